What follows belongs to an exercise in optimizing a design on an open flow for small area, a short achievable clock period and few clock cycles per item; a production flow would make more cautious choices. Where RTL was checked, it was by simulation tests only, not by an equivalence proof against the original. Order is by start time. A run may have started before the one above it ended, and the first run may already hold edits. Not every run is shown, and edits may drop behaviour that the tests do not exercise. For run 4, only the layout was checked, not whether the RTL still works. Power is estimated from default activity; no workload was simulated.

==> design.v <==
module se05x_rx_check (
    input  wire        clk,
    input  wire        rst,             
    input  wire        in_valid,
    output wire        in_ready,
    input  wire [31:0] in_data,
    output reg         res_valid,
    output reg  [3:0]  res_status,      
    output reg  [1:0]  res_kind,        
    output reg  [7:0]  res_pcb,
    output reg  [7:0]  res_len,
    output reg  [15:0] res_crc,         
    output reg         res_seq_mismatch,
    output reg         res_rx_seq,      
    output reg         res_wtx,         
    output reg  [7:0]  res_wtx_mult
);
    localparam [7:0] NAD_C2H = 8'hA5;
    localparam [3:0] ST_OK       = 4'd0;
    localparam [3:0] ST_BAD_CRC  = 4'd4;
    localparam [3:0] ST_BAD_PCB  = 4'd5;
    localparam [3:0] ST_BAD_ADDR = 4'd6;
    localparam [3:0] ST_RX_BUF   = 4'd7;
    localparam [1:0] K_I = 2'd0, K_R = 2'd1, K_S = 2'd2, K_BAD = 2'd3;
    function [15:0] crc_byte;
        input [15:0] c;
        input [7:0]  b;
        integer k;
        reg [15:0] x;
        begin
            x = c ^ {8'h00, b};
            for (k = 0; k < 8; k = k + 1)
                x = x[0] ? ((x >> 1) ^ 16'h8408) : (x >> 1);
            crc_byte = x;
        end
    endfunction
    function [1:0] pcb_kind;
        input [7:0] p;
        begin
            if (p[7] == 1'b0)
                pcb_kind = K_I;
            else if ((p & 8'hEC) == 8'h80)
                pcb_kind = (p[1:0] == 2'b11) ? K_BAD : K_R;
            else if (p[7:6] == 2'b11 && p[4] == 1'b0 &&
                     (p[3:0] == 4'h0 || p[3:0] == 4'h1 || p[3:0] == 4'h2 ||
                      p[3:0] == 4'h3 || p[3:0] == 4'h5 || p[3:0] == 4'h6 ||
                      p[3:0] == 4'h7 || p[3:0] == 4'hF))
                pcb_kind = K_S;
            else
                pcb_kind = K_BAD;
        end
    endfunction
    reg [31:0] beat;
    reg [2:0]  bleft;       
    reg        fin;         
    reg [8:0]  pos;         
    reg [7:0]  nad, pcb, len, mult, crc_lo, crc_hi;
    reg [15:0] crc;
    reg        rx_seq;
    wire [7:0] b = beat[7:0];
    wire [8:0] end_pos = {1'b0, len} + 9'd4;    
    wire       in_crc = (pos < 9'd3) || (pos < {1'b0, len} + 9'd3);
    wire       last   = (pos == 9'd2 && b == 8'hFF) ||
                        (pos >= 9'd3 && pos == end_pos);
    assign in_ready = (bleft == 3'd0) && !fin;
    wire [15:0] crc_final = crc ^ 16'hFFFF;
    wire [1:0]  kind      = pcb_kind(pcb);
    reg  [3:0]  status;
    always @(*) begin
        if (len == 8'hFF)
            status = ST_RX_BUF;
        else if (nad != NAD_C2H)
            status = ST_BAD_ADDR;
        else if (crc_final != {crc_hi, crc_lo})
            status = ST_BAD_CRC;
        else if (kind == K_BAD || kind == K_R || (pcb == 8'hC3 && len != 8'd1))
            status = ST_BAD_PCB;
        else
            status = ST_OK;
    end
    wire accept_i = (status == ST_OK) && (kind == K_I);
    always @(posedge clk) begin
        if (rst) begin
            bleft     <= 3'd0;
            fin       <= 1'b0;
            pos       <= 9'd0;
            crc       <= 16'hFFFF;
            rx_seq    <= 1'b0;
            res_valid <= 1'b0;
        end else begin
            res_valid <= 1'b0;
            if (in_valid && in_ready) begin
                beat  <= in_data;
                bleft <= 3'd4;
            end else if (bleft != 3'd0) begin
                beat  <= beat >> 8;
                bleft <= last ? 3'd0 : bleft - 3'd1;
                pos   <= pos + 9'd1;
                if (in_crc)
                    crc <= crc_byte(crc, b);
                case (pos)
                    9'd0: nad <= b;
                    9'd1: pcb <= b;
                    9'd2: len <= b;
                    9'd3: mult <= b;
                    default: ;
                endcase
                if (pos >= 9'd3 && pos == end_pos - 9'd1)
                    crc_lo <= b;
                if (pos >= 9'd3 && pos == end_pos)
                    crc_hi <= b;
                if (last)
                    fin <= 1'b1;
            end else if (fin) begin
                fin              <= 1'b0;
                pos              <= 9'd0;
                crc              <= 16'hFFFF;
                res_valid        <= 1'b1;
                res_status       <= status;
                res_kind         <= kind;
                res_pcb          <= pcb;
                res_len          <= len;
                res_crc          <= crc_final;
                res_seq_mismatch <= accept_i && (pcb[6] != rx_seq);
                res_rx_seq       <= accept_i ? ~rx_seq : rx_seq;
                res_wtx          <= (status == ST_OK) && (pcb == 8'hC3);
                res_wtx_mult     <= ((status == ST_OK) && (pcb == 8'hC3)) ? mult : 8'h00;
                if (accept_i)
                    rx_seq <= ~rx_seq;
            end
        end
    end
endmodule
==> run.sh <==
#!/bin/bash
# synth_recipe.tcl (not shown) runs the flow's synth.tcl, then flattens the netlist and writes it again
# the make line also repeats each setting of config.mk as NAME=value (left out here)
make -C /OpenROAD-flow-scripts/flow DESIGN_CONFIG=/design/flow/config.mk WORK_HOME=/design/flow/orfs CLKGATE_MAP_FILE= SYNTH_SCRIPT=/design/flow/synth_recipe.tcl finish
==> config.mk <==
export PLATFORM = sky130hd
export DESIGN_NAME = se05x_rx_check
export DESIGN_NICKNAME = se05x_rx_check
export VERILOG_FILES = /design/flow/design.v
export SDC_FILE = /design/flow/constraint.sdc
export NUM_CORES = 4
export LEC_CHECK = 0
export CAP_MARGIN = 20
export CORE_MARGIN = 2
export CORE_UTILIZATION = 40
export SLEW_MARGIN = 20
==> constraint.sdc <==
create_clock -name core_clock -period 5.0 [get_ports {clk}]
set_input_delay 1.0000 -clock core_clock [delete_from_list [all_inputs] [get_ports {clk}]]
set_output_delay 1.0000 -clock core_clock [all_outputs]
set_load 0.01 [all_outputs]
==> run_results.csv, run 1 <==
group,metric,value,unit
critical_path,critical_path_class,"flop to output pin",
cells_and_area,fill_cells,1512,
global_routing,grt_antenna_before_repair,0,
critical_path,crit_path_start,"bleft[0]$_SDFFE_PN0N_",
drt,first_pass_iters,4,
placed_design,gp_congestion,0.845,
cts,cts_made_buffers,17,
global_routing,grt_max_degree,44,
floorplanning,start_util,40.9,%
cts,insertion_delay,0.43,ns
logic_synthesis,ys_ff_latch,159,
drt,vias,4420,
critical_path,crit_end,"in_ready",
floorplanning,die_h,137,um
global_routing,grt_pass1_vias,4459,
critical_path,reg2reg_from,"len[2]$_DFFE_PP_",
sta,drv_slew,0,
cells_and_area,syn_to_final_growth,22.3,%
cts,root_buffer,"clkbuf_16",
hold_path,min_path_cells,0,
pwr,power.density,473,mW/mm2
placed_design,dp_cells,860,
logic_synthesis,syn_avg_cell_area,12.5,um2
cts,post-cts-setup-buffer-count,0,
sta,tightest_slew,1.02,ns
run_status,status,"no timing/DRC/antenna violations",
placed_design,io_buffers,84,
cts,cts_buffer_depth,2,
cts,ctsHoldBuffers,0,
sta,fmax,287,MHz
drt,finalWirelength,14.0,mm
floorplanning,die_x,137,um
cts,cts.htree.levels,4,
logic_synthesis,syn_nets,624,
floorplanning,ios,86,
sta,finalCritPeriodShare,69.6,%
sta,relSlewSlack,31.4,%
cts,cts_tree,"built",
drt,routed_via_density,4.96,
floorplanning,core_area,0.0173,mm2
logic_synthesis,synth_async_sr_flop_share,0,%
logic_synthesis,synth.distinct_cells,59,
cts,clock_sinks,159,
critical_path,cp-end-kind,"output pin",
sta,hold_violations,0,
cells_and_area,register_area,0.00446,mm2
sta,tns,0,ns
floorplanning,num_rows,48,
hold_path,hold_path.class,"flop to flop",
placed_design,hpwl,9.98,mm
cts,path_clk_slew,0.06,ns
drt,wire_per_inst,15.7,um
critical_path,reg2reg_to,"crc_lo[7]$_DFFE_PP_",
global_routing,grtUsageTotal,16.2,%
critical_path,crit_path_start_kind,"flop",
sta,period_needed,3.48,ns
drt,drtIter0Drc,202,
cells_and_area,n_antenna_cell,0,
drt,ant_nets,0,
drt,drc,0,
logic_synthesis,yosysSeqAreaShare,63.1,%
cells_and_area,final_cell_mix,"edfxtp_1, nand2_1, clkdlybuf4s50_1, xnor2_1, dfxtp_1",
global_routing,grt.overflow.total,0,
critical_path,reg2reg_slack,1.89,ns
sta,setup_viol,0,
logic_synthesis,syn_inst,568,
flow_run,max-cap-violations,0,
sta,grt_setup_unrepaired,"no",
critical_path,cp.required,4.00,ns
floorplanning,dieArea,0.0188,mm2
global_routing,grt_pass1_wl,22.8,mm
cts,cts_resized,0,
logic_synthesis,synth_edf_count,128,
cells_and_area,final_nets,710,
cells_and_area,drive_above_1_share,7.05,%
logic_synthesis,syn-cell-area,0.00707,mm2
cells_and_area,multi_input_area,0.00241,mm2
critical_path,arrival,2.48,ns
pwr,ir_drop,0.307,mV
pwr,p_leak,3.18,nW
critical_path,rr_worst_depth,8,
cells_and_area,stdcell_count,892,
logic_synthesis,synth_flop_cell,"edfxtp_1",
sta,fin_skew,0.00891,ns
critical_path,crit_fanout,13,
logic_synthesis,ys_warn_count,1,
cells_and_area,mostFrequentLayoutCell,"edfxtp_1",
through the flow:
step / utilization, % / worst slack (ns) / total power, W / cell area, um2 / hold slack, ns
detailed placement: 47.0 / 1.44 / 0.00298 / 8130 / 0.442
CTS: 50.0 / 1.50 / 0.00413 / 8650 / 0.463
global placement: 47.0 / 1.54 / 0.00294 / 8130 / 0.448
finish: 50.0 / 1.52 / 0.00410 / 8650 / 0.462
floorplan: - / 1.12 / 0.00269 / 7070 / 0.421
global route: 50.0 / 1.29 / 0.00434 / 8650 / 0.481
flip-flops by register name (all words and copies together), names as in the netlist, 2 cells and up:
name / flops
pos: 9
bleft: 3
beat: 32
crc_lo: 8
res_pcb: 8
res_len: 8
res_status: 3
mult: 8
res_crc: 16
crc_hi: 8
crc: 16
nad: 8
len: 8
pcb: 8
res_wtx_mult: 8
res_kind: 2
cell usage after synthesis (4+ instances only):
master | instances | share of area (%)
edfxtp_1 | 128 | 54
nand2_1 | 89 | 4.7
xnor2_1 | 38 | 4.7
dfxtp_1 | 31 | 8.8
inv_1 | 28 | 1.5
xor2_1 | 27 | 3.3
ha_1 | 21 | 3.7
nor2_1 | 21 | 1.1
o22a_1 | 17 | 2.1
a21oi_1 | 16 | 1.1
and3_1 | 16 | 1.4
nand3_1 | 15 | 1.1
and2_1 | 11 | 0.97
nand4_1 | 11 | 0.97
clkbuf_1 | 9 | 0.48
nor3_1 | 7 | 0.50
or3_1 | 7 | 0.62
buf_2 | 6 | 0.42
nor2b_1 | 6 | 0.53
o21ai_0 | 5 | 0.35
o211ai_1 | 4 | 0.42
or4_1 | 4 | 0.42
worst min path at each step:
stage | start | slack [ns] | end
after floorplan | len[5]$_DFFE_PP_ | 0.42 | res_len[5]$_DFFE_PP_
after global placement | pcb[5]$_DFFE_PP_ | 0.45 | res_pcb[5]$_DFFE_PP_
after detailed placement | pcb[5]$_DFFE_PP_ | 0.44 | res_pcb[5]$_DFFE_PP_
after CTS | pcb[5]$_DFFE_PP_ | 0.46 | res_pcb[5]$_DFFE_PP_
after global routing | pcb[5]$_DFFE_PP_ | 0.48 | res_pcb[5]$_DFFE_PP_
final | pcb[5]$_DFFE_PP_ | 0.46 | res_pcb[5]$_DFFE_PP_
kinds of logic after synthesis:
kind of cell	Yosys count	synth area share, %
AOI/OAI and AO/OA	64	6.63
xor gates and xnor gates	67	8.51
adders and majority gates	21	3.71
buffers and inverters	49	3.13
DFF	159	63.1
muxes	1	0.142
other	1	0.0530
and+or+nand+nor	206	14.7
final cells by class:
cell class | count | share of cell area, %
clock inverter | 14 | 1.10
sequential | 159 | 51.6
tap | 225 | 3.25
clock buffer | 18 | 4.96
multi-input combinational | 360 | 27.8
inverter | 28 | 1.21
timing repair buffer | 88 | 10.1
report_power, final:
| part | internal (W) | total [W] | switching [W] | leakage [nW] |
|---|---|---|---|---|
| clock network | 0.000631 | 0.00116 | 0.000526 | 0.254 |
| logic | 0.000424 | 0.000967 | 0.000543 | 1.49 |
| registers | 0.00176 | 0.00197 | 0.000210 | 1.44 |
| total | 0.00282 | 0.00410 | 0.00128 | 3.18 |
critical path, stage by stage, from the launching register on:
cell and delay (ns):
dfxtp_1 0.30, inv_1 0.09, ha_1 0.20, nand2b_1 0.22, nor2_1 0.57, clkdlybuf4s50_1 0.66
metal layers:
metal | part of all wire (%) | up-vias | GRT usage (%)
li1 | - | 2197 | -
met1 | 47 | 2120 | 21.0
met2 | 48 | 88 | 26.4
met3 | 3.8 | 15 | 4.59
met4 | 1.2 | 0 | 5.15
met5 | 0 | - | 0
Testbench counts, summed over its fixed seeds: cycles 183,370, frames 1,280.
==> run 2, diff against run 1 <==
==> design.v (replaced) <==
module se05x_rx_check (
    input  wire        clk,
    input  wire        rst,             
    input  wire        in_valid,
    output wire        in_ready,
    input  wire [31:0] in_data,
    output reg         res_valid,
    output reg  [3:0]  res_status,      
    output reg  [1:0]  res_kind,        
    output reg  [7:0]  res_pcb,
    output reg  [7:0]  res_len,
    output wire [15:0] res_crc,         
    output wire        res_seq_mismatch,
    output wire        res_rx_seq,      
    output wire        res_wtx,         
    output wire [7:0]  res_wtx_mult
);
    localparam [7:0] NAD_C2H = 8'hA5;
    localparam [15:0] RESIDUE = 16'hF0B8;   
    localparam [15:0] WTX_HDR = 16'hFE12;   
    localparam [3:0] ST_OK       = 4'd0;
    localparam [3:0] ST_BAD_CRC  = 4'd4;
    localparam [3:0] ST_BAD_PCB  = 4'd5;
    localparam [3:0] ST_BAD_ADDR = 4'd6;
    localparam [3:0] ST_RX_BUF   = 4'd7;
    localparam [1:0] K_I = 2'd0, K_R = 2'd1, K_S = 2'd2, K_BAD = 2'd3;
    function [15:0] crc_byte;
        input [15:0] c;
        input [7:0]  b;
        integer k;
        reg [15:0] x;
        begin
            x = c ^ {8'h00, b};
            for (k = 0; k < 8; k = k + 1)
                x = x[0] ? ((x >> 1) ^ 16'h8408) : (x >> 1);
            crc_byte = x;
        end
    endfunction
    function [1:0] pcb_kind;
        input [7:0] p;
        begin
            if (p[7] == 1'b0)
                pcb_kind = K_I;
            else if ((p & 8'hEC) == 8'h80)
                pcb_kind = (p[1:0] == 2'b11) ? K_BAD : K_R;
            else if (p[7:6] == 2'b11 && p[4] == 1'b0 &&
                     (p[3:0] == 4'h0 || p[3:0] == 4'h1 || p[3:0] == 4'h2 ||
                      p[3:0] == 4'h3 || p[3:0] == 4'h5 || p[3:0] == 4'h6 ||
                      p[3:0] == 4'h7 || p[3:0] == 4'hF))
                pcb_kind = K_S;
            else
                pcb_kind = K_BAD;
        end
    endfunction
    wire [7:0] d0 = in_data[7:0],   d1 = in_data[15:8],
               d2 = in_data[23:16], d3 = in_data[31:24];
    reg [7:2]  rem;         
    reg        busy;
    reg        r_ge6, r5, r4, r3, r2, r1;
    reg [1:0]  tc;          
    reg [15:0] crcq;        
    reg        rx_seq;
    reg        len_bad, hdr_bad, pcb_bad;
    reg        lo_bad;      
    reg [1:0]  crc_bad;     
    wire len0   = (d2 == 8'h00);
    wire len255 = (d2 == 8'hFF);
    wire k3 = busy ? r5 : (len0 || len255);
    wire k2 = busy && r4;
    wire k1 = busy && r3;
    wire serial    = k3 || k2 || k1;
    wire last_byte = k1 || (k2 && tc == 2'd1) || (k3 && tc == 2'd2);
    assign in_ready = !serial || last_byte;
    wire take = in_valid && in_ready;
    wire last = r4 || r3 || r2 || r1;
    wire [15:0] c0 = busy ? ~crcq : 16'hFFFF;
    wire [15:0] c4;
    wire t0, t1, t2, t3, t4, t5, t6, t7, t8, t9, t10, t11;
    wire t12, t13, t14, t15, n1, n2, n3, n4, n5, n6, n7, n8;
    wire n9, n10, n11, n12, n13, n14, n15, n16, n17, n18, n19, n20;
    wire n21, n22, n23, n24, n25, n26, n27, n28, n29, n30, n31, n32;
    wire n33, n34, n35, n36, n37, n38, n39, n40, n41, n42, n43, n44;
    wire n45, n46, n47, n48, n49, n50, n51, n52, n53, n54, n55, n56;
    wire n57, n58, n59, n60, n61, n62, n63, n64, n65, n66, n67, n68;
    wire n69, n70, n71, n72, n73, n74, n75, n76, n77, n78, n79, n80;
    wire n81, n82, n83, n84, n85, n86, n87, n88, n89, n90, n91, n92;
    wire n93, n94, n95, n96, n97, n98, n99, n100, n101, n102, n103, n104;
    wire n105, n106, n107;
    assign t0 = c0[0] ^ in_data[0];
    assign t1 = c0[1] ^ in_data[1];
    assign t2 = c0[2] ^ in_data[2];
    assign t3 = c0[3] ^ in_data[3];
    assign t4 = c0[4] ^ in_data[4];
    assign t5 = c0[5] ^ in_data[5];
    assign t6 = c0[6] ^ in_data[6];
    assign t7 = c0[7] ^ in_data[7];
    assign t8 = c0[8] ^ in_data[8];
    assign t9 = c0[9] ^ in_data[9];
    assign t10 = c0[10] ^ in_data[10];
    assign t11 = c0[11] ^ in_data[11];
    assign t12 = c0[12] ^ in_data[12];
    assign t13 = c0[13] ^ in_data[13];
    assign t14 = c0[14] ^ in_data[14];
    assign t15 = c0[15] ^ in_data[15];
    assign n1 = t0 ^ t6;
    assign n2 = t1 ^ t7;
    assign n3 = t2 ^ t8;
    assign n4 = t3 ^ t9;
    assign n5 = in_data[18] ^ t10;
    assign n6 = in_data[19] ^ t11;
    assign n7 = in_data[20] ^ t12;
    assign n8 = in_data[21] ^ t13;
    assign n9 = in_data[22] ^ t14;
    assign n10 = in_data[23] ^ t15;
    assign n11 = n4 ^ n7;
    assign n12 = n8 ^ t5;
    assign n13 = in_data[16] ^ in_data[17];
    assign n14 = n10 ^ n3;
    assign n15 = n2 ^ n5;
    assign n16 = in_data[16] ^ in_data[27];
    assign n17 = in_data[24] ^ in_data[28];
    assign n18 = in_data[25] ^ in_data[29];
    assign n19 = in_data[26] ^ in_data[30];
    assign n20 = n1 ^ n13;
    assign n21 = n1 ^ n9;
    assign n22 = in_data[27] ^ in_data[31];
    assign n23 = in_data[17] ^ t2;
    assign n24 = n16 ^ t0;
    assign n25 = n17 ^ t4;
    assign n26 = n19 ^ t4;
    assign n27 = n22 ^ t5;
    assign n28 = n26 ^ n3;
    assign n29 = n27 ^ n6;
    assign n30 = n5 ^ n6;
    assign n31 = n11 ^ n12;
    assign n32 = n11 ^ n29;
    assign n33 = n28 ^ n30;
    assign n34 = t10 ^ n1;
    assign n35 = n25 ^ n7;
    assign n36 = n12 ^ n34;
    assign n37 = n35 ^ n36;
    assign n38 = n18 ^ t11;
    assign n39 = n2 ^ n38;
    assign n40 = n12 ^ n21;
    assign n41 = n39 ^ n40;
    assign n42 = n19 ^ t12;
    assign n43 = t6 ^ n2;
    assign n44 = n42 ^ n9;
    assign n45 = n14 ^ n43;
    assign n46 = n44 ^ n45;
    assign n47 = in_data[24] ^ in_data[31];
    assign n48 = n47 ^ t13;
    assign n49 = t7 ^ n24;
    assign n50 = n4 ^ n48;
    assign n51 = n14 ^ n49;
    assign n52 = n50 ^ n51;
    assign n53 = in_data[25] ^ t1;
    assign n54 = t14 ^ t8;
    assign n55 = n53 ^ n54;
    assign n56 = n20 ^ n55;
    assign n57 = n31 ^ n56;
    assign n58 = in_data[26] ^ t15;
    assign n59 = t4 ^ t9;
    assign n60 = n23 ^ n58;
    assign n61 = n59 ^ n8;
    assign n62 = n15 ^ n21;
    assign n63 = n60 ^ n61;
    assign n64 = n62 ^ n63;
    assign n65 = n16 ^ t3;
    assign n66 = t5 ^ n6;
    assign n67 = n65 ^ n9;
    assign n68 = n14 ^ n15;
    assign n69 = n66 ^ n67;
    assign n70 = n68 ^ n69;
    assign n71 = n25 ^ n6;
    assign n72 = n11 ^ n14;
    assign n73 = n20 ^ n71;
    assign n74 = n72 ^ n73;
    assign n75 = in_data[24] ^ n13;
    assign n76 = n18 ^ t4;
    assign n77 = n75 ^ n76;
    assign n78 = n15 ^ n77;
    assign n79 = n31 ^ n78;
    assign n80 = in_data[17] ^ in_data[25];
    assign n81 = n80 ^ t6;
    assign n82 = n81 ^ n9;
    assign n83 = n12 ^ n82;
    assign n84 = n33 ^ n83;
    assign n85 = in_data[18] ^ in_data[26];
    assign n86 = n85 ^ t7;
    assign n87 = n10 ^ n86;
    assign n88 = n21 ^ n87;
    assign n89 = n32 ^ n88;
    assign n90 = in_data[19] ^ t5;
    assign n91 = t8 ^ n10;
    assign n92 = n2 ^ n24;
    assign n93 = n90 ^ n91;
    assign n94 = n92 ^ n93;
    assign n95 = in_data[20] ^ n17;
    assign n96 = t1 ^ t9;
    assign n97 = n3 ^ n95;
    assign n98 = n96 ^ n20;
    assign n99 = n97 ^ n98;
    assign n100 = in_data[21] ^ n18;
    assign n101 = n100 ^ n23;
    assign n102 = n4 ^ n101;
    assign n103 = n15 ^ n102;
    assign n104 = in_data[22] ^ t3;
    assign n105 = n104 ^ n33;
    assign n106 = in_data[23] ^ t4;
    assign n107 = n106 ^ n32;
    assign c4 = {n107, n105, n103, n99, n94, n89, n84, n79, n74, n70, n64, n57, n52, n46, n41, n37};
    wire [15:0] cs = (tc == 2'd0) ? c0 : ~crcq;
    wire [7:0]  lane = (tc == 2'd0) ? d0 : (tc == 2'd1) ? d1 : d2;
    wire [15:0] u = crc_byte(cs, lane);
    reg  [7:0] rem_n;
    always @(*) begin
        rem_n = {rem, res_len[1] ^ res_len[0], ~res_len[0]};
        if (take)
            rem_n = busy ? rem_n - 8'd4 : d2 + 8'd1;
    end
    always @(posedge clk) begin
        if (rst) begin
            busy      <= 1'b0;
            tc        <= 2'd0;
            rx_seq    <= 1'b0;
            res_valid <= 1'b0;
        end else begin
            res_valid <= take && (busy ? last : len255);
            if (take)
                busy <= busy ? !last : !len255;
            if (in_valid && serial)
                tc <= last_byte ? 2'd0 : tc + 2'd1;
            if (res_valid && accept_i)
                rx_seq <= ~rx_seq;
        end
        rem   <= rem_n[7:2];
        r_ge6 <= rem_n >= 8'd6;
        r5    <= rem_n == 8'd5;
        r4    <= rem_n == 8'd4;
        r3    <= rem_n == 8'd3;
        r2    <= rem_n == 8'd2;
        r1    <= rem_n == 8'd1;
        if (in_valid) begin
            if (serial)
                crcq <= ~u;
            else if (busy ? r_ge6 : 1'b1)
                crcq <= ~c4;
        end
        if (in_valid && last_byte && k3)
            lo_bad <= (~u[7:0] != d3);
        if (take && !busy) begin
            res_pcb <= d1;
            res_len <= d2;
            len_bad <= len255;
            hdr_bad <= len255 || (d0 != NAD_C2H);
            pcb_bad <= (pcb_kind(d1) == K_BAD) || (pcb_kind(d1) == K_R) ||
                       (d1 == 8'hC3 && d2 != 8'd1);
        end
        if (take && busy) begin
            crc_bad[0] <= k2 ? (~u[7:0] != d2) :
                          k1 ? (~u[7:0] != d1) :
                          r2 ? (c0[7:0] != ~d0) :
                               lo_bad;
            crc_bad[1] <= k2 ? (~u[15:8] != d3) :
                          k1 ? (~u[15:8] != d2) :
                          r2 ? (c0[15:8] != ~d1) :
                               (crcq[15:8] != d0);
        end
    end
    assign res_crc = crcq;
    wire crc_any = (crc_bad != 2'b00);
    always @(*) begin
        res_kind   = pcb_kind(res_pcb);
        res_status = {1'b0, hdr_bad || crc_any || pcb_bad, hdr_bad,
                      len_bad || (!hdr_bad && !crc_any && pcb_bad)};
    end
    wire ok       = !(hdr_bad || crc_any || pcb_bad);
    wire accept_i = ok && !res_pcb[7];                     
    assign res_seq_mismatch = accept_i && (res_pcb[6] != rx_seq);
    assign res_rx_seq       = rx_seq ^ accept_i;
    assign res_wtx          = ok && (res_pcb == 8'hC3);
    wire [7:0] wh = ~res_crc[15:8];                  
    wire [7:0] wy = wh ^ (wh >> 5);
    wire [7:0] wx = wy ^ {wy[3:0], 4'h0};
    wire [7:0] mult = wx ^ WTX_HDR[7:0];
    assign res_wtx_mult     = res_wtx ? mult : 8'h00;
endmodule
==> flow/run.sh (new file) <==
#!/bin/bash
# The standard layout (standard.sh) with two changes:
#  - synthesis is flow/my_synth.tcl: synth_recipe.tcl, but keeping the RTL's
#    XOR network as written (see the comment at its top);
#  - the port buffers are buf_2 cells instead of the default choice (a slow
#    delay buffer).
set -euo pipefail
here=$(pwd)
export BUFFER_PORTS_ARGS="-buffer_cell sky130_fd_sc_hd__buf_2"
sed "s#SYNTH_SCRIPT=[^ ]*#SYNTH_SCRIPT=$here/flow/my_synth.tcl#" standard.sh > my_standard.sh
grep -q "SYNTH_SCRIPT=$here/flow/my_synth.tcl" my_standard.sh
bash my_standard.sh > standard.log 2>&1
==> flow/my_synth.tcl (new file) <==
# The standard flow's synthesis script (synth_recipe.tcl), except that the XOR network
# is kept as written: Yosys's own generic ABC pass is skipped (synth -noabc),
# and just before ABC's technology mapping the 2-input XOR/XNOR gates are
# mapped to the library's xor2/xnor2 cells (flow/xormap.v), so ABC maps
# only the rest. Registers are untouched by either change.
set ::my_flow_dir [file dirname [file normalize [info script]]]
proc synth {args} { yosys synth -nofsm -noshare -noabc {*}$args }
proc abc {args} {
  yosys techmap -map $::my_flow_dir/xormap.v
  yosys abc {*}$args
}
source $::env(SCRIPTS_DIR)/synth.tcl
# left out here: clear keep_hierarchy, flatten, clean up, hide names made inside functions, write 1_2_yosys.v
==> flow/xormap.v (new file) <==
// Map Yosys's 2-input XOR/XNOR gates straight to the library's cells, so
// that ABC keeps the XOR network as the RTL writes it.
module \$_XOR_ (input A, input B, output Y);
  sky130_fd_sc_hd__xor2_1 _TECHMAP_REPLACE_ (.A(A), .B(B), .X(Y));
endmodule
module \$_XNOR_ (input A, input B, output Y);
  sky130_fd_sc_hd__xnor2_1 _TECHMAP_REPLACE_ (.A(A), .B(B), .Y(Y));
endmodule
==> standard.sh (new file) <==
#!/bin/bash
# synth_recipe.tcl (not shown) runs the flow's synth.tcl, then flattens the netlist and writes it again
# the make line also repeats each setting of config.mk as NAME=value (left out here)
make -C /OpenROAD-flow-scripts/flow DESIGN_CONFIG=/design/flow/config.mk WORK_HOME=/design/flow/orfs CLKGATE_MAP_FILE= SYNTH_SCRIPT=/design/flow/synth_recipe.tcl "${@:-finish}"
--- a/config.mk
+++ b/config.mk
@@ -8,4 +8,6 @@
 export CAP_MARGIN = 20
 export CORE_MARGIN = 2
 export CORE_UTILIZATION = 40
+export CTS_BUF_LIST = sky130_fd_sc_hd__clkbuf_4 sky130_fd_sc_hd__clkbuf_8
+export SETUP_SLACK_MARGIN = 1.5
 export SLEW_MARGIN = 20
removed: run.sh
==> run_results.csv, run 2 <==
group,metric,value,unit
drt,routed_via_density,5.33,
cts,insertion_delay,0.33,ns
cells_and_area,fin_area,0.00634,mm2
drt,finalWirelength,17.2,mm
floorplanning,ios,86,
cts,root_buffer,"clkbuf_8",
cells_and_area,register_area,0.00148,mm2
logic_synthesis,syn_inst,610,
logic_synthesis,synth_top_cell_area_share,36.7,%
global_routing,grt_antenna_before_repair,0,
cells_and_area,drive_above_1_share,19.9,%
critical_path,crit_fanout,10,
critical_path,crit_path_start,"in_data[21]",
cells_and_area,reg_top3,"crcq: 16 flops, res_len: 8 flops, res_pcb: 8 flops",
sta,tightest_slew,0.972,ns
critical_path,cp-end-kind,"output pin",
logic_synthesis,synth.distinct_cells,51,
sta,setup_viol,0,
drt,wire_per_inst,19.5,um
cts,clock_sinks,55,
cts,ctsHoldBuffers,0,
cells_and_area,final_nets,746,
drt,drtIter0Drc,376,
critical_path,arrival,2.44,ns
critical_path,cp.required,4.00,ns
global_routing,grt.overflow.total,0,
logic_synthesis,synth_area_leaders,"xor2_1, edfxtp_1, dfxtp_1",
cells_and_area,multi_input_area,0.00378,mm2
drt,ant_nets,0,
logic_synthesis,syn-cell-area,0.00530,mm2
pwr,power.density,492,mW/mm2
floorplanning,die_x,119,um
logic_synthesis,synth_async_sr_flop_share,0,%
cells_and_area,n_antenna_cell,0,
critical_path,critical_path_class,"input pin to output pin",
drt,first_pass_iters,5,
floorplanning,die_h,119,um
cts,cts_buffer_depth,2,
logic_synthesis,ys_warn_count,1,
global_routing,grt_max_degree,41,
sta,period_needed,3.44,ns
cts,cts_tree,"built",
run_status,status,"no timing/DRC/antenna violations",
logic_synthesis,synth_flop_cell,"edfxtp_1",
placed_design,io_buffers,84,
cells_and_area,fill_cells,1285,
cells_and_area,final_cell_mix,"xor2_1, buf_2, nand2_1, inv_1, edfxtp_1",
pwr,p_leak,2.71,nW
logic_synthesis,ys_ff_latch,55,
sta,drv_slew,0,
logic_synthesis,yosysTopAreaCell,"xor2_1",
hold_path,min_path_cells,2,
floorplanning,num_rows,42,
sta,relSlewSlack,35.2,%
hold_path,hold_path.class,"flop to flop",
logic_synthesis,syn_avg_cell_area,8.68,um2
critical_path,crit_path_start_kind,"input pin",
cells_and_area,regMostFlops,"crcq",
global_routing,grtUsageTotal,24.3,%
cells_and_area,syn_to_final_growth,19.7,%
critical_path,reg2reg_to,"crcq[15]$_DFFE_PP_",
critical_path,reg2reg_slack,1.73,ns
logic_synthesis,syn_nets,653,
placed_design,gp_congestion,0.931,
sta,hold_violations,0,
global_routing,grt_pass1_wl,26.4,mm
floorplanning,dieArea,0.0142,mm2
sta,fmax,291,MHz
cells_and_area,stdcell_count,880,
critical_path,reg2reg_from,"busy$_SDFFE_PP0P_",
placed_design,hpwl,13.4,mm
sta,tns,0,ns
logic_synthesis,yosysMostFrequentCell,"xor2_1",
cells_and_area,mostFrequentLayoutCell,"xor2_1",
drt,vias,4688,
floorplanning,core_area,0.0131,mm2
logic_synthesis,synth_edf_count,38,
critical_path,crit_end,"in_ready",
cts,path_clk_slew,0.12,ns
placed_design,dp_cells,864,
sta,grt_setup_unrepaired,"no",
logic_synthesis,yosysSeqAreaShare,28.0,%
critical_path,rr_worst_depth,8,
cts,cts_made_buffers,5,
cts,cts.htree.levels,2,
logic_synthesis,synthTopCellsByCount,"xor2_1, nand2_1, inv_1",
sta,fin_skew,0.0167,ns
pwr,power,0.00312,W
sta,finalCritPeriodShare,68.7,%
floorplanning,start_util,40.5,%
flow_run,max-cap-violations,0,
pwr,ir_drop,0.169,mV
drt,drc,0,
global_routing,grt_pass1_vias,4653,
placed_design,placed_area,0.00595,mm2
cells_and_area,largest_reg_flops,16,
==> run 2: cell types whose count changed in the layout (fill, tap and decap cells not counted), moves of 16 or more <==
cell,before,now
xor2_1,27,213
edfxtp_1,128,38
clkdlybuf4s50_1,84,0
buf_2,0,80
xnor2_1,38,4
nand2_1,89,57
clkbuf_16,17,0
inv_1,28,45
o22a_1,17,0
nor4_1,1,17
o21ai_0,5,21
==> run 2: layer usage <==
layer,vias up,global-route usage (%),wire (um)
met5,-,0,0
met4,0,8.56,512
met3,31,3.35,1050
met2,190,38.9,7890
met1,2253,33.5,7750
li1,2214,-,-
==> run 2: cell families after synthesis <==
family,synth area share [%]
muxes,3.24
AOI/OAI and AO/OA,8.34
DFF,28.0
and+or+nand+nor,15.7
buffers and inverters,4.61
xor gates and xnor gates,38.2
adders and majority gates,1.89
other,0.0708
==> run 2: power by group <==
group          leakage (nW)  switching [W]  total, W  internal [W]
registers             0.501       0.000130  0.000789      0.000659
clock network        0.0611       0.000172  0.000327      0.000155
logic                  2.15        0.00122   0.00200      0.000784
==> run 2: worst min-delay path by stage <==
stage,slack (ns),from,endpoint
4_1_cts,0.51,rem[7]$_DFF_P_,rem[7]$_DFF_P_
3_3_place_gp,0.47,rem[7]$_DFF_P_,rem[7]$_DFF_P_
3_5_place_dp,0.50,rem[7]$_DFF_P_,rem[7]$_DFF_P_
6_report,0.52,rem[7]$_DFF_P_,rem[7]$_DFF_P_
2_1_floorplan,0.45,rem[7]$_DFF_P_,rem[7]$_DFF_P_
5_1_grt,0.54,rem[7]$_DFF_P_,rem[7]$_DFF_P_
==> run 2: stage by stage <==
stage	utilization (%)	hold slack [ns]	setup slack (ns)
2_1_floorplan	-	0.449	1.54
3_3_place_gp	45.5	0.467	0.882
3_5_place_dp	45.5	0.497	0.934
4_1_cts	47.0	0.514	1.52
5_1_grt	48.5	0.541	1.50
6_report	48.5	0.515	1.56
==> run 2: area by class of cell <==
| class | instances | area share (%) |
|---|---|---|
| clock buffers | 5 | 1.09 |
| clock inverters | 3 | 0.868 |
| inverters | 45 | 2.66 |
| multi-input cells | 494 | 59.6 |
| flip-flops and latches | 55 | 23.4 |
| well taps | 176 | 3.47 |
| repair buffers | 102 | 8.92 |
==> run 2: what timing repair did <==
item | CTS | global route
pin swaps | 0 | 7
gates resized for setup | 12 | 22
setup endpoints to repair | 4 | 4
setup buffers | 0 | 8
==> run 2: critical path, cell delays in order <==
cell and delay (ns):
buf_2 0.32, nand4_1 0.28, nor2_4 0.27, o21ai_0 0.17, and2_1 0.23, buf_2 0.15
Testbench counts for the RTL of run 2, summed over its fixed seeds: cycles 37,512, frames 1,280.
==> run 3, diff against run 2 <==
--- a/config.mk
+++ b/config.mk
@@ -7,7 +7,7 @@
 export LEC_CHECK = 0
 export CAP_MARGIN = 20
 export CORE_MARGIN = 2
-export CORE_UTILIZATION = 40
+export CORE_UTILIZATION = 60
 export CTS_BUF_LIST = sky130_fd_sc_hd__clkbuf_4 sky130_fd_sc_hd__clkbuf_8
 export SETUP_SLACK_MARGIN = 1.5
 export SLEW_MARGIN = 20
==> run_results.csv, run 3 <==
group,metric,value,unit
logic_synthesis,syn-cell-area,0.00530,mm2
logic_synthesis,yosysSeqAreaShare,28.0,%
drt,drc,0,
global_routing,grtUsageTotal,32.6,%
sta,fmax,292,MHz
floorplanning,die_h,98.0,um
sta,finalCritPeriodShare,68.5,%
sta,tns,0,ns
logic_synthesis,synthTopCellsByCount,"xor2_1, nand2_1, inv_1",
critical_path,cp_slowest_cell,"o21ai_0",
logic_synthesis,syn_inst,610,
logic_synthesis,synth_top_cell_area_share,36.7,%
drt,ant_nets,0,
global_routing,grt_pass1_wl,24.2,mm
cells_and_area,reg_top3,"crcq: 16 flops, res_len: 8 flops, res_pcb: 8 flops",
cts,cts.htree.levels,2,
placed_design,hpwl,12.5,mm
pwr,ir_drop,0.413,mV
critical_path,crit_path_start_kind,"input pin",
floorplanning,core_area,0.00864,mm2
placed_design,io_buffers,84,
floorplanning,dieArea,0.00960,mm2
cts,ctsHoldBuffers,0,
cts,path_clk_slew,0.12,ns
floorplanning,die_x,98.0,um
critical_path,crit_fanout,12,
sta,tightest_slew,0.981,ns
logic_synthesis,synth_edf_count,38,
logic_synthesis,syn_avg_cell_area,8.68,um2
sta,hold_violations,0,
global_routing,use_met2,51.2,%
cts,cts_made_buffers,5,
logic_synthesis,yosysMostFrequentCell,"xor2_1",
floorplanning,start_util,61.3,%
cells_and_area,syn_to_final_growth,17.5,%
floorplanning,ios,86,
cells_and_area,fill_cells,724,
drt,vias,4714,
drt,routed_via_density,5.84,
cells_and_area,regMostFlops,"crcq",
global_routing,use_met3,3.72,%
cts,clock_sinks,55,
cells_and_area,fin_area,0.00622,mm2
logic_synthesis,ys_ff_latch,55,
cells_and_area,largest_reg_flops,16,
logic_synthesis,yosysTopAreaCell,"xor2_1",
logic_synthesis,synth_async_sr_flop_share,0,%
global_routing,grt_antenna_before_repair,0,
critical_path,crit_chain,"buf_2 > mux2i_1 > o21ai_0 > xor2_2 > buf_4 > xnor2_4 > buf_12 > xor2_4 > xor2_1 > nor4_1 > nand3b_1 > o41ai_1 > a22oi_1",
drt,finalWirelength,16.0,mm
global_routing,use_met1,47.1,%
logic_synthesis,ys_warn_count,1,
cells_and_area,final_cell_mix,"xor2_1, buf_2, nand2_1, inv_1, edfxtp_1",
floorplanning,num_rows,34,
cells_and_area,mostFrequentLayoutCell,"xor2_1",
global_routing,grt_busiest_layer,"met2",
pwr,power.density,487,mW/mm2
critical_path,critical_path_class,"input pin to flop",
placed_design,placed_area,0.00583,mm2
hold_path,hold_path.class,"flop to flop",
sta,drv_slew,0,
flow_run,max-cap-violations,0,
cells_and_area,n_antenna_cell,0,
logic_synthesis,synth.distinct_cells,51,
global_routing,grt_max_degree,41,
placed_design,gp_congestion,1.02,
cells_and_area,final_nets,741,
pwr,p_leak,2.68,nW
drt,first_pass_iters,7,
cts,root_buffer,"clkbuf_8",
logic_synthesis,synth_area_leaders,"xor2_1, edfxtp_1, dfxtp_1",
critical_path,max_stage_delay,0.34,ns
run_status,status,"no timing/DRC/antenna violations",
global_routing,grt_pass1_vias,4368,
cells_and_area,drive_above_1_share,19.3,%
sta,grt_setup_unrepaired,"yes",
critical_path,arrival,3.48,ns
sta,setup_viol,0,
drt,wire_per_inst,19.9,um
sta,fin_skew,0.0172,ns
sta,relSlewSlack,34.6,%
global_routing,grt.overflow.total,0,
critical_path,cp.required,5.05,ns
cts,insertion_delay,0.32,ns
sta,period_needed,3.43,ns
logic_synthesis,syn_nets,653,
logic_synthesis,synth_flop_cell,"edfxtp_1",
cts,cts_tree,"built",
cts,cts_buffer_depth,2,
drt,drtIter0Drc,377,
critical_path,cp-end-kind,"flop",
-- run 3: cell counts after synthesis --
Identical to the previous run, type by type.
-- run 3: cell type report --
cell class	instances	area, um2	share of cell area (%)
Sequential cell	55	1480	23.8
Multi-Input combinational cell	494	3800	61.1
Clock inverter	3	33.8	0.543
Clock buffer	5	68.8	1.11
Inverter	45	169	2.71
Timing Repair Buffer	97	536	8.60
Tap cell	108	135	2.17
-- run 3: power breakdown --
part / switching [W] / leakage [nW] / internal [W]
Combinational: 0.00118 / 2.13 / 0.000789
Sequential: 0.000133 / 0.501 / 0.000659
Clock: 0.000166 / 0.0515 / 0.000106
Total: 0.00148 / 2.68 / 0.00155
-- run 3: per-stage QoR --
step	std cells	total power, W	worst slack (ns)	utilization [%]	hold slack, ns
floorplan	610	0.00206	1.54	-	0.449
global placement	791	0.00252	0.793	67.5	0.464
detailed placement	791	0.00256	0.757	67.5	0.477
CTS	799	0.00285	1.36	69.2	0.494
global route	807	0.00323	1.42	72.1	0.554
finish	807	0.00303	1.58	72.1	0.498
-- run 3: cell families (layout without fill, tap and decap cells) --
kind of cell | Yosys count | count (layout) | synth area share (%)
compound gates | 73 | 73 | 8.34
xor+xnor | 231 | 231 | 38.2
fa+ha+maj | 8 | 8 | 1.89
buf+inv | 61 | 150 | 4.61
flops | 55 | 55 | 28.0
mux | 17 | 17 | 3.24
other cells | 1 | 1 | 0.0708
simple gates | 164 | 164 | 15.7
-- run 3: worst paths after layout --
path                     startpoint                   end  slack [ns]  cells past startpoint
setup / recovery        in_data[16]  crc_bad[0]$_DFFE_PP_        1.58                     13
hold reg to reg      rem[7]$_DFF_P_        rem[7]$_DFF_P_        0.50                      2
setup reg to reg  busy$_SDFFE_PP0P_     crcq[6]$_DFFE_PP_        1.68                      8
hold / removal       rem[7]$_DFF_P_        rem[7]$_DFF_P_        0.50                      2
-- run 3: metal layers --
metal  up-vias  routed length [um]
met2       245                7220
li1       2203                   -
met5         -                   0
met1      2227                6940
met3        39                1380
met4         0                 481
-- run 3: repair_timing --
item	4_1_cts	5_1_grt
pin swaps	0	6
setup endpoints to repair	4	4
gates resized for setup	9	25
setup buffers	0	8
cloned	0	0
-- run 3: critical path: cells and delay by family --
| family | cells | cell delay, ns |
|---|---|---|
| compound gates | 3 | 0.76 |
| mux | 1 | 0.15 |
| xor+xnor | 4 | 0.70 |
| buf+inv | 3 | 0.56 |
| simple gates | 2 | 0.28 |
==> run 4, diff against run 3 <==
--- a/design.v
+++ b/design.v
@@ -58,6 +58,8 @@
     reg        busy;
     reg        r_ge6, r5, r4, r3, r2, r1;
     reg [1:0]  tc;          
+    reg        fx;          
+    reg        fx0;         
     reg [15:0] crcq;        
     reg        rx_seq;
     reg        len_bad, hdr_bad, pcb_bad;
@@ -65,12 +67,13 @@
     reg [1:0]  crc_bad;     
     wire len0   = (d2 == 8'h00);
     wire len255 = (d2 == 8'hFF);
-    wire k3 = busy ? r5 : (len0 || len255);
+    wire k3 = busy && r5;
     wire k2 = busy && r4;
     wire k1 = busy && r3;
     wire serial    = k3 || k2 || k1;
     wire last_byte = k1 || (k2 && tc == 2'd1) || (k3 && tc == 2'd2);
-    assign in_ready = !serial || last_byte;
+    wire lenx      = len0 || len255;        
+    assign in_ready = !fx && (!serial || last_byte);
     wire take = in_valid && in_ready;
     wire last = r4 || r3 || r2 || r1;
     wire [15:0] c0 = busy ? ~crcq : 16'hFFFF;
@@ -211,25 +214,40 @@
     assign n107 = n106 ^ n32;
     assign c4 = {n107, n105, n103, n99, n94, n89, n84, n79, n74, n70, n64, n57, n52, n46, n41, n37};
     wire [15:0] cs = (tc == 2'd0) ? c0 : ~crcq;
-    wire [7:0]  lane = (tc == 2'd0) ? d0 : (tc == 2'd1) ? d1 : d2;
+    wire [7:0]  lane = fx ? ((tc == 2'd1) ? res_pcb : {8{!fx0}}) :
+                       (tc == 2'd0) ? d0 : (tc == 2'd1) ? d1 : d2;
     wire [15:0] u = crc_byte(cs, lane);
     reg  [7:0] rem_n;
     always @(*) begin
         rem_n = {rem, res_len[1] ^ res_len[0], ~res_len[0]};
-        if (take)
+        if (fx)
+            rem_n = 8'd1;                   
+        else if (take)
             rem_n = busy ? rem_n - 8'd4 : d2 + 8'd1;
     end
     always @(posedge clk) begin
         if (rst) begin
             busy      <= 1'b0;
             tc        <= 2'd0;
+            fx        <= 1'b0;
             rx_seq    <= 1'b0;
             res_valid <= 1'b0;
         end else begin
-            res_valid <= take && (busy ? last : len255);
-            if (take)
-                busy <= busy ? !last : !len255;
-            if (in_valid && serial)
+            res_valid <= (take && busy && last) || (fx && tc == 2'd2 && !fx0);
+            if (take && busy && last)
+                busy <= 1'b0;
+            if (take && !busy && !lenx)
+                busy <= 1'b1;
+            if (fx && tc == 2'd2)
+                busy <= fx0;
+            if (take && !busy && lenx) begin
+                fx  <= 1'b1;
+                fx0 <= len0;
+                tc  <= 2'd1;
+            end else if (fx) begin
+                fx  <= tc != 2'd2;
+                tc  <= (tc == 2'd2) ? 2'd0 : tc + 2'd1;
+            end else if (in_valid && serial)
                 tc <= last_byte ? 2'd0 : tc + 2'd1;
             if (res_valid && accept_i)
                 rx_seq <= ~rx_seq;
@@ -241,17 +259,24 @@
         r3    <= rem_n == 8'd3;
         r2    <= rem_n == 8'd2;
         r1    <= rem_n == 8'd1;
-        if (in_valid) begin
-            if (serial)
+        if (fx)
+            crcq <= ~u;
+        else if (in_valid) begin
+            if (serial || (!busy && lenx))
                 crcq <= ~u;
             else if (busy ? r_ge6 : 1'b1)
                 crcq <= ~c4;
         end
         if (in_valid && last_byte && k3)
             lo_bad <= (~u[7:0] != d3);
+        if (fx && tc == 2'd2) begin
+            lo_bad <= (~u[7:0] != res_len);
+            if (fx0)
+                res_len <= 8'd0;
+        end
         if (take && !busy) begin
             res_pcb <= d1;
-            res_len <= d2;
+            res_len <= len0 ? d3 : d2;
             len_bad <= len255;
             hdr_bad <= len255 || (d0 != NAD_C2H);
             pcb_bad <= (pcb_kind(d1) == K_BAD) || (pcb_kind(d1) == K_R) ||
==> run_results.csv, run 4 <==
group,metric,value,unit
run_status,status,"no timing/DRC/antenna violations",
global_routing,grt_pass1_vias,4878,
cells_and_area,final_cell_mix,"xor2_1, buf_2, inv_1, nand2_1, nor2_1",
cts,clock_sinks,57,
cells_and_area,multi_input_area,0.00417,mm2
cts,cts_made_buffers,9,
drt,routed_via_density,5.88,
logic_synthesis,syn_nets,713,
drt,highest_layer,"met4",
critical_path,cp.required,5.08,ns
cells_and_area,syn_to_final_growth,17.7,%
placed_design,io_buffers,84,
drt,vias,5207,
cts,root_buffer,"clkbuf_8",
global_routing,grtUsageTotal,35.0,%
critical_path,critical_path_class,"input pin to flop",
drt,wire_per_inst,20.5,um
floorplanning,die_x,102,um
sta,tightest_slew,0.908,ns
cells_and_area,regMostFlops,"crcq",
drt,ant_nets,0,
cts,insertion_delay,0.36,ns
logic_synthesis,synth_comb_area_leader,"XOR/XNOR gates",
sta,fmax,284,MHz
logic_synthesis,yosys.area_share.simple,15.7,%
sta,hold_violations,0,
logic_synthesis,synth.distinct_cells,51,
hold_path,hold_path.class,"flop to flop",
logic_synthesis,syn-cell-area,0.00578,mm2
logic_synthesis,synth-compound-area-share,6.91,%
cts,cts_tree,"built",
cells_and_area,largest_reg_flops,16,
global_routing,grt_pass1_wl,26.9,mm
sta,period_needed,3.52,ns
logic_synthesis,yosysTopAreaCell,"xor2_1",
floorplanning,die_h,102,um
sta,grt_setup_unrepaired,"yes",
cts,path_clk_slew,0.09,ns
critical_path,cp_common_cell,"xor2_1",
floorplanning,ios,86,
placed_design,dp_cells,864,
critical_path,cp-end-kind,"flop",
drt,finalWirelength,18.1,mm
placed_design,hpwl,13.7,mm
cells_and_area,final_nets,796,
drt,wl_met3,1.73,mm
floorplanning,dieArea,0.0104,mm2
cts,cts.htree.levels,3,
logic_synthesis,yosysSeqAreaShare,26.5,%
logic_synthesis,synth_flop_cell,"edfxtp_1",
drt,drc,0,
logic_synthesis,synth_top_cell_area_share,33.2,%
sta,relSlewSlack,39.2,%
sta,finalCritPeriodShare,70.3,%
global_routing,grt_antenna_before_repair,0,
placed_design,gp_congestion,0.970,
logic_synthesis,synth_xor_area_share,35.0,%
cells_and_area,stdcell_count,886,
sta,tns,0,ns
logic_synthesis,synth_async_sr_flop_share,0,%
flow_run,max-cap-violations,0,
logic_synthesis,yosysMostFrequentCell,"xor2_1",
critical_path,max_stage_delay,0.70,ns
cells_and_area,reg_top3,"crcq: 16 flops, res_len: 8 flops, res_pcb: 8 flops",
logic_synthesis,ys_warn_count,1,
cells_and_area,register_area,0.00153,mm2
critical_path,crit_fanout,10,
cells_and_area,fill_cells,747,
critical_path,crit_family,"XOR/XNOR gates",
critical_path,arrival,3.60,ns
drt,wl_met2,8.52,mm
logic_synthesis,synth_edf_count,39,
drt,drtIter0Drc,414,
global_routing,grt.overflow.total,0,
logic_synthesis,syn_inst,669,
cts,cts_buffer_depth,2,
floorplanning,num_rows,35,
logic_synthesis,ys_ff_latch,57,
sta,fin_skew,0.0137,ns
critical_path,critPathBufInv,1,
logic_synthesis,synth_area_leaders,"xor2_1, edfxtp_1, dfxtp_1",
cells_and_area,n_antenna_cell,0,
critical_path,cp_slowest_cell,"xnor2_1",
drt,wl_met1,7.35,mm
critical_path,crit_chain,"buf_2 > mux2i_1 > nor2_1 > a21oi_1 > o21ai_1 > xor2_1 > xor2_2 > xnor2_1 > xor2_1 > nor4_1 > nand3_1 > o41ai_2 > a22oi_1",
sta,setup_viol,0,
floorplanning,core_area,0.00928,mm2
floorplanning,start_util,62.3,%
drt,first_pass_iters,8,
cells_and_area,drive_above_1_share,20.5,%
sta,drv_slew,0,
pwr,power.density,530,mW/mm2
pwr,p_leak,2.99,nW
logic_synthesis,synth-adder-area-share,1.95,%
logic_synthesis,synth_mux_area_share,8.08,%
logic_synthesis,syn_avg_cell_area,8.64,um2
logic_synthesis,synthTopCellsByCount,"xor2_1, inv_1, nand2_1",
pwr,ir_drop,0.381,mV
global_routing,grt_max_degree,41,
cells_and_area,mostFrequentLayoutCell,"xor2_1",
critical_path,crit_path_start_kind,"input pin",
## run 4: cell type report
class | instances | area share, %
multi-input cells | 529 | 61.3
well taps | 129 | 2.37
inverters | 59 | 3.26
repair buffers | 96 | 7.58
clock buffers | 9 | 1.82
clock inverters | 7 | 1.12
flip-flops and latches | 57 | 22.5
## run 4: logic make-up after synthesis
| logic type | after synthesis |
|---|---|
| AOI/OAI and AO/OA | 63 |
| xor gates and xnor gates | 231 |
| adders and majority gates | 9 |
| buffers and inverters | 83 |
| DFF | 57 |
| muxes | 44 |
| other | 1 |
| and+or+nand+nor | 181 |
## run 4: power by group
part / switching [W] / internal, W / total [W]
Clock: 0.000231 / 0.000235 / 0.000465
Sequential: 0.000145 / 0.000695 / 0.000840
Combinational: 0.00137 / 0.000924 / 0.00230
## run 4: final timing paths
check	slack, ns	start	end	cells after the start
min reg2reg	0.51	rem[3]$_DFF_P_	rem[3]$_DFF_P_	2
max reg2reg	1.57	tc[0]$_SDFFE_PP0P_	crc_bad[0]$_DFFE_PP_	14
min	0.51	rem[3]$_DFF_P_	rem[3]$_DFF_P_	2
max	1.48	in_data[21]	crc_bad[0]$_DFFE_PP_	13
## run 4: through the flow
stage | hold WS, ns | setup slack [ns] | area (um2) | power (W) | util (%)
3_3_place_gp | 0.489 | 0.820 | 6320 | 0.00292 | 68.1
4_1_cts | 0.505 | 1.50 | 6700 | 0.00351 | 72.1
5_1_grt | 0.557 | 1.43 | 6800 | 0.00382 | 73.3
6_report | 0.505 | 1.48 | 6800 | 0.00360 | 73.3
3_5_place_dp | 0.494 | 0.741 | 6320 | 0.00296 | 68.1
2_1_floorplan | 0.478 | 1.51 | 5810 | 0.00237 | -
## run 4: what timing repair did
item,in CTS,in global routing
pin swaps,5,4
resized for setup,21,16
setup buffers,5,1
setup endpoints to repair,5,5
hold buffers,0,0
## run 4: worst min-delay path, delay by kind of cell, from the launching register on
| family | cells | cell delay, ns |
|---|---|---|
| flip-flops | 1 | 0.32 |
| AND/OR/NAND/NOR | 1 | 0.09 |
| AO/OA/AOI/OAI | 1 | 0.05 |
## run 4: metal layers
layer | GRT usage (%) | vias to the layer above
met2 | 57.4 | 295
met4 | 10.6 | 0
met1 | 46.4 | 2482
met5 | 0 | -
met3 | 7.87 | 53
li1 | - | 2377
==> run 5, diff against run 4 <==
==> design.v: back to that of run 2 <==
--- a/config.mk
+++ b/config.mk
@@ -9,5 +9,5 @@
 export CORE_MARGIN = 2
 export CORE_UTILIZATION = 60
 export CTS_BUF_LIST = sky130_fd_sc_hd__clkbuf_4 sky130_fd_sc_hd__clkbuf_8
-export SETUP_SLACK_MARGIN = 1.5
+export SETUP_SLACK_MARGIN = 1.75
 export SLEW_MARGIN = 20
==> run_results.csv, run 5 <==
group,metric,value,unit
run_status,status,"no timing/DRC/antenna violations",
critical_path,cp-end-kind,"flop",
logic_synthesis,synth_top_cell_area_share,36.7,%
pwr,ir_drop,0.464,mV
sta,hold_violations,0,
sta,postLayoutSetupSlackWorst,1.76,ns
sta,holdWs,0.505,ns
floorplanning,num_rows,34,
sta,grt_setup_unrepaired,"yes",
logic_synthesis,synth_edf_count,38,
cts,ctsHoldBuffers,0,
sta,fin_skew,0.00460,ns
sta,setup_viol,0,
cells_and_area,final_cell_mix,"xor2_1, buf_2, nand2_1, inv_1, edfxtp_1",
pwr,power.density,487,mW/mm2
cts,path_clk_slew,0.12,ns
critical_path,max_stage_delay,0.39,ns
placed_design,pre_cts_slack,1.03,ns
global_routing,grt_antenna_before_repair,0,
critical_path,reg2reg_from,"tc[1]$_SDFFE_PP0P_",
flow_run,max-cap-violations,0,
cts,cts_tree,"built",
global_routing,grt_pass1_vias,4661,
floorplanning,ios,86,
cells_and_area,final_nets,750,
critical_path,rr_worst_depth,12,
cells_and_area,drive_above_1_share,22.9,%
logic_synthesis,syn_inst,610,
logic_synthesis,yosysMostFrequentCell,"xor2_1",
global_routing,grt_pass1_wl,25.8,mm
cts,root_buffer,"clkbuf_8",
cells_and_area,mostFrequentLayoutCell,"xor2_1",
critical_path,cp_common_cell,"xor2_1",
critical_path,cp_slowest_cell,"xor2_1",
cells_and_area,largest_reg_flops,16,
cells_and_area,regMostFlops,"crcq",
logic_synthesis,synth.distinct_cells,51,
critical_path,critical_path_class,"input pin to flop",
sta,finalCritPeriodShare,64.8,%
sta,period_needed,3.24,ns
sta,tns,0,ns
pwr,p_leak,2.77,nW
placed_design,io_buffers,84,
placed_design,gp_congestion,0.971,
cells_and_area,n_antenna_cell,0,
cts,cts_buffer_depth,2,
sta,drv_slew,0,
cts,clock_sinks,55,
logic_synthesis,yosysSeqAreaShare,28.0,%
critical_path,crit_cells,11,
drt,ant_nets,0,
sta,fmax,309,MHz
floorplanning,die_x,98.0,um
global_routing,grt_max_degree,41,
cells_and_area,fill_cells,675,
critical_path,reg2reg_slack,1.81,ns
logic_synthesis,synth_async_sr_flop_share,0,%
critical_path,reg2reg_to,"crc_bad[0]$_DFFE_PP_",
sta,tightest_slew,0.826,ns
logic_synthesis,ys_warn_count,1,
drt,first_pass_iters,5,
drt,routed_via_density,6.10,
floorplanning,start_util,61.3,%
floorplanning,core_area,0.00864,mm2
logic_synthesis,ys_ff_latch,55,
hold_path,holdPathEnd,"rem[7]$_DFF_P_",
global_routing,grtUsageTotal,34.7,%
hold_path,hold_path_startpoint,"rem[7]$_DFF_P_",
global_routing,grt.overflow.total,0,
critical_path,arrival,3.29,ns
hold_path,hold_path.class,"flop to flop",
critical_path,crit_chain,"clkbuf_4 > mux2i_1 > o21ai_0 > xor2_1 > xnor2_4 > xor2_2 > xor2_1 > nor4_1 > nand3b_1 > o41ai_2 > a22oi_1",
hold_path,min_path_cells,2,
sta,relSlewSlack,44.8,%
critical_path,crit_path_start_kind,"input pin",
drt,wire_per_inst,21.0,um
critical_path,crit_fanout,10,
floorplanning,dieArea,0.00960,mm2
floorplanning,die_h,98.0,um
cts,insertion_delay,0.32,ns
cells_and_area,syn_to_final_growth,21.5,%
placed_design,hpwl,12.7,mm
logic_synthesis,yosysTopAreaCell,"xor2_1",
logic_synthesis,synth_area_leaders,"xor2_1, edfxtp_1, dfxtp_1",
cells_and_area,reg_top3,"crcq: 16 flops, res_len: 8 flops, res_pcb: 8 flops",
critical_path,cp.required,5.05,ns
drt,finalWirelength,17.1,mm
cts,cts.htree.levels,2,
drt,drtIter0Drc,618,
logic_synthesis,synthTopCellsByCount,"xor2_1, nand2_1, inv_1",
cells_and_area,fin_area,0.00643,mm2
logic_synthesis,syn_avg_cell_area,8.68,um2
critical_path,crit_family,"XOR/XNOR gates",
placed_design,placed_area,0.00590,mm2
drt,drc,0,
critical_path,critPathBufInv,1,
logic_synthesis,synth_flop_cell,"edfxtp_1",
cts,cts_made_buffers,5,
logic_synthesis,syn-cell-area,0.00530,mm2
logic_synthesis,syn_nets,653,
drt,vias,4974,
pwr,power,0.00313,W
-- run 5: where the power goes --
part	switching (W)	internal (W)	total [W]	leakage (nW)
registers	0.000132	0.000658	0.000790	0.501
clock network	0.000177	0.000106	0.000283	0.0515
logic	0.00124	0.000818	0.00206	2.22
total	0.00155	0.00158	0.00313	2.77
-- run 5: stage by stage --
stage,utilization [%],instances
2_1_floorplan,-,610
3_3_place_gp,68.0,791
3_5_place_dp,68.3,793
4_1_cts,72.0,808
5_1_grt,74.5,816
6_report,74.5,816
-- run 5: how the worst max path moves through the flow --
stage                            from              endpoint  slack [ns]
final                     in_data[21]  crc_bad[1]$_DFFE_PP_        1.76
after global placement    in_data[19]  crc_bad[0]$_DFFE_PP_        1.19
after detailed placement  in_data[19]  crc_bad[0]$_DFFE_PP_        1.03
after floorplan           in_data[11]  crc_bad[0]$_DFFE_PP_        1.80
after global routing      in_data[19]  crc_bad[0]$_DFFE_PP_        1.64
after CTS                 in_data[23]  crc_bad[0]$_DFFE_PP_        1.74
-- run 5: cells by family after synthesis --
family | synth area share [%]
xor+xnor | 38.2
simple gates | 15.7
compound gates | 8.34
buf+inv | 4.61
flops | 28.0
mux | 3.24
fa+ha+maj | 1.89
other cells | 0.0708
-- run 5: what timing repair did --
action,in CTS,in global routing
setup buffers,7,8
pin swaps,8,9
resized for setup,31,26
endpoints found under the setup margin,9,20
-- run 5: area by class of cell --
type                       count  area (um2)  area share (%)
sequential                    55        1480            23.0
clock buffer                   5        68.8            1.07
timing repair buffer         106         617            9.59
inverter                      45         169            2.63
clock inverter                 3        33.8           0.525
tap                          108         135            2.10
multi-input combinational    494        3930            61.1
-- run 5: metal layers --
metal / part of all wire, % / routed length (um) / GRT usage, %
met3: 11 / 1940 / 7.09
met2: 45 / 7760 / 55.6
met1: 40 / 6810 / 47.4
met5: 0 / 0 / 0
met4: 3.6 / 618 / 11.0
-- run 5: worst min-delay path, delay by kind of cell (launching register included) --
family,cells,cell delay (ns)
flops,1,0.34
compound gates,2,0.13
Testbench counts for the RTL of run 5, summed over its fixed seeds: cycles 37,512, frames 1,280.
==> run 6, diff against run 5 <==
--- a/design.v
+++ b/design.v
@@ -62,7 +62,7 @@
     reg        rx_seq;
     reg        len_bad, hdr_bad, pcb_bad;
     reg        lo_bad;      
-    reg [1:0]  crc_bad;     
+    reg [3:0]  crc_bad;     
     wire len0   = (d2 == 8'h00);
     wire len255 = (d2 == 8'hFF);
     wire k3 = busy ? r5 : (len0 || len255);
@@ -258,18 +258,26 @@
                        (d1 == 8'hC3 && d2 != 8'd1);
         end
         if (take && busy) begin
-            crc_bad[0] <= k2 ? (~u[7:0] != d2) :
-                          k1 ? (~u[7:0] != d1) :
-                          r2 ? (c0[7:0] != ~d0) :
+            crc_bad[0] <= k2 ? (~u[3:0] != d2[3:0]) :
+                          k1 ? (~u[3:0] != d1[3:0]) :
+                          r2 ? (c0[3:0] != ~d0[3:0]) :
                                lo_bad;
-            crc_bad[1] <= k2 ? (~u[15:8] != d3) :
-                          k1 ? (~u[15:8] != d2) :
-                          r2 ? (c0[15:8] != ~d1) :
-                               (crcq[15:8] != d0);
+            crc_bad[1] <= k2 ? (~u[7:4] != d2[7:4]) :
+                          k1 ? (~u[7:4] != d1[7:4]) :
+                          r2 ? (c0[7:4] != ~d0[7:4]) :
+                               lo_bad;
+            crc_bad[2] <= k2 ? (~u[11:8] != d3[3:0]) :
+                          k1 ? (~u[11:8] != d2[3:0]) :
+                          r2 ? (c0[11:8] != ~d1[3:0]) :
+                               (crcq[11:8] != d0[3:0]);
+            crc_bad[3] <= k2 ? (~u[15:12] != d3[7:4]) :
+                          k1 ? (~u[15:12] != d2[7:4]) :
+                          r2 ? (c0[15:12] != ~d1[7:4]) :
+                               (crcq[15:12] != d0[7:4]);
         end
     end
     assign res_crc = crcq;
-    wire crc_any = (crc_bad != 2'b00);
+    wire crc_any = (crc_bad != 4'h0);
     always @(*) begin
         res_kind   = pcb_kind(res_pcb);
         res_status = {1'b0, hdr_bad || crc_any || pcb_bad, hdr_bad,
--- a/config.mk
+++ b/config.mk
@@ -9,5 +9,5 @@
 export CORE_MARGIN = 2
 export CORE_UTILIZATION = 60
 export CTS_BUF_LIST = sky130_fd_sc_hd__clkbuf_4 sky130_fd_sc_hd__clkbuf_8
-export SETUP_SLACK_MARGIN = 1.75
+export SETUP_SLACK_MARGIN = 1.5
 export SLEW_MARGIN = 20
==> run_results.csv, run 6 <==
group,metric,value,unit
run_status,status,"no timing/DRC/antenna violations",
logic_synthesis,yosysMostFrequentCell,"xor2_1",
cells_and_area,syn_to_final_growth,15.5,%
logic_synthesis,yosysTopAreaCell,"xor2_1",
sta,tightest_slew,0.888,ns
sta,holdWs,0.504,ns
drt,drtIter0Drc,413,
critical_path,cp.required,4.00,ns
logic_synthesis,ys_warn_count,1,
cts,clock_sinks,57,
sta,grt_setup_unrepaired,"yes",
placed_design,placed_area,0.00594,mm2
cells_and_area,fin_area,0.00625,mm2
critical_path,crit_chain,"buf_2 > nand4_1 > nor2_4 > o21a_2 > nor2_1 > buf_2",
global_routing,grt_pass1_wl,25.1,mm
placed_design,pre_cts_slack,1.12,ns
drt,drc,0,
drt,wire_per_inst,20.2,um
logic_synthesis,syn_avg_cell_area,8.71,um2
sta,fmax,294,MHz
critical_path,cp_common_cell,"buf_2",
logic_synthesis,synth_flop_cell,"edfxtp_1",
cells_and_area,regMostFlops,"crcq",
sta,drv_slew,0,
global_routing,grt.overflow.total,0,
pwr,swShare,47.6,%
pwr,combPwrFrac,59.6,%
logic_synthesis,syn-cell-area,0.00541,mm2
logic_synthesis,syn_nets,664,
floorplanning,start_util,62.0,%
hold_path,hold_path.class,"flop to flop",
cts,post-cts-setup-buffer-count,0,
critical_path,crit_family,"simple AND/OR/NAND/NOR gates",
placed_design,hpwl,12.7,mm
cts,ctsHoldBuffers,0,
critical_path,critical_path_class,"input pin to output pin",
cells_and_area,n_antenna_cell,0,
cts,cts.htree.levels,3,
drt,finalWirelength,16.5,mm
cts,cts_made_buffers,9,
pwr,p_leak,2.72,nW
logic_synthesis,synth_edf_count,40,
placed_design,gp_congestion,1.04,
sta,relSlewSlack,40.6,%
critical_path,cp-end-kind,"output pin",
sta,postLayoutSetupSlackWorst,1.60,ns
floorplanning,num_rows,34,
global_routing,grtUsageTotal,34.0,%
pwr,p_clk_share,14.6,%
cells_and_area,final_nets,748,
sta,hold_violations,0,
sta,finalCritPeriodShare,68.1,%
floorplanning,ios,86,
logic_synthesis,syn_inst,621,
pwr,power.density,495,mW/mm2
flow_run,max-cap-violations,0,
cts,insertion_delay,0.35,ns
critical_path,max_stage_delay,0.31,ns
logic_synthesis,synthTopCellsByCount,"xor2_1, nand2_1, inv_1",
cts,cts_buffer_depth,2,
critical_path,crit_path_start_kind,"input pin",
logic_synthesis,synth_async_sr_flop_share,0,%
global_routing,grt_pass1_vias,4466,
sta,fin_skew,0.0137,ns
logic_synthesis,ys_ff_latch,57,
drt,routed_via_density,5.86,
pwr,ir_drop,0.351,mV
cells_and_area,stdcell_count,818,
floorplanning,die_x,99.0,um
cells_and_area,reg_top3,"crcq: 16 flops, res_len: 8 flops, res_pcb: 8 flops",
global_routing,grt_max_degree,36,
logic_synthesis,synth_area_leaders,"xor2_1, edfxtp_1, dfxtp_1",
placed_design,dp_cells,802,
pwr,switchingPower,0.00147,W
critical_path,critPathBufInv,2,
critical_path,reg2reg_slack,1.75,ns
critical_path,cp_slowest_cell,"nand4_1",
cts,cts_tree,"built",
floorplanning,dieArea,0.00979,mm2
sta,period_needed,3.40,ns
cts,root_buffer,"clkbuf_8",
placed_design,io_buffers,84,
cells_and_area,final_cell_mix,"xor2_1, buf_2, nand2_1, inv_1, edfxtp_1",
critical_path,arrival,2.40,ns
cells_and_area,mostFrequentLayoutCell,"xor2_1",
global_routing,grt_antenna_before_repair,0,
cts,path_clk_slew,0.07,ns
sta,tns,0,ns
critical_path,crit_fanout,11,
cells_and_area,drive_above_1_share,18.6,%
drt,first_pass_iters,5,
cells_and_area,largest_reg_flops,16,
floorplanning,die_h,99.0,um
drt,ant_nets,0,
pwr,intPower,0.00162,W
pwr,power_frac_seq,25.7,%
logic_synthesis,synth.distinct_cells,53,
floorplanning,core_area,0.00872,mm2
drt,vias,4790,
logic_synthesis,synth_top_cell_area_share,35.5,%
logic_synthesis,yosysSeqAreaShare,28.5,%
sta,setup_viol,0,
run 6: cell count changes in the layout (fill, tap and decap cells not counted), sizes merged, moves of 4 or more:
cell and delta:
a21oi +10, a22oi -4, buf -17, o221ai +4, nor2 +4, nor3 -4, o21ai +4
run 6: layer usage:
metal	track usage, %	routed length (um)	share of wire (%)	vias to the layer above
met2	54.2	7550	46	271
met4	9.06	334	2.0	0
met5	0	0	0	-
met3	6.38	1880	11	27
li1	-	-	-	2248
met1	47.8	6730	41	2244
run 6: cells by family (layout without fill, tap and decap cells):
logic type	count (synthesis)	after routing	synth area share [%]
simple gates	162	162	15.3
flops	57	57	28.5
fa+ha+maj	8	8	1.85
xor+xnor	231	231	37.4
mux	16	16	2.96
compound gates	86	86	9.39
buf+inv	60	149	4.53
other cells	1	1	0.0693
run 6: power groups by stage:
stage / registers [W] / clock network, W / logic [W]
finish: 0.000796 / 0.000453 / 0.00185
global route: 0.000806 / 0.000471 / 0.00201
CTS: 0.000789 / 0.000456 / 0.00178
detailed placement: 0.000800 / 0 / 0.00177
global placement: 0.000800 / 0 / 0.00172
floorplan: 0.000797 / 0 / 0.00126
run 6: repair_timing:
action / CTS / global route
cloned: 0 / 0
endpoints found under the setup margin: 5 / 8
pin swaps: 0 / 2
gates resized for setup: 5 / 15
run 6: worst paths after layout:
kind	from	cells past startpoint	end
max	in_data[21]	6	in_ready
min reg2reg	rem[4]$_DFF_P_	2	rem[4]$_DFF_P_
max reg2reg	busy$_SDFFE_PP0P_	8	crcq[5]$_DFFE_PP_
min	rem[4]$_DFF_P_	2	rem[4]$_DFF_P_
run 6: stage by stage:
step	power (W)	utilization, %
finish	0.00309	71.6
global route	0.00328	71.6
CTS	0.00303	70.6
detailed placement	0.00257	68.1
global placement	0.00252	68.1
floorplan	0.00206	-
run 6: worst reg2reg max path: stages (launching register included):
cell and delay, ns:
dfxtp_1 0.33, buf_4 0.39, nand2_1 0.19, xor2_1 0.53, xor2_1 0.46, xor2_1 0.53, xor2_1 0.22, xor2_1 0.22
a21oi_1 0.12
run 6: cell type report:
| cell class | count | area [um2] |
|---|---|---|
| sequential | 57 | 1540 |
| fill | 723 | 2470 |
| clock inverter | 7 | 77.6 |
| clock buffer | 9 | 124 |
| multi-input combinational | 504 | 3750 |
| timing repair buffer | 88 | 453 |
| tap | 108 | 135 |
| inverter | 45 | 169 |
Testbench counts for the RTL of run 6, summed over its fixed seeds: cycles 37,512, frames 1,280.
==> run 7, diff against run 6 <==
--- a/config.mk
+++ b/config.mk
@@ -9,5 +9,5 @@
 export CORE_MARGIN = 2
 export CORE_UTILIZATION = 60
 export CTS_BUF_LIST = sky130_fd_sc_hd__clkbuf_4 sky130_fd_sc_hd__clkbuf_8
-export SETUP_SLACK_MARGIN = 1.5
+export SETUP_SLACK_MARGIN = 2.0
 export SLEW_MARGIN = 20
==> run_results.csv, run 7 <==
group,metric,value,unit
drt,routed_via_density,6.12,
cts,cts_tree,"built",
sta,tns,0,ns
global_routing,grt_pass1_wl,26.5,mm
pwr,power,0.00335,W
cts,root_buffer,"clkbuf_8",
sta,tightest_slew,0.925,ns
cells_and_area,drive_above_1_share,27.3,%
global_routing,grt_pass1_vias,4791,
cells_and_area,largest_reg_flops,16,
run_status,status,"no timing/DRC/antenna violations",
floorplanning,num_rows,34,
drt,wire_per_inst,21.3,um
logic_synthesis,synth_async_sr_flop_share,0,%
sta,finalCritPeriodShare,64.3,%
drt,drtIter0Drc,521,
critical_path,crit_fanout,9,
logic_synthesis,synth_edf_count,40,
logic_synthesis,synth.distinct_cells,53,
cts,cts_buffer_depth,2,
floorplanning,start_util,62.0,%
cells_and_area,regMostFlops,"crcq",
logic_synthesis,synthTopCellsByCount,"xor2_1, nand2_1, inv_1",
global_routing,grt.overflow.total,0,
logic_synthesis,synth_top_cell_area_share,35.5,%
pwr,ir_drop,0.353,mV
sta,fin_skew,0.0131,ns
cts,insertion_delay,0.35,ns
critical_path,max_stage_delay,0.54,ns
cells_and_area,mostFrequentLayoutCell,"xor2_1",
drt,finalWirelength,17.8,mm
logic_synthesis,ys_warn_count,1,
floorplanning,core_area,0.00872,mm2
pwr,p_leak,2.94,nW
logic_synthesis,ys_ff_latch,57,
critical_path,cp-end-kind,"output pin",
sta,hold_violations,0,
drt,ant_nets,0,
sta,fmax,311,MHz
floorplanning,dieArea,0.00979,mm2
drt,drc,0,
cells_and_area,fin_area,0.00683,mm2
cells_and_area,syn_to_final_growth,26.2,%
flow_run,max-cap-violations,0,
sta,setup_viol,0,
sta,grt_setup_unrepaired,"yes",
global_routing,grt_max_degree,37,
cts,cts_made_buffers,9,
logic_synthesis,syn_inst,621,
cts,path_clk_slew,0.08,ns
logic_synthesis,yosysMostFrequentCell,"xor2_1",
cts,cts.htree.levels,3,
drt,vias,5116,
logic_synthesis,syn-cell-area,0.00541,mm2
floorplanning,ios,86,
cells_and_area,final_nets,766,
placed_design,hpwl,12.6,mm
critical_path,cp_slowest_cell,"or4_4",
global_routing,grt_antenna_before_repair,0,
drt,first_pass_iters,6,
critical_path,critical_path_class,"flop to output pin",
logic_synthesis,synth_area_leaders,"xor2_1, edfxtp_1, dfxtp_1",
hold_path,hold_path.class,"flop to flop",
placed_design,gp_congestion,1.01,
cells_and_area,final_cell_mix,"xor2_1, buf_2, nand2_1, inv_1, edfxtp_1",
logic_synthesis,synth_flop_cell,"edfxtp_1",
floorplanning,die_h,99.0,um
sta,relSlewSlack,38.4,%
placed_design,io_buffers,84,
critical_path,arrival,2.21,ns
sta,drv_slew,0,
placed_design,placed_area,0.00595,mm2
cts,clock_sinks,57,
logic_synthesis,syn_nets,664,
floorplanning,die_x,99.0,um
global_routing,grtUsageTotal,35.7,%
critical_path,crit_chain,"or4_4 > or3_4 > nor4_4 > buf_4 > nor2b_1 > buf_2",
cells_and_area,reg_top3,"crcq: 16 flops, res_len: 8 flops, res_pcb: 8 flops",
critical_path,crit_path_start_kind,"flop",
logic_synthesis,yosysSeqAreaShare,28.5,%
sta,period_needed,3.21,ns
logic_synthesis,yosysTopAreaCell,"xor2_1",
logic_synthesis,syn_avg_cell_area,8.71,um2
pwr,power.density,490,mW/mm2
cells_and_area,n_antenna_cell,0,
critical_path,cp.required,4.00,ns
sta,holdWs,0.504,ns
## run 7: cell counts after synthesis
Identical to the previous run, type by type.
## run 7: final timing paths
kind	start	end	slack (ns)	cells past startpoint
setup / recovery	crc_bad[0]$_DFFE_PP_	res_wtx_mult[1]	1.79	6
hold / removal	rem[4]$_DFF_P_	rem[4]$_DFF_P_	0.50	2
setup reg to reg	tc[1]$_SDFFE_PP0P_	crc_bad[3]$_DFFE_PP_	1.98	13
hold reg to reg	rem[4]$_DFF_P_	rem[4]$_DFF_P_	0.50	2
## run 7: per-layer routing
layer  wire length [um]  track usage (%)  share of wire, %  vias to the layer above
li1                   -                -                 -                     2259
met1               6660             47.7                37                     2432
met2               8200             56.7                46                      364
met3               2240             9.29                13                       61
met4                683             11.9               3.8                        0
met5                  0                0                 0                        -
## run 7: kinds of logic (layout without fill, tap and decap cells)
kind of cell	Yosys count	count (layout)	synth area share [%]
and+or+nand+nor	162	162	15.3
muxes	16	16	2.96
DFF	57	57	28.5
buffers and inverters	60	166	4.53
AOI/OAI and AO/OA	86	87	9.39
adders and majority gates	8	8	1.85
xor gates and xnor gates	231	231	37.4
other	1	1	0.0693
## run 7: stage by stage
stage,instances,util [%],worst slack [ns]
4_1_cts,827,74.2,1.78
3_5_place_dp,801,68.2,1.27
2_1_floorplan,621,-,2.01
6_report,836,78.3,1.79
5_1_grt,836,78.3,1.72
3_3_place_gp,801,68.2,1.29
## run 7: layout make-up
type | instances | area [um2]
Clock inverter | 7 | 101
Inverter | 45 | 169
Fill cell | 597 | 1890
Clock buffer | 9 | 124
Multi-Input combinational cell | 505 | 4140
Tap cell | 108 | 135
Sequential cell | 57 | 1540
Timing Repair Buffer | 105 | 617
## run 7: critical path: cells and delay by family, from the launching register on
| family | cells | cell delay (ns) |
|---|---|---|
| buffers and inverters | 2 | 0.31 |
| flip-flops | 1 | 0.40 |
| AND/OR/NAND/NOR | 4 | 1.15 |
## run 7: power by group
part,switching [W],internal [W],total [W]
registers,0.000127,0.000677,0.000805
clock network,0.000216,0.000284,0.000500
logic,0.00123,0.000813,0.00205
## run 7: repair_timing
action / CTS / global route
endpoints found under the setup margin: 31 / 31
resized for setup: 42 / 52
pin swaps: 16 / 14
hold buffers: 0 / 0
setup buffers: 9 / 9
cloned: 1 / 0
==> run 8, diff against run 7 <==
--- a/config.mk
+++ b/config.mk
@@ -9,5 +9,5 @@
 export CORE_MARGIN = 2
 export CORE_UTILIZATION = 60
 export CTS_BUF_LIST = sky130_fd_sc_hd__clkbuf_4 sky130_fd_sc_hd__clkbuf_8
-export SETUP_SLACK_MARGIN = 2.0
+export SETUP_SLACK_MARGIN = 1.75
 export SLEW_MARGIN = 20
==> run_results.csv, run 8 <==
group,metric,value,unit
cts,cts.htree.levels,3,
logic_synthesis,syn_avg_cell_area,8.71,um2
sta,tns,0,ns
logic_synthesis,synth_top_cell_area_share,35.5,%
logic_synthesis,syn_inst,621,
critical_path,cp-end-kind,"output pin",
drt,routed_via_density,5.93,
logic_synthesis,syn_nets,664,
critical_path,critical_path_class,"flop to output pin",
placed_design,gp_congestion,1.04,
global_routing,grt_antenna_before_repair,0,
logic_synthesis,synth.distinct_cells,53,
critical_path,cp.required,4.00,ns
cells_and_area,mostFrequentLayoutCell,"xor2_1",
sta,drv_slew,0,
critical_path,reg2reg_to,"crcq[15]$_DFFE_PP_",
cells_and_area,syn_to_final_growth,20.2,%
sta,tightest_slew,0.904,ns
logic_synthesis,ys_ff_latch,57,
pwr,power,0.00320,W
critical_path,arrival,2.26,ns
flow_run,max-cap-violations,0,
drt,drtIter0Drc,469,
drt,ant_nets,0,
floorplanning,num_rows,34,
cts,cts_tree,"built",
cts,cts_made_buffers,9,
logic_synthesis,yosysMostFrequentCell,"xor2_1",
critical_path,crit_family,"simple AND/OR/NAND/NOR gates",
critical_path,crit_fanout,9,
sta,relSlewSlack,39.5,%
floorplanning,ios,86,
sta,fin_skew,0.0145,ns
placed_design,io_buffers,84,
drt,vias,4907,
sta,period_needed,3.26,ns
global_routing,grtUsageTotal,34.1,%
critical_path,critPathBufInv,2,
pwr,p_leak,2.83,nW
pwr,ir_drop,0.351,mV
cells_and_area,regMostFlops,"crcq",
logic_synthesis,syn-cell-area,0.00541,mm2
cells_and_area,reg_top3,"crcq: 16 flops, res_len: 8 flops, res_pcb: 8 flops",
global_routing,grt.overflow.total,0,
sta,grt_setup_unrepaired,"yes",
logic_synthesis,synth_async_sr_flop_share,0,%
cells_and_area,fill_cells,699,
cells_and_area,final_cell_mix,"xor2_1, buf_2, nand2_1, inv_1, edfxtp_1",
drt,first_pass_iters,5,
drt,wire_per_inst,20.4,um
critical_path,crit_chain,"or4_4 > or3_4 > nor4_4 > buf_4 > and2_1 > buf_2",
pwr,power.density,492,mW/mm2
logic_synthesis,ys_warn_count,1,
cts,root_buffer,"clkbuf_8",
hold_path,hold_path_startpoint,"rem[4]$_DFF_P_",
critical_path,max_stage_delay,0.55,ns
floorplanning,die_h,99.0,um
hold_path,hold_path.class,"flop to flop",
placed_design,placed_area,0.00594,mm2
critical_path,crit_cells,6,
run_status,status,"no timing/DRC/antenna violations",
drt,drc,0,
cts,ctsHoldBuffers,0,
floorplanning,core_area,0.00872,mm2
drt,finalWirelength,16.9,mm
logic_synthesis,synth_flop_cell,"edfxtp_1",
logic_synthesis,synth_edf_count,40,
floorplanning,die_x,99.0,um
critical_path,reg2reg_slack,1.82,ns
global_routing,grt_max_degree,36,
cts,cts_buffer_depth,2,
cells_and_area,largest_reg_flops,16,
critical_path,rr_worst_depth,8,
cts,clock_sinks,57,
sta,hold_violations,0,
sta,fmax,307,MHz
cts,path_clk_slew,0.07,ns
floorplanning,dieArea,0.00979,mm2
logic_synthesis,synth_area_leaders,"xor2_1, edfxtp_1, dfxtp_1",
critical_path,reg2reg_from,"busy$_SDFFE_PP0P_",
critical_path,cp_slowest_cell,"or4_4",
cells_and_area,final_nets,758,
placed_design,hpwl,12.7,mm
logic_synthesis,synthTopCellsByCount,"xor2_1, nand2_1, inv_1",
cells_and_area,drive_above_1_share,21.5,%
cells_and_area,fin_area,0.00650,mm2
cts,insertion_delay,0.35,ns
global_routing,grt_pass1_vias,4512,
critical_path,crit_path_start_kind,"flop",
sta,setup_viol,0,
floorplanning,start_util,62.0,%
logic_synthesis,yosysSeqAreaShare,28.5,%
global_routing,grt_pass1_wl,25.2,mm
critical_path,crit_end,"res_wtx_mult[7]",
cells_and_area,n_antenna_cell,0,
critical_path,crit_path_start,"crc_bad[0]$_DFFE_PP_",
logic_synthesis,yosysTopAreaCell,"xor2_1",
sta,finalCritPeriodShare,65.1,%
run 8: cell counts after synthesis:
No cell type changed its count.
run 8: worst min-delay path by stage:
| stage | cells after the start | to |
|---|---|---|
| floorplan | 2 | tc[1]$_SDFFE_PP0P_ |
| global placement | 2 | tc[1]$_SDFFE_PP0P_ |
| detailed placement | 2 | rem[4]$_DFF_P_ |
| CTS | 2 | rem[4]$_DFF_P_ |
| global route | 2 | rem[4]$_DFF_P_ |
| finish | 2 | rem[4]$_DFF_P_ |
run 8: layer usage:
metal  routed length, um  vias up  track usage [%]
met5                   0        -                0
met3                1860       37             6.45
met4                 370        0             10.3
li1                    -     2266                -
met2                7820      291             53.9
met1                6860     2313             47.7
run 8: final cells by class:
class,instances,area (um2),area share [%]
Tap cell,108,135,2.08
Inverter,45,169,2.60
Clock inverter,7,77.6,1.19
Multi-Input combinational cell,504,3910,60.1
Clock buffer,9,124,1.90
Sequential cell,57,1540,23.7
Timing Repair Buffer,98,547,8.41
run 8: timing repair:
item                                    in CTS  in global routing
setup buffers                                3                  7
pin swaps                                    4                 12
resized for setup                           13                 39
cloned                                       0                  0
endpoints found under the setup margin      16                 21
run 8: cells by family after synthesis:
kind of cell | synth area share, %
AOI/OAI and AO/OA | 9.39
xor gates and xnor gates | 37.4
adders and majority gates | 1.85
buffers and inverters | 4.53
DFF | 28.5
muxes | 2.96
other | 0.0693
and+or+nand+nor | 15.3
run 8: tightest hold or removal path, stage by stage (launching register included):
cell and delay, ns:
dfxtp_1 0.33, a21oi_1 0.04, a21oi_1 0.09
run 8: power breakdown:
| part | switching (W) | internal (W) | total, W |
|---|---|---|---|
| registers | 0.000119 | 0.000677 | 0.000796 |
| logic | 0.00118 | 0.000770 | 0.00195 |
| clock network | 0.000221 | 0.000234 | 0.000455 |
| total | 0.00152 | 0.00168 | 0.00320 |
run 8: through the flow:
stage	std cells	setup WS (ns)	hold slack (ns)	util, %
2_1_floorplan	621	1.77	0.460	-
3_3_place_gp	802	1.22	0.480	68.1
3_5_place_dp	802	1.12	0.490	68.1
4_1_cts	821	1.72	0.509	71.3
5_1_grt	828	1.66	0.532	74.6
6_report	828	1.74	0.498	74.6
==> run 9, diff against run 8 <==
--- a/design.v
+++ b/design.v
@@ -60,11 +60,14 @@
     reg [1:0]  tc;          
     reg [15:0] crcq;        
     reg        rx_seq;
-    reg        len_bad, hdr_bad, pcb_bad;
+    reg        len_bad, hdr_bad, any_bad, pcb_only, i_cand, wtx_cand;
     reg        lo_bad;      
     reg [3:0]  crc_bad;     
     wire len0   = (d2 == 8'h00);
     wire len255 = (d2 == 8'hFF);
+    wire nad_bad = (d0 != NAD_C2H);
+    wire [1:0] kind0 = pcb_kind(d1);
+    wire pcb_bad0 = (kind0 == K_BAD) || (kind0 == K_R) || (d1 == 8'hC3 && d2 != 8'd1);
     wire k3 = busy ? r5 : (len0 || len255);
     wire k2 = busy && r4;
     wire k1 = busy && r3;
@@ -252,10 +255,12 @@
         if (take && !busy) begin
             res_pcb <= d1;
             res_len <= d2;
-            len_bad <= len255;
-            hdr_bad <= len255 || (d0 != NAD_C2H);
-            pcb_bad <= (pcb_kind(d1) == K_BAD) || (pcb_kind(d1) == K_R) ||
-                       (d1 == 8'hC3 && d2 != 8'd1);
+            len_bad  <= len255;
+            hdr_bad  <= len255 || nad_bad;
+            any_bad  <= len255 || nad_bad || pcb_bad0;
+            pcb_only <= !len255 && !nad_bad && pcb_bad0;
+            i_cand   <= !len255 && !nad_bad && !pcb_bad0 && !d1[7];
+            wtx_cand <= !len255 && !nad_bad && d1 == 8'hC3 && d2 == 8'd1;
         end
         if (take && busy) begin
             crc_bad[0] <= k2 ? (~u[3:0] != d2[3:0]) :
@@ -280,14 +285,13 @@
     wire crc_any = (crc_bad != 4'h0);
     always @(*) begin
         res_kind   = pcb_kind(res_pcb);
-        res_status = {1'b0, hdr_bad || crc_any || pcb_bad, hdr_bad,
-                      len_bad || (!hdr_bad && !crc_any && pcb_bad)};
+        res_status = {1'b0, any_bad || crc_any, hdr_bad,
+                      len_bad || (pcb_only && !crc_any)};
     end
-    wire ok       = !(hdr_bad || crc_any || pcb_bad);
-    wire accept_i = ok && !res_pcb[7];                     
+    wire accept_i = i_cand && !crc_any;                    
     assign res_seq_mismatch = accept_i && (res_pcb[6] != rx_seq);
     assign res_rx_seq       = rx_seq ^ accept_i;
-    assign res_wtx          = ok && (res_pcb == 8'hC3);
+    assign res_wtx          = wtx_cand && !crc_any;
     wire [7:0] wh = ~res_crc[15:8];                  
     wire [7:0] wy = wh ^ (wh >> 5);
     wire [7:0] wx = wy ^ {wy[3:0], 4'h0};
--- a/config.mk
+++ b/config.mk
@@ -9,5 +9,5 @@
 export CORE_MARGIN = 2
 export CORE_UTILIZATION = 60
 export CTS_BUF_LIST = sky130_fd_sc_hd__clkbuf_4 sky130_fd_sc_hd__clkbuf_8
-export SETUP_SLACK_MARGIN = 1.75
+export SETUP_SLACK_MARGIN = 1.9
 export SLEW_MARGIN = 20
==> run_results.csv, run 9 <==
group,metric,value,unit
logic_synthesis,synth_area_leaders,"xor2_1, edfxtp_1, dfxtp_1",
floorplanning,core_area,0.00881,mm2
pwr,p_leak,2.93,nW
cts,cts_buffer_depth,2,
floorplanning,num_rows,34,
cells_and_area,register_area,0.00163,mm2
sta,period_needed,3.07,ns
pwr,switchingPower,0.00161,W
pwr,power_frac_seq,24.8,%
critical_path,crit_fanout,17,
hold_path,hold_path.class,"flop to flop",
cells_and_area,reg_top3,"crcq: 16 flops, res_len: 8 flops, res_pcb: 8 flops",
critical_path,rr_worst_depth,14,
floorplanning,ios,86,
critical_path,reg2reg_slack,1.93,ns
placed_design,io_buffers,84,
critical_path,max_stage_delay,0.40,ns
logic_synthesis,syn_nets,672,
cts,cts.htree.levels,3,
pwr,power.density,489,mW/mm2
floorplanning,die_h,99.8,um
sta,drv_slew,0,
cells_and_area,final_cell_mix,"xor2_1, buf_2, nand2_1, inv_1, edfxtp_1",
global_routing,grt_max_degree,33,
critical_path,arrival,3.18,ns
cts,cts_made_buffers,9,
placed_design,dp_cells,811,
logic_synthesis,ys_ff_latch,60,
cells_and_area,fin_area,0.00682,mm2
run_status,status,"no timing/DRC/antenna violations",
logic_synthesis,syn-cell-area,0.00551,mm2
sta,grt_setup_unrepaired,"yes",
sta,finalCritPeriodShare,61.4,%
pwr,combPwrFrac,63.1,%
drt,routed_via_density,5.92,
critical_path,cp.required,5.11,ns
cts,cts_tree,"built",
cts,clock_sinks,60,
sta,fmax,326,MHz
sta,tightest_slew,0.847,ns
global_routing,grt_pass1_wl,26.0,mm
pwr,p_clk_share,12.1,%
cells_and_area,final_nets,775,
drt,finalWirelength,17.3,mm
floorplanning,dieArea,0.00997,mm2
logic_synthesis,synth.distinct_cells,55,
critical_path,cp-end-kind,"flop",
logic_synthesis,synthTopCellsByCount,"xor2_1, nand2_1, inv_1",
logic_synthesis,yosysSeqAreaShare,29.6,%
logic_synthesis,yosysTopAreaCell,"xor2_1",
cells_and_area,fill_cells,644,
cells_and_area,drive_above_1_share,24.8,%
cells_and_area,stdcell_count,845,
logic_synthesis,syn_avg_cell_area,8.76,um2
cells_and_area,regMostFlops,"crcq",
logic_synthesis,yosysMostFrequentCell,"xor2_1",
critical_path,critical_path_class,"flop to flop",
drt,vias,5001,
cells_and_area,multi_input_area,0.00406,mm2
drt,first_pass_iters,5,
flow_run,max-cap-violations,0,
logic_synthesis,syn_inst,629,
logic_synthesis,synth_edf_count,43,
sta,postLayoutSetupSlackWorst,1.93,ns
cells_and_area,utilization,77.5,%
drt,wire_per_inst,20.5,um
global_routing,grt.overflow.total,0,
critical_path,crit_path_start_kind,"flop",
cells_and_area,largest_reg_flops,16,
logic_synthesis,synth_flop_cell,"edfxtp_1",
logic_synthesis,synth_async_sr_flop_share,0,%
critical_path,crit_cells,14,
cells_and_area,mostFrequentLayoutCell,"xor2_1",
pwr,swShare,48.2,%
logic_synthesis,ys_warn_count,1,
drt,ant_nets,0,
sta,hold_violations,0,
critical_path,cp_slowest_cell,"dfxtp_1",
logic_synthesis,synth_top_cell_area_share,34.8,%
pwr,ir_drop,0.384,mV
hold_path,min_path_cells,2,
placed_design,pre_cts_slack,1.19,ns
placed_design,placed_area,0.00606,mm2
sta,tns,0,ns
global_routing,grt_antenna_before_repair,0,
sta,relSlewSlack,43.3,%
pwr,intPower,0.00173,W
sta,fin_skew,0.0116,ns
placed_design,hpwl,12.6,mm
critical_path,crit_family,"XOR/XNOR gates",
critical_path,crit_chain,"inv_1 > ha_1 > buf_4 > nand2b_4 > nand2_1 > xor2_2 > xnor2_2 > buf_4 > xor2_2 > xor2_1 > nor4_1 > o21ai_1 > nand2_1 > o21ai_1",
cts,insertion_delay,0.36,ns
floorplanning,start_util,62.6,%
drt,drtIter0Drc,543,
global_routing,grtUsageTotal,34.5,%
critical_path,critPathBufInv,3,
cts,root_buffer,"clkbuf_8",
cells_and_area,n_antenna_cell,0,
sta,setup_viol,0,
global_routing,grt_pass1_vias,4761,
placed_design,gp_congestion,1.00,
cts,path_clk_slew,0.08,ns
drt,drc,0,
floorplanning,die_x,99.8,um
cells_and_area,syn_to_final_growth,23.8,%
## run 9: cell types whose count changed in the layout (fill, tap and decap cells not counted), moves of 4 or more
| cell | change |
|---|---|
| and2_1 | -6 |
| buf_4 | +11 |
| or4b_2 | -4 |
| nand2_1 | +8 |
| xor2_1 | -14 |
| xor2_2 | +13 |
| o21ai_0 | -11 |
| and3_1 | +4 |
| o21ai_1 | +12 |
| a21oi_1 | -7 |
## run 9: power by group through the flow
stage | registers, W | clock network (W) | logic, W
after floorplan | 0.000829 | 0 | 0.00130
after global placement | 0.000826 | 0 | 0.00178
after detailed placement | 0.000832 | 0 | 0.00181
after CTS | 0.000822 | 0.000409 | 0.00189
after global routing | 0.000836 | 0.000430 | 0.00226
final | 0.000829 | 0.000404 | 0.00211
## run 9: logic make-up (layout without fill, tap and decap cells)
logic type      after synthesis  count (layout)  synth area share (%)
xor+xnor                    231             231                  36.7
simple gates                169             169                  15.5
compound gates               81              81                  8.81
buf+inv                      63             171                  4.52
flops                        60              60                  29.6
mux                          16              16                  2.93
fa+ha+maj                     8               8                  1.82
other cells                   1               1                0.0681
## run 9: stage by stage
step,hold slack [ns],power [W]
after floorplan,0.444,0.00212
final,0.489,0.00334
after detailed placement,0.467,0.00264
after global routing,0.509,0.00353
after global placement,0.455,0.00261
after CTS,0.482,0.00312
## run 9: metal layers
metal / track usage (%) / wire length, um / part of all wire [%] / up-vias
met4: 8.96 / 438 / 2.5 / 0
met1: 48.4 / 7060 / 41 / 2369
met5: 0 / 0 / 0 / -
met3: 6.75 / 1910 / 11 / 40
li1: - / - / - / 2296
met2: 55.1 / 7930 / 46 / 296
## run 9: area by class of cell
cell class / instances / area share (%)
clock buffer: 9 / 1.82
clock inverter: 7 / 0.770
inverter: 47 / 2.59
multi-input combinational: 506 / 59.5
sequential: 60 / 23.9
tap: 108 / 1.98
timing repair buffer: 108 / 9.48
## run 9: path summary, 6_finish.rpt
kind / startpoint / endpoint
worst max-delay path: tc[0]$_SDFFE_PP0P_ / crc_bad[2]$_DFFE_PP_
worst max register to register: tc[0]$_SDFFE_PP0P_ / crc_bad[2]$_DFFE_PP_
worst min-delay path: rem[7]$_DFF_P_ / rem[7]$_DFF_P_
worst min register to register: rem[7]$_DFF_P_ / rem[7]$_DFF_P_
## run 9: worst reg2reg max path, delay by kind of cell, from the launching register on
kind | cells | cell delay (ns)
fa+ha+maj | 1 | 0.20
flops | 1 | 0.40
xor+xnor | 4 | 0.85
buf+inv | 3 | 0.52
compound gates | 2 | 0.18
simple gates | 4 | 0.70
## run 9: repair_timing
item                                    in CTS  in global routing
setup buffers                                5                 13
gates resized for setup                     27                 45
hold buffers                                 0                  0
endpoints found under the setup margin      14                 21
pin swaps                                    5                 10
gates cloned                                 0                  0
Testbench counts for the RTL of run 9, summed over its fixed seeds: cycles 37,512, frames 1,280.
==> run 10, diff against run 9 <==
--- a/config.mk
+++ b/config.mk
@@ -9,5 +9,5 @@
 export CORE_MARGIN = 2
 export CORE_UTILIZATION = 60
 export CTS_BUF_LIST = sky130_fd_sc_hd__clkbuf_4 sky130_fd_sc_hd__clkbuf_8
-export SETUP_SLACK_MARGIN = 1.9
+export SETUP_SLACK_MARGIN = 2.0
 export SLEW_MARGIN = 20
==> run_results.csv, run 10 <==
group,metric,value,unit
run_status,status,"no timing/DRC/antenna violations",
hold_path,holdPathEnd,"rem[7]$_DFF_P_",
drt,first_pass_iters,6,
cells_and_area,drive_above_1_share,28.9,%
pwr,ir_drop,0.467,mV
placed_design,gp_congestion,0.958,
cells_and_area,reg_top3,"crcq: 16 flops, res_len: 8 flops, res_pcb: 8 flops",
logic_synthesis,synth-adder-area-share,1.82,%
sta,setup_viol,0,
global_routing,grt_antenna_before_repair,0,
sta,finalCritPeriodShare,63.2,%
cells_and_area,largest_reg_flops,16,
cells_and_area,fill_cells,584,
floorplanning,die_h,99.8,um
critical_path,rr_worst_depth,12,
drt,ant_nets,0,
hold_path,min_path_cells,2,
sta,period_needed,3.16,ns
global_routing,grt_pass1_wl,26.2,mm
sta,grt_setup_unrepaired,"yes",
cts,clock_sinks,60,
logic_synthesis,yosys.area_share.simple,15.5,%
placed_design,dp_cells,810,
cells_and_area,n_antenna_cell,0,
cts,cts_made_buffers,9,
critical_path,cp.required,5.10,ns
drt,vias,5172,
sta,tightest_slew,0.688,ns
floorplanning,start_util,62.6,%
drt,wl_met3,2.09,mm
global_routing,grt.overflow.total,0,
pwr,power.density,493,mW/mm2
floorplanning,ios,86,
cts,insertion_delay,0.36,ns
critical_path,cp-end-kind,"flop",
critical_path,critical_path_class,"input pin to flop",
cells_and_area,final_nets,783,
logic_synthesis,syn_nets,672,
global_routing,grtUsageTotal,35.1,%
global_routing,grt_pass1_vias,4749,
sta,drv_slew,0,
logic_synthesis,synth_flop_cell,"edfxtp_1",
drt,finalWirelength,18.7,mm
critical_path,crit_fanout,8,
logic_synthesis,syn-cell-area,0.00551,mm2
pwr,switchingPower,0.00171,W
logic_synthesis,synth_area_leaders,"xor2_1, edfxtp_1, dfxtp_1",
critical_path,crit_chain,"buf_2 > mux2i_1 > o21ai_2 > xor2_2 > xnor2_2 > xnor2_2 > xnor2_2 > buf_4 > xor2_1 > nor4_2 > nand2_1",
pwr,power_frac_seq,23.9,%
critical_path,critPathBufInv,2,
drt,wl_met2,8.67,mm
cells_and_area,regMostFlops,"crcq",
critical_path,max_stage_delay,0.36,ns
cts,cts_tree,"built",
critical_path,cp_slowest_cell,"nor4_2",
critical_path,cp_common_cell,"xnor2_2",
logic_synthesis,synth_top_cell_area_share,34.8,%
drt,drtIter0Drc,520,
cts,cts.htree.levels,3,
logic_synthesis,synth_xor_area_share,36.7,%
pwr,intPower,0.00177,W
drt,wl_met1,7.30,mm
cts,root_buffer,"clkbuf_8",
logic_synthesis,synth_edf_count,43,
sta,fin_skew,0.0121,ns
sta,postLayoutSetupSlackWorst,1.84,ns
logic_synthesis,synth-compound-area-share,8.81,%
cts,path_clk_slew,0.08,ns
floorplanning,core_area,0.00881,mm2
logic_synthesis,ys_warn_count,1,
drt,routed_via_density,6.06,
logic_synthesis,ys_ff_latch,60,
logic_synthesis,syn_avg_cell_area,8.76,um2
critical_path,arrival,3.26,ns
logic_synthesis,synth.distinct_cells,55,
logic_synthesis,yosysTopAreaCell,"xor2_1",
cells_and_area,multi_input_area,0.00422,mm2
sta,fmax,317,MHz
critical_path,reg2reg_to,"lo_bad$_DFFE_PP_",
logic_synthesis,syn_inst,629,
drt,wire_per_inst,21.9,um
logic_synthesis,synthTopCellsByCount,"xor2_1, nand2_1, inv_1",
critical_path,reg2reg_slack,1.89,ns
cells_and_area,final_cell_mix,"xor2_1, buf_2, nand2_1, inv_1, edfxtp_1",
pwr,p_clk_share,11.8,%
hold_path,hold_path_startpoint,"rem[7]$_DFF_P_",
placed_design,io_buffers,84,
logic_synthesis,yosysSeqAreaShare,29.6,%
logic_synthesis,synth_comb_area_leader,"XOR/XNOR gates",
placed_design,pre_cts_slack,1.21,ns
cts,cts_buffer_depth,2,
pwr,combPwrFrac,64.3,%
pwr,swShare,49.1,%
logic_synthesis,synth_async_sr_flop_share,0,%
cells_and_area,mostFrequentLayoutCell,"xor2_1",
sta,hold_violations,0,
drt,drc,0,
cells_and_area,syn_to_final_growth,28.4,%
floorplanning,die_x,99.8,um
flow_run,max-cap-violations,0,
floorplanning,dieArea,0.00997,mm2
critical_path,crit_path_start_kind,"input pin",
cells_and_area,stdcell_count,853,
cells_and_area,register_area,0.00163,mm2
logic_synthesis,yosysMostFrequentCell,"xor2_1",
global_routing,grt_max_degree,33,
critical_path,reg2reg_from,"tc[1]$_SDFFE_PP0P_",
critical_path,crit_family,"XOR/XNOR gates",
cts,ctsHoldBuffers,0,
logic_synthesis,synth_mux_area_share,2.93,%
floorplanning,num_rows,34,
sta,tns,0,ns
sta,relSlewSlack,53.8,%
drt,highest_layer,"met4",
hold_path,hold_path.class,"flop to flop",
pwr,p_leak,3.01,nW
placed_design,hpwl,12.7,mm
[run 10: timing repair]
action | 4_1_cts | 5_1_grt
endpoints found under the setup margin | 24 | 25
gates resized for setup | 49 | 59
pin swaps | 11 | 17
cloned | 0 | 1
setup buffers | 14 | 12
[run 10: power groups by stage]
stage | logic [W] | registers, W | clock network (W)
6_report | 0.00224 | 0.000833 | 0.000410
5_1_grt | 0.00238 | 0.000842 | 0.000430
4_1_cts | 0.00197 | 0.000822 | 0.000409
3_5_place_dp | 0.00183 | 0.000832 | 0
3_3_place_gp | 0.00180 | 0.000828 | 0
2_1_floorplan | 0.00130 | 0.000829 | 0
[run 10: per-layer routing]
| layer | vias to the layer above | GRT usage [%] |
|---|---|---|
| li1 | 2294 | - |
| met1 | 2451 | 50.0 |
| met2 | 362 | 54.4 |
| met3 | 65 | 6.69 |
| met4 | 0 | 11.1 |
| met5 | - | 0 |
[run 10: area by class of cell]
type / instances / area share, %
tap: 108 / 1.91
timing repair buffer: 115 / 10.5
inverter: 47 / 2.49
clock buffer: 9 / 1.75
sequential: 60 / 23.1
clock inverter: 7 / 0.708
multi-input combinational: 507 / 59.6
[run 10: tightest hold or removal path, cell delays in order, from the launching register on]
cell and delay [ns]:
dfxtp_1 0.32, o21ai_0 0.06, o21ai_1 0.06
[run 10: kinds of logic (layout without fill, tap and decap cells)]
group	Yosys count	after routing
AOI/OAI and AO/OA	81	81
xor gates and xnor gates	231	231
DFF	60	60
and+or+nand+nor	169	170
other	1	1
buffers and inverters	63	178
adders and majority gates	8	8
muxes	16	16
[run 10: how the worst max path moves through the flow]
stage | start | endpoint | slack (ns) | depth (start not counted)
after floorplan | in_data[9] | crc_bad[3]$_DFFE_PP_ | 2.00 | 9
after global placement | in_data[19] | lo_bad$_DFFE_PP_ | 1.30 | 10
after detailed placement | in_data[19] | lo_bad$_DFFE_PP_ | 1.21 | 10
after CTS | tc[0]$_SDFFE_PP0P_ | lo_bad$_DFFE_PP_ | 1.92 | 11
after global routing | in_data[11] | lo_bad$_DFFE_PP_ | 1.86 | 11
final | in_data[11] | lo_bad$_DFFE_PP_ | 1.84 | 11
[run 10: per-stage QoR]
stage / power, W / util [%] / hold WS [ns] / instance area, um2
finish: 0.00348 / 80.3 / 0.478 / 7070
global route: 0.00365 / 80.3 / 0.525 / 7070
CTS: 0.00320 / 74.9 / 0.479 / 6600
detailed placement: 0.00267 / 68.9 / 0.467 / 6070
global placement: 0.00263 / 68.9 / 0.458 / 6070
floorplan: 0.00213 / - / 0.444 / 5550
==> run 11, diff against run 10 <==
--- a/config.mk
+++ b/config.mk
@@ -9,5 +9,5 @@
 export CORE_MARGIN = 2
 export CORE_UTILIZATION = 60
 export CTS_BUF_LIST = sky130_fd_sc_hd__clkbuf_4 sky130_fd_sc_hd__clkbuf_8
-export SETUP_SLACK_MARGIN = 2.0
+export SETUP_SLACK_MARGIN = 1.75
 export SLEW_MARGIN = 20
==> run_results.csv, run 11 <==
group,metric,value,unit
run_status,status,"no timing/DRC/antenna violations",
drt,drc,0,
cells_and_area,final_cell_mix,"xor2_1, buf_2, nand2_1, inv_1, edfxtp_1",
logic_synthesis,syn_avg_cell_area,8.76,um2
critical_path,reg2reg_slack,1.83,ns
cells_and_area,mostFrequentLayoutCell,"xor2_1",
logic_synthesis,yosysMostFrequentCell,"xor2_1",
cells_and_area,drive_above_1_share,20.5,%
cts,root_buffer,"clkbuf_8",
sta,tightest_slew,1.04,ns
cts,cts.htree.levels,3,
critical_path,crit_chain,"buf_2 > nor4_4 > and3_4 > o211a_4 > nor2_1 > buf_2",
critical_path,cp_common_cell,"buf_2",
logic_synthesis,ys_warn_count,1,
cts,path_clk_slew,0.08,ns
placed_design,gp_congestion,0.994,
sta,hold_violations,0,
global_routing,grtUsageTotal,35.1,%
floorplanning,num_rows,34,
critical_path,crit_path_start_kind,"input pin",
global_routing,grt_max_degree,33,
sta,setup_viol,0,
cells_and_area,fill_cells,684,
logic_synthesis,synthTopCellsByCount,"xor2_1, nand2_1, inv_1",
logic_synthesis,synth_top_cell_area_share,34.8,%
critical_path,reg2reg_from,"busy$_SDFFE_PP0P_",
pwr,p_leak,2.80,nW
drt,highest_layer,"met4",
sta,finalCritPeriodShare,64.1,%
logic_synthesis,syn-cell-area,0.00551,mm2
flow_run,max-cap-violations,0,
logic_synthesis,yosysTopAreaCell,"xor2_1",
critical_path,cp-end-kind,"output pin",
drt,routed_via_density,5.93,
sta,fmax,312,MHz
floorplanning,dieArea,0.00997,mm2
floorplanning,core_area,0.00881,mm2
cells_and_area,syn_to_final_growth,17.9,%
logic_synthesis,synth_async_sr_flop_share,0,%
cts,clock_sinks,60,
floorplanning,die_x,99.8,um
logic_synthesis,yosysSeqAreaShare,29.6,%
drt,drtIter0Drc,412,
cts,cts_buffer_depth,2,
cells_and_area,largest_reg_flops,16,
logic_synthesis,syn_nets,672,
sta,relSlewSlack,30.7,%
sta,drv_slew,0,
sta,period_needed,3.21,ns
drt,vias,4919,
cts,insertion_delay,0.35,ns
floorplanning,ios,86,
drt,wl_met1,7.33,mm
critical_path,critical_path_class,"input pin to output pin",
global_routing,grt_pass1_wl,26.1,mm
critical_path,cp.required,4.00,ns
critical_path,max_stage_delay,0.37,ns
global_routing,grt_pass1_vias,4579,
cts,cts_tree,"built",
sta,holdWs,0.477,ns
critical_path,crit_path_start,"in_data[22]",
sta,fin_skew,0.00520,ns
drt,wl_met3,1.53,mm
drt,wl_met2,8.09,mm
logic_synthesis,synth_flop_cell,"edfxtp_1",
logic_synthesis,syn_inst,629,
critical_path,crit_fanout,10,
pwr,power.density,503,mW/mm2
critical_path,cp_slowest_cell,"nor4_4",
cells_and_area,n_antenna_cell,0,
critical_path,reg2reg_to,"crcq[4]$_DFFE_PP_",
drt,ant_nets,0,
critical_path,rr_worst_depth,8,
critical_path,arrival,2.21,ns
sta,tns,0,ns
cells_and_area,regMostFlops,"crcq",
drt,wire_per_inst,21.0,um
logic_synthesis,synth_area_leaders,"xor2_1, edfxtp_1, dfxtp_1",
global_routing,grt_antenna_before_repair,0,
logic_synthesis,ys_ff_latch,60,
critical_path,crit_end,"in_ready",
global_routing,grt.overflow.total,0,
drt,first_pass_iters,6,
floorplanning,die_h,99.8,um
logic_synthesis,synth_edf_count,43,
cells_and_area,utilization,73.8,%
drt,finalWirelength,17.5,mm
hold_path,hold_path.class,"flop to flop",
cells_and_area,reg_top3,"crcq: 16 flops, res_len: 8 flops, res_pcb: 8 flops",
cts,ctsHoldBuffers,0,
logic_synthesis,synth.distinct_cells,55,
placed_design,hpwl,13.3,mm
floorplanning,start_util,62.6,%
placed_design,io_buffers,84,
sta,grt_setup_unrepaired,"yes",
pwr,ir_drop,0.362,mV
cells_and_area,final_nets,760,
cts,cts_made_buffers,9,
[run 11: cell counts after synthesis]
Identical to the previous run, type by type.
[run 11: cells by family (layout without fill, tap and decap cells)]
| logic type | count (synthesis) | count (layout) | synth area share (%) |
|---|---|---|---|
| buf+inv | 63 | 156 | 4.52 |
| simple gates | 169 | 169 | 15.5 |
| flops | 60 | 60 | 29.6 |
| fa+ha+maj | 8 | 8 | 1.82 |
| other cells | 1 | 1 | 0.0681 |
| compound gates | 81 | 81 | 8.81 |
| mux | 16 | 16 | 2.93 |
| xor+xnor | 231 | 231 | 36.7 |
[run 11: area by class of cell]
class / count / area (um2) / area share (%)
Timing Repair Buffer: 93 / 495 / 7.63
Clock buffer: 9 / 124 / 1.91
Multi-Input combinational cell: 506 / 3860 / 59.4
Tap cell: 108 / 135 / 2.08
Sequential cell: 60 / 1630 / 25.1
Clock inverter: 7 / 76.3 / 1.18
Inverter: 47 / 176 / 2.72
[run 11: worst min-delay path by stage]
| stage | startpoint | to | depth (start not counted) | slack (ns) |
|---|---|---|---|---|
| after CTS | rem[7]$_DFF_P_ | rem[7]$_DFF_P_ | 2 | 0.48 |
| final | rem[7]$_DFF_P_ | rem[7]$_DFF_P_ | 2 | 0.48 |
| after global placement | rem[7]$_DFF_P_ | rem[7]$_DFF_P_ | 2 | 0.45 |
| after floorplan | rem[7]$_DFF_P_ | rem[7]$_DFF_P_ | 2 | 0.44 |
| after detailed placement | rem[7]$_DFF_P_ | rem[7]$_DFF_P_ | 2 | 0.46 |
| after global routing | rem[7]$_DFF_P_ | rem[7]$_DFF_P_ | 2 | 0.51 |
[run 11: through the flow]
| step | area (um2) | instances | total power, W | setup WS [ns] |
|---|---|---|---|---|
| finish | 6490 | 830 | 0.00327 | 1.79 |
| floorplan | 5510 | 629 | 0.00212 | 1.85 |
| global route | 6490 | 830 | 0.00344 | 1.73 |
| detailed placement | 6040 | 810 | 0.00266 | 1.16 |
| CTS | 6320 | 828 | 0.00314 | 1.69 |
| global placement | 6040 | 810 | 0.00262 | 1.24 |
[run 11: per-layer routing]
| metal | GRT usage (%) | vias up |
|---|---|---|
| met3 | 4.32 | 42 |
| li1 | - | 2272 |
| met2 | 56.0 | 276 |
| met1 | 49.7 | 2329 |
| met5 | 0 | - |
| met4 | 11.7 | 0 |
[run 11: report_power, final]
group / internal (W) / leakage [nW] / switching [W] / total, W
combinational: 0.000754 / 2.16 / 0.00123 / 0.00199
sequential: 0.000707 / 0.548 / 0.000116 / 0.000823
clock: 0.000233 / 0.0958 / 0.000226 / 0.000459
total: 0.00169 / 2.80 / 0.00158 / 0.00327
[run 11: critical path, delay by kind of cell]
| family | cells | cell delay, ns |
|---|---|---|
| buffers and inverters | 2 | 0.36 |
| AO/OA/AOI/OAI | 1 | 0.16 |
| AND/OR/NAND/NOR | 3 | 0.68 |
[run 11: timing repair]
action | in CTS | in global routing
setup endpoints to repair | 7 | 13
setup buffers | 2 | 2
pin swaps | 1 | 2
gates resized for setup | 13 | 23

==> afterwards: timing with drivers on the ports <==
The flow's constraints put no driver on any port. The routed layouts listed below were extracted and timed again, unchanged, in two steps. Step 1: set_driving_cell puts a clkbuf_16 on clk and a buf_2 on each other input, an assumption about the parent block. Step 2 times the ports against the registers' clock, not the clock port: input delays grow and output delays shrink by t, the midpoint of the rising clock arrivals with the driver on. Slacks: no drivers / after step 1 / after step 2; pairs: no drivers / after step 1.
run | shift t [ns] | setup slack, ns | worst data-port slew with drivers (ns)
run 1 | 0.474 | 1.521 / 1.478 / 1.410 | 0.04
run 2 | 0.357 | 1.565 / 1.544 / 1.304 | 0.03
run 3 | 0.351 | 1.575 / 1.589 / 1.238 | 0.04
run 4 | 0.386 | 1.485 / 1.501 / 1.115 | 0.04
run 5 | 0.355 | 1.762 / 1.773 / 1.418 | 0.04
run 6 | 0.378 | 1.595 / 1.572 / 1.437 | 0.04
run 7 | 0.382 | 1.786 / 1.751 / 1.589 | 0.04
run 8 | 0.381 | 1.744 / 1.708 / 1.485 | 0.05
run 9 | 0.383 | 1.928 / 1.915 / 1.557 | 0.05
run 10 | 0.380 | 1.841 / 1.849 / 1.469 | 0.07
run 11 | 0.379 | 1.794 / 1.776 / 1.503 | 0.04
After both steps setup and hold are still met in every run listed. The setup slack of run 10, which loses most, moves by +0.008 ns with the drivers and by -0.372 ns with both steps.
